What follows belongs to an exercise in optimizing a design on an open flow for small area, a short achievable clock period and few clock cycles per item; a production flow would make more cautious choices.
RTL that was checked went through simulation tests only; none was proved equivalent to the original.
The runs stand in the order in which they began. Some may have run side by side, so a run need not build on the results above it, and the first need not be the original design.
Some runs may be left out. An edit can pass the tests and still lose a function that they never use.
Function not checked in run 1: the RTL went through the layout flow alone.

$ cat flow/run.sh
#!/bin/bash
# synth_recipe.tcl (not shown) runs the flow's synth.tcl, then flattens the netlist and writes it again
# the make line also repeats each setting of config.mk as NAME=value (left out here)
make -C /OpenROAD-flow-scripts/flow DESIGN_CONFIG=/design/flow/config.mk WORK_HOME=/design/flow/orfs CLKGATE_MAP_FILE= SYNTH_SCRIPT=/design/flow/synth_recipe.tcl finish
$ cat flow/config.mk
export PLATFORM = sky130hd
export DESIGN_NAME = zmt_tile_decoder
export DESIGN_NICKNAME = zmt_tile_decoder
export VERILOG_FILES = /design/flow/design.v
export SDC_FILE = /design/flow/constraint.sdc
export NUM_CORES = 4
export LEC_CHECK = 0
export CAP_MARGIN = 20
export CORE_MARGIN = 2
export CORE_UTILIZATION = 40
export PLACE_DENSITY = 0.6
export SLEW_MARGIN = 20
export SYNTH_MEMORY_MAX_BITS = 8192
$ cat flow/constraint.sdc
create_clock -name core_clock -period 20.0 [get_ports {clk}]
set_input_delay 4.0000 -clock core_clock [delete_from_list [all_inputs] [get_ports {clk}]]
set_output_delay 4.0000 -clock core_clock [all_outputs]
set_load 0.01 [all_outputs]
$ cat flow/design.v
module zmt_tile_decoder (
    input  wire        clk,
    input  wire        rst,
    input  wire        pal_we,
    input  wire [3:0]  pal_idx,
    input  wire [31:0] pal_data,
    input  wire        in_valid,
    output wire        in_ready,
    input  wire [7:0]  in_byte,
    input  wire [1:0]  in_mode,
    output reg         out_valid,
    input  wire        out_ready,
    output reg  [31:0] out_pixel,
    output reg         out_last
);
    localparam S_LOAD  = 1'b0;
    localparam S_DRAIN = 1'b1;
    reg        state;
    reg [8:0]  wcnt;           
    reg [10:0] rcnt;           
    reg [1:0]  mode_q;         
    reg [31:0] pal [0:15];
    reg [3:0]  nbuf [0:1023];   
    always @(posedge clk) begin
        if (pal_we)
            pal[pal_idx] <= pal_data;
    end
    assign in_ready = (state == S_LOAD);
    wire in_fire = in_valid && in_ready;
    always @(posedge clk) begin
        if (in_fire) begin
            nbuf[{wcnt, 1'b0}] <= in_byte[7:4];
            nbuf[{wcnt, 1'b1}] <= in_byte[3:0];
        end
    end
    always @(posedge clk) begin
        if (in_fire && wcnt == 9'd0)
            mode_q <= in_mode;
    end
    function [7:0] mix;
        input [7:0] p;    
        input [7:0] q;    
        input [7:0] a;    
        reg   [16:0] t;
        begin
            t   = p * (8'd255 - a) + q * a + 17'd128;
            mix = (t + (t >> 8)) >> 8;
        end
    endfunction
    function [31:0] blend;
        input [31:0] d;
        input [31:0] s;
        begin
            blend = {mix(d[31:24], s[31:24], s[7:0]),
                     mix(d[23:16], s[23:16], s[7:0]),
                     mix(d[15:8],  s[15:8],  s[7:0]),
                     mix(d[7:0],   s[7:0],   s[7:0])};
        end
    endfunction
    wire [9:0]  ridx  = rcnt[9:0];
    wire [9:0]  sidx  = {ridx[4:1], ridx[9], ridx[8:5], ridx[0]};
    wire [3:0]  nib   = nbuf[sidx];
    wire [31:0] src   = pal[nib];
    wire [31:0] once  = blend(pal[0], src);
    wire [31:0] twice = blend(pal[0], once);
    reg  [31:0] pix;
    always @(*) begin
        case (mode_q)
            2'd0:    pix = src;
            2'd3:    pix = twice;
            default: pix = once;
        endcase
    end
    wire out_free = !out_valid || out_ready;
    wire issue    = (state == S_DRAIN) && out_free;
    always @(posedge clk) begin
        if (rst) begin
            state     <= S_LOAD;
            wcnt      <= 9'd0;
            rcnt      <= 11'd0;
            out_valid <= 1'b0;
            out_last  <= 1'b0;
        end else begin
            if (in_fire) begin
                wcnt <= wcnt + 9'd1;
                if (wcnt == 9'd511) begin
                    state <= S_DRAIN;
                    rcnt  <= 11'd0;
                end
            end
            if (issue) begin
                out_valid <= 1'b1;
                out_last  <= (rcnt == 11'd1023);
                rcnt      <= rcnt + 11'd1;
                if (rcnt == 11'd1023)
                    state <= S_LOAD;
            end else if (out_ready) begin
                out_valid <= 1'b0;
                out_last  <= 1'b0;
            end
        end
    end
    always @(posedge clk) begin
        if (issue)
            out_pixel <= pix;
    end
endmodule
==> results of run 1 <==
-- path summary, 6_finish.rpt --
path                                from           end  cells past startpoint
worst max-delay path                flop  out_pixel[7]                     80
worst min-delay path            out_last      out_last                      2
worst max register to register      flop  out_pixel[7]                     80
worst min register to register  out_last      out_last                      2
-- cell usage in the layout (no fill, tap or decap), types with 155 or more instances in the layout --
| cell type | synthesis | layout |
|---|---|---|
| a21oi_1 | 310 | 286 |
| a22oi_1 | 181 | 180 |
| and2_1 | 334 | 330 |
| buf_4 | 64 | 1121 |
| clkbuf_16 | 0 | 473 |
| edfxtp_1 | 4642 | 4642 |
| fa_1 | 752 | 752 |
| ha_1 | 580 | 580 |
| inv_1 | 1193 | 1187 |
| mux2i_1 | 435 | 430 |
| mux4_2 | 961 | 961 |
| nand2_1 | 561 | 538 |
| nor2_1 | 987 | 961 |
| nor2b_1 | 169 | 155 |
-- per-layer routing --
metal / wire length (um) / global-route usage [%] / vias to the layer above / part of all wire, %
met5: 62 / 0 / - / 0.0096
met4: 29160 / 8.802 / 10 / 4.5
met3: 53840 / 4.049 / 1138 / 8.3
met2: 306200 / 37.31 / 5420 / 47
met1: 258800 / 31.32 / 65596 / 40
li1: - / - / 52209 / -
-- repair_timing --
item,in CTS,in global routing
setup buffers,1,49
gates resized for setup,7,156
gates cloned,0,3
pin swaps,1,23
setup endpoints to repair,28,32
hold buffers,0,0
-- worst min-delay path: cells and delay by family, from the launching register on --
| family | cells | cell delay, ns |
|---|---|---|
| flip-flops | 1 | 0.31 |
| AND/OR/NAND/NOR | 1 | 0.08 |
| AO/OA/AOI/OAI | 1 | 0.06 |
-- cell type report --
cell class	instances	area, sq um	share of cell area, %
repair buffers	1376	12480	4.929
diodes	19	47.55	0.01878
clock buffers	581	12220	4.825
flip-flops and latches	4675	140100	55.32
well taps	7234	9051	3.574
clock inverters	275	2399	0.9472
inverters	1200	4529	1.789
multi-input cells	6722	72420	28.60
-- sequential cells by signal, indices dropped and copies added (netlist names), named ones only --
register,flops
pal,512
mode_q,2
rcnt,11
nbuf,4096
out_pixel,32
state,1
out_valid,1
wcnt,9
out_last,1
-- cells by family after synthesis --
kind of cell / count (synthesis) / synth area share, %
AO/OA/AOI/OAI: 1211 / 3.805
XOR/XNOR: 174 / 0.7371
adder cells (fa/ha/maj): 1335 / 10.20
buffers and inverters: 1889 / 3.562
flip-flops: 4675 / 63.91
multiplexers: 1538 / 12.59
other: 2 / 0.003427
AND/OR/NAND/NOR: 2450 / 5.191
-- metrics by stage --
| stage | utilization (%) | instances | instance area [sq um] | hold slack, ns | setup TNS (ns) |
|---|---|---|---|---|---|
| finish | 46.44 | 22082 | 253200 | 0.5033 | 0 |
| global route | 46.44 | 22068 | 253200 | 0.5150 | -0.08263 |
| CTS | 46.22 | 22011 | 252000 | 0.5031 | 0 |
| detailed placement | 43.53 | 21154 | 237300 | 0.4670 | -6.060 |
| global placement | 43.53 | 21153 | 237300 | 0.4623 | -4.956 |
| floorplan | - | 13286 | 219200 | 0.4518 | 0 |
==> flow_summary.json, run 1 <==
{
  "cts_inserted_buffers": 467,
  "setup_slack_ns": 0.7999,
  "worst_clock_skew_ns": 0.1515,
  "synth_common_cells": "4,642 x edfxtp_1, 1,193 x inv_1, 987 x nor2_1",
  "ys_seq_area_share_pct": 63.91,
  "fin_nets": 15825,
  "clk_path_buf_depth": 4,
  "grt_pass1_vias": 124570,
  "clk_latency_ns": 1.13,
  "io-pin-count": 86,
  "path_common_cell": "fa_1",
  "cts.reportedPaths.clkPinSlew_ns": 0.06,
  "outcome": "no timing/DRC/antenna violations",
  "critPathBufInv": 20,
  "synthesis.instances": 13274,
  "portBuffers": 85,
  "post-route-drc-count": 0,
  "syn_to_final_growth_pct": 15.56,
  "wl_um": 648000,
  "synth_area_leader_cell": "edfxtp_1",
  "die_w_um": 744.2,
  "ant_nets": 0,
  "gr-total-overflow": 0,
  "critical-path-slowest-cell": "nor3_1",
  "die_h_um": 744.2,
  "num-fill-cells": 46602,
  "cts_max_level": 5,
  "via_count": 124373,
  "grt_antenna_before_repair": 44,
  "synth_top_area_share_pct": 63.61,
  "yosys_warnings": 1,
  "min_path_type": "reg -> reg",
  "worst_setup_path_start_kind": "flop",
  "gp_congestion": 0.8793,
  "hpwl_um": 429700,
  "crit_type": "reg -> reg",
  "tightestPinTransition_ns": 1.269,
  "syn_area_sq_um": 219100,
  "worst-path-max-fanout": 18,
  "finalMaxSlewViolations": 0,
  "hold_viol_final": 0,
  "detail_route.first_pass.iterations": 8,
  "dp_slack_ns": -0.4799,
  "rows": 271,
  "grt_util_all_layers_pct": 23.08,
  "drtIter0Drc": 14862,
  "end_kind": "flop",
  "fin_crit_ns": 19.20,
  "slew_headroom_pct": 15.40,
  "synth_edf_count": 4642,
  "core_region_area_sq_um": 545200,
  "required_ns": 20.79,
  "critPathTopFamily": "adder cells",
  "maxCapViolCount": 0,
  "synthArstFlopShare_pct": 0,
  "root_buffer": "clkbuf_16",
  "viasPerCell": 5.632,
  "yosysMostFrequentCell": "edfxtp_1",
  "r2r_setup_slack_ns": 0.80,
  "syn_area_per_cell_sq_um": 16.51,
  "setup_viol_count_final": 0,
  "arrival_ns": 19.99,
  "grt_first_pass_wirelength_um": 924600,
  "grt_max_degree": 173,
  "ys_ff_latch": 4675,
  "synth_area_leaders": "edfxtp_1 64%, mux4_2 9.9%, fa_1 6.9%",
  "max_freq_mhz": 52.08,
  "cts.sinks": 4675,
  "start_util_pct": 40.19,
  "cts_tree": "done",
  "routedWlPerCell_um": 29.35,
  "drive_gt1_share_pct": 22.25,
  "period_share_pct": 96.00,
  "critPathMaxStageDelay_ns": 0.93,
  "die_area_sq_um": 553800,
  "dominantRegCellSynth": "edfxtp_1",
  "synth_cell_type_count": 95
}
Power of run 1 is left out: the tool's default activity adds up to more than one toggle a clock period on the data nets, which glitch-free logic cannot reach.
==> run 2: changes to the inputs <==
==> flow/design.v (replaced) <==
module zmt_tile_decoder (
    input  wire        clk,
    input  wire        rst,
    input  wire        pal_we,
    input  wire [3:0]  pal_idx,
    input  wire [31:0] pal_data,
    input  wire        in_valid,
    output reg         in_ready,
    input  wire [7:0]  in_byte,
    input  wire [1:0]  in_mode,
    output reg         out_valid,
    input  wire        out_ready,
    output reg  [31:0] out_pixel,
    output reg         out_last
);
    localparam LAT = 465;             
    reg        pw_v;
    reg [3:0]  pw_idx;
    reg [31:0] pw_data;
    reg [31:0] pal [0:15];
    always @(posedge clk) begin
        pw_v    <= pal_we && !rst;
        pw_idx  <= pal_idx;
        pw_data <= pal_data;
        if (pw_v)
            pal[pw_idx] <= pw_data;
    end
    reg [1:0]  icnt;
    reg [9:0]  ie0, ie1;
    wire       in_fire = in_valid && in_ready;
    wire       ipop;                  
    wire       ihave = (icnt != 2'd0);
    always @(posedge clk) begin
        if ((icnt == 2'd0) || (icnt == 2'd1 && ipop) || (icnt == 2'd2 && ipop))
            ie0 <= (icnt == 2'd2) ? ie1 : {in_mode, in_byte};
        if (icnt == 2'd1 && !ipop)
            ie1 <= {in_mode, in_byte};
    end
    wire [1:0] icnt_nx = icnt + {1'b0, in_fire} - {1'b0, ipop};
    always @(posedge clk) begin
        if (rst) begin
            icnt     <= 2'd0;
            in_ready <= 1'b0;
        end else begin
            icnt     <= icnt_nx;
            in_ready <= (icnt_nx != 2'd2);
        end
    end
    localparam SL_UND = 2'd0, SL_REAL = 2'd1, SL_BUB = 2'd2;
    reg [8:0] pos;                    
    reg [1:0] sl;                     
    reg [1:0] cur_mode;
    reg       prev_real;              
    reg [1:0] prev_mode;
    reg       br_v, br_ph, br_last;
    reg [7:0] br_byte;
    reg [1:0] br_mode;
    wire      pipe_en;
    wire in_ok = (sl == SL_REAL) ? ihave :
                 (sl == SL_BUB)  ? 1'b1 : (ihave || prev_real);
    wire step  = in_ok && (!br_v || (br_ph && pipe_en));
    assign ipop = step && ((sl == SL_REAL) || (sl == SL_UND && ihave));
    wire       late      = (pos >= LAT);            
    wire       elem_v    = late ? (sl == SL_REAL) : prev_real;
    wire [1:0] elem_mode = late ? cur_mode : prev_mode;
    wire       elem_last = (pos == LAT - 1);
    always @(posedge clk) begin
        if (rst) begin
            pos       <= 9'd0;
            sl        <= SL_UND;
            prev_real <= 1'b0;
        end else if (step) begin
            pos <= pos + 9'd1;
            if (sl == SL_UND) begin
                sl <= ihave ? SL_REAL : SL_BUB;
            end
            if (pos == 9'd511) begin
                sl        <= SL_UND;
                prev_real <= (sl == SL_REAL);
            end
        end
    end
    always @(posedge clk) begin
        if (step && sl == SL_UND)
            cur_mode <= ie0[9:8];
        if (step && pos == 9'd511)
            prev_mode <= cur_mode;
    end
    wire [7:0] n0, n1, n2, n3, n4, n5, n6, n7, n8;
    assign n0 = ie0[7:0];
    zmt_xstage #(.I(5), .J(4), .LS(0))   u_s0 (.clk(clk), .en(step), .pos(pos), .x(n0), .y(n1));
    zmt_xstage #(.I(4), .J(0), .LS(16))  u_s1 (.clk(clk), .en(step), .pos(pos), .x(n1), .y(n2));
    zmt_xstage #(.I(6), .J(5), .LS(31))  u_s2 (.clk(clk), .en(step), .pos(pos), .x(n2), .y(n3));
    zmt_xstage #(.I(5), .J(1), .LS(63))  u_s3 (.clk(clk), .en(step), .pos(pos), .x(n3), .y(n4));
    zmt_xstage #(.I(7), .J(6), .LS(93))  u_s4 (.clk(clk), .en(step), .pos(pos), .x(n4), .y(n5));
    zmt_xstage #(.I(6), .J(2), .LS(157)) u_s5 (.clk(clk), .en(step), .pos(pos), .x(n5), .y(n6));
    zmt_xstage #(.I(8), .J(7), .LS(217)) u_s6 (.clk(clk), .en(step), .pos(pos), .x(n6), .y(n7));
    zmt_xstage #(.I(7), .J(3), .LS(345)) u_s7 (.clk(clk), .en(step), .pos(pos), .x(n7), .y(n8));
    always @(posedge clk) begin
        if (rst) begin
            br_v  <= 1'b0;
            br_ph <= 1'b0;
        end else if (step) begin
            br_v  <= elem_v;
            br_ph <= 1'b0;
        end else if (br_v && pipe_en) begin
            br_ph <= 1'b1;
            if (br_ph)
                br_v <= 1'b0;
        end
    end
    always @(posedge clk) begin
        if (step) begin
            br_byte <= n8;
            br_mode <= elem_mode;
            br_last <= elem_last;
        end
    end
    function [15:0] mixu;             
        input [7:0] p;
        input [7:0] q;
        input [7:0] a;
        reg   [8:0]  d;               
        reg   [15:0] m;
        begin
            d    = {1'b0, q} - {1'b0, p};
            m    = d[7:0] * a;        
            mixu = {p, 8'd0} - {8'd0, p} + 16'd128 + m - (d[8] ? {a, 8'd0} : 16'd0);
        end
    endfunction
    function [7:0] mixr;
        input [15:0] u;
        reg   [16:0] v;
        begin
            v    = {1'b0, u} + {9'd0, u[15:8]};
            mixr = v[15:8];
        end
    endfunction
    function [63:0] blendu;
        input [31:0] d;
        input [31:0] s;
        begin
            blendu = {mixu(d[31:24], s[31:24], s[7:0]),
                      mixu(d[23:16], s[23:16], s[7:0]),
                      mixu(d[15:8],  s[15:8],  s[7:0]),
                      mixu(d[7:0],   s[7:0],   s[7:0])};
        end
    endfunction
    function [31:0] blendr;
        input [63:0] u;
        begin
            blendr = {mixr(u[63:48]), mixr(u[47:32]), mixr(u[31:16]), mixr(u[15:0])};
        end
    endfunction
    wire [31:0] p0 = pal[0];
    reg        s1_v, s1_last;
    reg [1:0]  s1_mode;
    reg [31:0] s1_src;
    wire [3:0] nib = br_ph ? br_byte[3:0] : br_byte[7:4];
    always @(posedge clk) begin
        if (rst)
            s1_v <= 1'b0;
        else if (pipe_en)
            s1_v <= br_v;
        if (pipe_en) begin
            s1_last <= br_last && br_ph;
            s1_mode <= br_mode;
            s1_src  <= pal[nib];
        end
    end
    reg        s2_v, s2_last;
    reg [1:0]  s2_mode;
    reg [31:0] s2_res;
    reg [63:0] s2_u;
    always @(posedge clk) begin
        if (rst)
            s2_v <= 1'b0;
        else if (pipe_en)
            s2_v <= s1_v;
        if (pipe_en) begin
            s2_last <= s1_last;
            s2_mode <= s1_mode;
            s2_res  <= s1_src;
            s2_u    <= blendu(p0, s1_src);
        end
    end
    reg        s3_v, s3_last;
    reg [1:0]  s3_mode;
    reg [31:0] s3_res;
    always @(posedge clk) begin
        if (rst)
            s3_v <= 1'b0;
        else if (pipe_en)
            s3_v <= s2_v;
        if (pipe_en) begin
            s3_last <= s2_last;
            s3_mode <= s2_mode;
            s3_res  <= (s2_mode == 2'd0) ? s2_res : blendr(s2_u);
        end
    end
    reg        s4_v, s4_last;
    reg [1:0]  s4_mode;
    reg [31:0] s4_res;
    reg [63:0] s4_u;
    always @(posedge clk) begin
        if (rst)
            s4_v <= 1'b0;
        else if (pipe_en)
            s4_v <= s3_v;
        if (pipe_en) begin
            s4_last <= s3_last;
            s4_mode <= s3_mode;
            s4_res  <= s3_res;
            s4_u    <= blendu(p0, s3_res);
        end
    end
    wire [31:0] s5_pix = (s4_mode == 2'd3) ? blendr(s4_u) : s4_res;
    wire        push   = pipe_en && s4_v;
    reg        full;
    reg [31:0] sp_pix;
    reg        sp_last;
    wire       pop = out_valid && out_ready;
    assign pipe_en = !full;
    always @(posedge clk) begin
        if (rst) begin
            out_valid <= 1'b0;
            full      <= 1'b0;
        end else begin
            if (pop || !out_valid) begin
                if (full) begin
                    out_valid <= 1'b1;
                    full      <= 1'b0;
                end else begin
                    out_valid <= push;
                end
            end else if (push) begin
                full <= 1'b1;
            end
        end
    end
    always @(posedge clk) begin
        if (pop || !out_valid) begin
            out_pixel <= full ? sp_pix  : s5_pix;
            out_last  <= full ? sp_last : s4_last;
        end
        if (push && out_valid && !pop) begin
            sp_pix  <= s5_pix;
            sp_last <= s4_last;
        end
    end
endmodule
module zmt_xstage #(
    parameter I  = 1,
    parameter J  = 0,
    parameter LS = 0
) (
    input  wire       clk,
    input  wire       en,
    input  wire [8:0] pos,
    input  wire [7:0] x,
    output wire [7:0] y
);
    localparam D = (1 << I) - (1 << J);
    localparam [8:0] LSP = LS;
    reg  [8*D-1:0] dl;
    wire [8:0]     n     = pos - LSP;
    wire           xsel = n[I] && !n[J];
    wire [7:0]     dlo   = dl[8*D-1 -: 8];
    wire [7:0]     dli   = xsel ? dlo : x;
    assign y = xsel ? x : dlo;
    always @(posedge clk) begin
        if (en) begin
            if (D > 1)
                dl <= {dl[8*D-9:0], dli};
            else
                dl <= dli;
        end
    end
endmodule
==> run 2 against run 1 <==
Critical path depth down 56; still clean; highest routed layer unchanged; clock skew down 0.090 ns; synthesized cell count down 34%; wire length down 52%; worst setup slack better by 11 ns; first-iteration DRC count down 54%; critical path type unchanged; register-to-register slack better by 11 ns.
==> flow_summary.json, run 2 <==
{
  "outcome": "no timing/DRC/antenna violations",
  "crit_type": "reg -> reg",
  "synthesis.instances": 8774,
  "worst_clock_skew_ns": 0.06122,
  "utilization_pct": 45.38,
  "grt_first_pass_wirelength_um": 467800,
  "synth_area_leader_cell": "edfxtp_1",
  "slew_headroom_pct": 26.47,
  "whs_path_depth": 0,
  "start_util_pct": 40.15,
  "worst-path-max-fanout": 32,
  "postCtsHoldBufs": 0,
  "syn_area_sq_um": 174300,
  "gr-total-overflow": 0,
  "cts_inserted_buffers": 441,
  "met2_usage_pct": 20.74,
  "clk_path_buf_depth": 4,
  "cts_tree": "done",
  "via_count": 75231,
  "period_share_pct": 40.58,
  "grt_pass1_vias": 76483,
  "holdWs_ns": 0.3844,
  "rows": 242,
  "die_area_sq_um": 441100,
  "final_common_cell": "edfxtp_1",
  "setup_viol_count_final": 0,
  "critPathMaxStageDelay_ns": 0.65,
  "top_regs": "u_s6.dl (1024), u_s7.dl (960)",
  "synth_common_cells": "4,601 x edfxtp_1, 530 x inv_1, 464 x fa_1",
  "synth_cell_type_count": 89,
  "synth_area_leaders": "edfxtp_1 79%, fa_1 5.3%, ha_1 3.1%",
  "met3_usage_pct": 2.037,
  "gp_congestion": 0.8158,
  "path_depth": 24,
  "cts.repair.resized": 0,
  "cts_setup_buffers": 0,
  "portBuffers": 85,
  "hold_viol_final": 0,
  "fin_nets": 10188,
  "die_h_um": 664.2,
  "syn_area_per_cell_sq_um": 19.87,
  "critPathBufInv": 5,
  "grt_util_all_layers_pct": 13.66,
  "reg2reg_depth": 24,
  "top_usage_layer": "met2",
  "ys_ff_latch": 4661,
  "yosysMostFrequentCell": "edfxtp_1",
  "wl_um": 308700,
  "post-route-drc-count": 0,
  "min_path_type": "reg -> reg",
  "drtIter0Drc": 6831,
  "drive_gt1_share_pct": 10.45,
  "arrival_ns": 8.81,
  "hpwl_um": 183900,
  "instances_no_fill": 15366,
  "routedWlPerCell_um": 20.09,
  "required_ns": 20.69,
  "grt_max_degree": 206,
  "io-pin-count": 86,
  "die_w_um": 664.2,
  "detail_route.first_pass.iterations": 8,
  "finalSetupTns_ns": 0,
  "worst_setup_path_start_kind": "flop",
  "synth_top_area_share_pct": 79.26,
  "fin_crit_ns": 8.115,
  "tightestPinTransition_ns": 1.097,
  "critical-path-slowest-cell": "fa_1",
  "synthArstFlopShare_pct": 0,
  "core_region_area_sq_um": 434200,
  "cts_max_level": 5,
  "final_cell_mix": "4,601 x edfxtp_1, 529 x inv_1, 464 x fa_1, 451 x nand2_1, 441 x clkbuf_16",
  "max_freq_mhz": 123.2,
  "cts.sinks": 4661,
  "end_kind": "flop",
  "finalMaxSlewViolations": 0,
  "cts.reportedPaths.clkPinSlew_ns": 0.06,
  "syn_to_final_growth_pct": 13.04,
  "ant_nets": 0,
  "ys_seq_area_share_pct": 79.94,
  "dp_cells": 14531,
  "path_common_cell": "fa_1",
  "largest_register_ffs": 1024,
  "viasPerCell": 4.896,
  "grtUsageMet1_pct": 20.44,
  "maxCapViolCount": 0,
  "yosys_warnings": 9,
  "synth_edf_count": 4601,
  "root_buffer": "clkbuf_16",
  "critPathTopFamily": "adder cells",
  "dominantRegCellSynth": "edfxtp_1",
  "path_cells": "buf_4 > clkinv_1 > fa_1 > nor2b_1 > o21ai_0 > a21oi_1 > nand2b_1 > xor2_1 > nand2_1 > fa_1 > fa_1 > fa_1 > inv_1 > fa_1 > inv_1 > fa_1 > inv_1 > ha_1 > a21oi_1 > o21ai_0 > a311o_1 > a211oi_1 > o31ai_1 > xnor2_1",
  "grt_setup_unrepaired": "no",
  "grt_antenna_before_repair": 19,
  "clk_latency_ns": 0.97,
  "r2r_setup_slack_ns": 11.88,
  "largest-register": "u_s6.dl"
}
[run 2: cell type report]
type / instances / area [sq um]
fillers: 36526 / 237100
repair buffers: 192 / 1821
well taps: 5734 / 7174
clock buffers: 567 / 11650
multi-input cells: 3414 / 32450
diodes: 13 / 32.53
inverters: 532 / 2004
flip-flops and latches: 4661 / 139400
clock inverters: 253 / 2554
[run 2: metal layers]
metal	part of all wire [%]	up-vias
met5	0.0029	-
met4	2.6	2
met3	4.5	500
met2	45	1580
met1	48	39104
li1	-	34045
[run 2: cells by family after synthesis]
logic type | share of synthesized area [%]
and+or+nand+nor | 3.800
AOI/OAI and AO/OA | 2.604
buffers and inverters | 1.540
muxes | 2.365
adders and majority gates | 8.422
DFF | 79.94
xor gates and xnor gates | 1.324
[run 2: worst reg2reg max path, delay by kind of cell (launching register included)]
kind	cells	cell delay (ns)
flops	1	0.32
compound gates	7	1.56
buf+inv	5	1.21
fa+ha+maj	7	3.57
xor+xnor	2	0.76
simple gates	3	0.45
[run 2: final timing paths]
kind / from / to
worst max-delay path: s1_src[1] / s2_u[15]
worst min-delay path: u_s6.dl[341] / u_s6.dl[349]
worst max register to register: s1_src[1] / s2_u[15]
worst min register to register: u_s6.dl[341] / u_s6.dl[349]
[run 2: metrics by stage]
| step | setup slack (ns) | area (sq um) |
|---|---|---|
| after floorplan | 2.540 | 174300 |
| after global placement | 11.52 | 182800 |
| after detailed placement | 11.76 | 182800 |
| after CTS | 11.74 | 197000 |
| after global routing | 11.36 | 197100 |
| final | 11.88 | 197100 |
Testbench counts for the RTL of run 2, summed over its fixed seeds: cycles 69,312, tiles 64.
Power of run 2 is left out for the same reason.
==> run 3: changes to the inputs <==
--- a/flow/design.v
+++ b/flow/design.v
@@ -116,47 +116,54 @@
             br_last <= elem_last;
         end
     end
-    function [15:0] mixu;             
+    function [23:0] mixh;             
         input [7:0] p;
         input [7:0] q;
         input [7:0] a;
-        reg   [8:0]  d;               
-        reg   [15:0] m;
-        begin
-            d    = {1'b0, q} - {1'b0, p};
-            m    = d[7:0] * a;        
-            mixu = {p, 8'd0} - {8'd0, p} + 16'd128 + m - (d[8] ? {a, 8'd0} : 16'd0);
-        end
-    endfunction
-    function [7:0] mixr;
-        input [15:0] u;
+        integer     i;
+        reg  [11:0] lo, hi;
+        begin
+            lo = 12'd128;
+            hi = 12'd0;
+            for (i = 0; i < 4; i = i + 1)
+                lo = lo + ((a[i] ? {4'd0, q} : {4'd0, p}) << i);
+            for (i = 4; i < 8; i = i + 1)
+                hi = hi + ((a[i] ? {4'd0, q} : {4'd0, p}) << (i - 4));
+            mixh = {hi, lo};
+        end
+    endfunction
+    function [7:0] mixr;              
+        input [23:0] h;
+        reg   [15:0] u;
         reg   [16:0] v;
         begin
+            u    = {4'd0, h[11:0]} + {h[23:12], 4'd0};
             v    = {1'b0, u} + {9'd0, u[15:8]};
             mixr = v[15:8];
         end
     endfunction
-    function [63:0] blendu;
+    function [95:0] blendh;
         input [31:0] d;
         input [31:0] s;
-        begin
-            blendu = {mixu(d[31:24], s[31:24], s[7:0]),
-                      mixu(d[23:16], s[23:16], s[7:0]),
-                      mixu(d[15:8],  s[15:8],  s[7:0]),
-                      mixu(d[7:0],   s[7:0],   s[7:0])};
+        input [7:0]  a;
+        begin
+            blendh = {mixh(d[31:24], s[31:24], a), mixh(d[23:16], s[23:16], a),
+                      mixh(d[15:8],  s[15:8],  a), mixh(d[7:0],   s[7:0],   a)};
         end
     endfunction
     function [31:0] blendr;
-        input [63:0] u;
-        begin
-            blendr = {mixr(u[63:48]), mixr(u[47:32]), mixr(u[31:16]), mixr(u[15:0])};
+        input [95:0] h;
+        begin
+            blendr = {mixr(h[95:72]), mixr(h[71:48]), mixr(h[47:24]), mixr(h[23:0])};
         end
     endfunction
     wire [31:0] p0 = pal[0];
     reg        s1_v, s1_last;
     reg [1:0]  s1_mode;
     reg [31:0] s1_src;
-    wire [3:0] nib = br_ph ? br_byte[3:0] : br_byte[7:4];
+    reg [7:0]  s1_a;
+    wire [3:0]  nib = br_ph ? br_byte[3:0] : br_byte[7:4];
+    wire [31:0] col = pal[nib];
     always @(posedge clk) begin
         if (rst)
             s1_v <= 1'b0;
@@ -165,13 +172,13 @@
         if (pipe_en) begin
             s1_last <= br_last && br_ph;
             s1_mode <= br_mode;
-            s1_src  <= pal[nib];
+            s1_src  <= col;
+            s1_a    <= (br_mode == 2'd0) ? 8'hff : col[7:0];
         end
     end
     reg        s2_v, s2_last;
     reg [1:0]  s2_mode;
-    reg [31:0] s2_res;
-    reg [63:0] s2_u;
+    reg [95:0] s2_h;
     always @(posedge clk) begin
         if (rst)
             s2_v <= 1'b0;
@@ -180,13 +187,13 @@
         if (pipe_en) begin
             s2_last <= s1_last;
             s2_mode <= s1_mode;
-            s2_res  <= s1_src;
-            s2_u    <= blendu(p0, s1_src);
+            s2_h    <= blendh(p0, s1_src, s1_a);
         end
     end
     reg        s3_v, s3_last;
-    reg [1:0]  s3_mode;
     reg [31:0] s3_res;
+    reg [7:0]  s3_a;
+    wire [31:0] once = blendr(s2_h);
     always @(posedge clk) begin
         if (rst)
             s3_v <= 1'b0;
@@ -194,14 +201,12 @@
             s3_v <= s2_v;
         if (pipe_en) begin
             s3_last <= s2_last;
-            s3_mode <= s2_mode;
-            s3_res  <= (s2_mode == 2'd0) ? s2_res : blendr(s2_u);
+            s3_res  <= once;
+            s3_a    <= (s2_mode == 2'd3) ? once[7:0] : 8'hff;
         end
     end
     reg        s4_v, s4_last;
-    reg [1:0]  s4_mode;
-    reg [31:0] s4_res;
-    reg [63:0] s4_u;
+    reg [95:0] s4_h;
     always @(posedge clk) begin
         if (rst)
             s4_v <= 1'b0;
@@ -209,12 +214,10 @@
             s4_v <= s3_v;
         if (pipe_en) begin
             s4_last <= s3_last;
-            s4_mode <= s3_mode;
-            s4_res  <= s3_res;
-            s4_u    <= blendu(p0, s3_res);
-        end
-    end
-    wire [31:0] s5_pix = (s4_mode == 2'd3) ? blendr(s4_u) : s4_res;
+            s4_h    <= blendh(p0, s3_res, s3_a);
+        end
+    end
+    wire [31:0] s5_pix = blendr(s4_h);
     wire        push   = pipe_en && s4_v;
     reg        full;
     reg [31:0] sp_pix;
==> run 3 against run 2 <==
Critical path depth decreased by 13; worst setup slack gained 1.3 ns; area after synthesis shrank 2.7%.
==> flow_summary.json, run 3 <==
{
  "whs_path_depth": 0,
  "cts_setup_buffers": 0,
  "period_share_pct": 34.20,
  "reg2reg_depth": 11,
  "clk_latency_ns": 0.98,
  "min_to": "u_s5.dl[60]",
  "utilization_pct": 45.48,
  "synth_top_area_share_pct": 81.67,
  "synth_edf_count": 4613,
  "cts.reportedPaths.clkPinSlew_ns": 0.06,
  "finalSetupTns_ns": 0,
  "dominantRegCellSynth": "edfxtp_1",
  "worst_setup_path_start_kind": "flop",
  "path_cells": "buf_4 > inv_8 > a21boi_0 > buf_4 > a21oi_4 > buf_12 > buf_4 > buf_4 > buf_4 > buf_12 > buf_6",
  "cts.sinks": 4673,
  "syn_to_final_growth_pct": 13.37,
  "synth_area_leader_cell": "edfxtp_1",
  "post-route-drc-count": 0,
  "end_kind": "flop",
  "instances_no_fill": 14529,
  "cts_inserted_buffers": 448,
  "postCtsHoldBufs": 0,
  "required_ns": 20.60,
  "start_util_pct": 40.11,
  "largest_register_ffs": 1024,
  "ys_ff_latch": 4673,
  "final_common_cell": "edfxtp_1",
  "syn_area_per_cell_sq_um": 21.11,
  "finalMaxSlewViolations": 0,
  "fin_nets": 9139,
  "critPathTopFamily": "buffers and inverters",
  "min_from": "u_s5.dl[52]",
  "drive_gt1_share_pct": 13.61,
  "die_w_um": 655.2,
  "clk_path_buf_depth": 4,
  "worst_clock_skew_ns": 0.09331,
  "final_cell_mix": "4,613 x edfxtp_1, 452 x clkbuf_16, 383 x ha_1, 374 x inv_1, 344 x mux2i_1",
  "placed_area_sq_um": 177800,
  "yosys_warnings": 9,
  "syn_area_sq_um": 169600,
  "ys_seq_area_share_pct": 82.38,
  "num-fill-cells": 35095,
  "gp_congestion": 0.7610,
  "worst-path-max-fanout": 204,
  "wl_um": 275900,
  "viasPerCell": 4.821,
  "tightestPinTransition_ns": 1.115,
  "dp_cells": 13692,
  "path_depth": 11,
  "cts_tree": "done",
  "hpwl_um": 155400,
  "detail_route.first_pass.iterations": 5,
  "grt_first_pass_wirelength_um": 424600,
  "root_buffer": "clkbuf_16",
  "min_path_type": "reg -> reg",
  "cts_max_level": 5,
  "rows": 239,
  "synth_area_leaders": "edfxtp_1 82%, ha_1 2.8%, fa_1 2.6%",
  "synth_common_cells": "4,613 x edfxtp_1, 383 x ha_1, 374 x inv_1",
  "setup_viol_count_final": 0,
  "portBuffers": 85,
  "synth_cell_type_count": 80,
  "synthesis.instances": 8033,
  "critical-path-slowest-cell": "buf_4",
  "largest-register": "u_s6.dl",
  "design_area_sq_um": 192300,
  "grt_pass1_vias": 70923,
  "core_region_area_sq_um": 422800,
  "arrival_ns": 7.44,
  "critPathMaxStageDelay_ns": 0.90,
  "die_h_um": 655.2,
  "slew_headroom_pct": 25.64,
  "outcome": "no timing/DRC/antenna violations",
  "hold_viol_final": 0,
  "r2r_setup_slack_ns": 13.16,
  "rr_endpoint": "u_s0.dl[28]",
  "synthArstFlopShare_pct": 0,
  "crit_type": "reg -> reg",
  "ant_nets": 0,
  "path_common_cell": "buf_4",
  "cts.repair.resized": 0,
  "io-pin-count": 86,
  "grt_setup_unrepaired": "no",
  "die_area_sq_um": 429300,
  "routedWlPerCell_um": 18.99,
  "grt_antenna_before_repair": 10,
  "grt_util_all_layers_pct": 12.60,
  "max_freq_mhz": 146.2,
  "yosysMostFrequentCell": "edfxtp_1",
  "maxCapViolCount": 0,
  "regToRegStartpoint": "full",
  "top_regs": "u_s6.dl (1024), u_s7.dl (960)",
  "grt_max_degree": 223,
  "fin_crit_ns": 6.840,
  "via_count": 70038,
  "gr-total-overflow": 0,
  "drtIter0Drc": 6254,
  "critPathBufInv": 9
}
-- run 3: cell count changes in the layout (fill, tap and decap cells not counted), moves of 155 or more --
cell,before,now
inv_1,529,374
and2_1,233,41
mux2_2,77,291
nand2_1,451,195
fa_1,464,224
mux2i_1,31,344
-- run 3: layout make-up --
class / count / area (sq um) / share of cell area, %
tap: 5663 / 7086 / 3.685
timing repair buffer: 187 / 1772 / 0.9214
sequential: 4673 / 139700 / 72.66
antenna: 4 / 10.01 / 0.005205
clock inverter: 261 / 2591 / 1.348
multi-input combinational: 2795 / 27890 / 14.50
clock buffer: 570 / 11800 / 6.138
inverter: 376 / 1419 / 0.7379
-- run 3: per-layer routing --
layer  wire [um]  global-route usage, %  up-vias
met1      137200                  19.34    36204
met2      121200                  18.72     1288
met5           0                      0        -
met4        7086                  3.750        0
li1            -                      -    32075
met3       10350                  1.694      471
-- run 3: logic make-up after synthesis --
logic type               count (synthesis)  synth area share, %
flip-flops                            4673                82.38
buffers and inverters                  565                1.261
AND/OR/NAND/NOR                        592                1.665
AO/OA/AOI/OAI                          570                2.158
multiplexers                           768                5.692
XOR/XNOR                               251                1.334
adder cells (fa/ha/maj)                614                5.511
-- run 3: through the flow --
stage | hold slack [ns] | setup WS, ns
3_3_place_gp | 0.4003 | 12.87
4_1_cts | 0.3664 | 12.74
3_5_place_dp | 0.4045 | 12.67
5_1_grt | 0.3881 | 12.49
6_report | 0.3703 | 13.16
2_1_floorplan | 0.4003 | 1.778
-- run 3: worst max-delay path by stage --
stage | startpoint | end | slack, ns
6_report | full | u_s0.dl[28] | 13.16
3_5_place_dp | full | u_s3.dl[72] | 12.67
4_1_cts | full | u_s3.dl[133] | 12.74
5_1_grt | full | u_s3.dl[145] | 12.49
3_3_place_gp | full | u_s0.dl[71] | 12.87
2_1_floorplan | br_ph | pos[6] | 1.78
-- run 3: worst reg2reg max path, delay by kind of cell (launching register included) --
kind / cells / cell delay [ns]
buf+inv: 9 / 5.70
flops: 1 / 0.30
compound gates: 2 / 0.46
Testbench counts for the RTL of run 3, summed over its fixed seeds: cycles 69,312, tiles 64.
Power of run 3 is left out for the same reason.
==> run 4: changes to the inputs <==
==> flow/flow/run.sh (new file) <==
#!/bin/bash
# The standard layout, with timing repair asked to leave a setup margin so
# that the achieved period, not only the 20 ns constraint, is optimised.
set -euo pipefail
export SETUP_SLACK_MARGIN=14
bash standard.sh > standard.log 2>&1
==> flow/standard.sh (new file) <==
#!/bin/bash
# synth_recipe.tcl (not shown) runs the flow's synth.tcl, then flattens the netlist and writes it again
# the make line also repeats each setting of config.mk as NAME=value (left out here)
make -C /OpenROAD-flow-scripts/flow DESIGN_CONFIG=/design/flow/config.mk WORK_HOME=/design/flow/orfs CLKGATE_MAP_FILE= SYNTH_SCRIPT=/design/flow/synth_recipe.tcl "${@:-finish}"
removed: flow/run.sh
==> run 4 against run 3 <==
Critical path depth shrank 10; final area barely moved; critical path type is now reg -> out; clock skew decreased by 0.022 ns; largest cell class unchanged; still clean.
==> flow_summary.json, run 4 <==
{
  "via_count": 69825,
  "synth_area_leaders": "edfxtp_1 82%, ha_1 2.8%, fa_1 2.6%",
  "syn_to_final_growth_pct": 13.38,
  "dominantRegCellSynth": "edfxtp_1",
  "wl_met3_um": 11380,
  "setup_viol_count_final": 0,
  "tightestPinTransition_ns": 1.170,
  "io-pin-count": 86,
  "worst-path-max-fanout": 2,
  "worst_setup_path_start_kind": "flop",
  "cts_max_level": 5,
  "end_kind": "output pin",
  "die_area_sq_um": 429300,
  "critPathBufInv": 1,
  "cts_setup_buffers": 0,
  "syn_area_per_cell_sq_um": 21.11,
  "drtIter0Drc": 6360,
  "grt_setup_unrepaired": "no",
  "max_freq_mhz": 171.9,
  "routedWlPerCell_um": 18.46,
  "required_ns": 16.00,
  "clk_path_buf_depth": 4,
  "postCtsHoldBufs": 0,
  "synthesis.instances": 8033,
  "largest-register": "u_s6.dl",
  "yosysMostFrequentCell": "edfxtp_1",
  "rows": 239,
  "critPathMaxStageDelay_ns": 0.55,
  "cts_tree": "done",
  "synth_area_leader_cell": "edfxtp_1",
  "synth_cell_type_count": 80,
  "maxCapViolCount": 0,
  "root_buffer": "clkbuf_16",
  "die_w_um": 655.2,
  "ant_nets": 0,
  "min_path_type": "reg -> reg",
  "synth_common_cells": "4,613 x edfxtp_1, 383 x ha_1, 374 x inv_1",
  "reg2reg_depth": 6,
  "final_common_cell": "edfxtp_1",
  "crit_type": "reg -> out",
  "finalSetupTns_ns": 0,
  "routed.top_layer": "met4",
  "rr_endpoint": "u_s4.dl[284]",
  "core_region_area_sq_um": 422800,
  "grt_first_pass_wirelength_um": 413500,
  "slew_headroom_pct": 22.00,
  "min_from": "u_s5.dl[30]",
  "min_to": "u_s5.dl[38]",
  "synth_top_area_share_pct": 81.67,
  "outcome": "no timing/DRC/antenna violations",
  "dp_cells": 13681,
  "critical-path-slowest-cell": "clkdlybuf4s50_1",
  "ys_seq_area_share_pct": 82.38,
  "gp_congestion": 0.7706,
  "drive_gt1_share_pct": 13.81,
  "start_util_pct": 40.11,
  "dr_wl_met2_um": 117300,
  "num-fill-cells": 35065,
  "syn_area_sq_um": 169600,
  "cts_inserted_buffers": 445,
  "gr-total-overflow": 0,
  "hold_viol_final": 0,
  "period_share_pct": 29.09,
  "regToRegStartpoint": "br_ph",
  "wl_um": 267900,
  "r2r_setup_slack_ns": 14.43,
  "die_h_um": 655.2,
  "largest_register_ffs": 1024,
  "cts.sinks": 4673,
  "met1Wirelength_um": 132600,
  "fin_nets": 9125,
  "whs_path_depth": 0,
  "fin_crit_ns": 5.818,
  "viasPerCell": 4.812,
  "hpwl_um": 146600,
  "cts.reportedPaths.clkPinSlew_ns": 0.06,
  "synthArstFlopShare_pct": 0,
  "top_regs": "u_s6.dl (1024), u_s7.dl (960)",
  "yosys_warnings": 9,
  "grt_util_all_layers_pct": 12.13,
  "ys_ff_latch": 4673,
  "cts.repair.resized": 5,
  "critPathTopFamily": "buffers and inverters",
  "detail_route.first_pass.iterations": 7,
  "arrival_ns": 1.82,
  "finalMaxSlewViolations": 0,
  "clk_latency_ns": 0.96,
  "grt_pass1_vias": 70382,
  "grt_antenna_before_repair": 3,
  "worst_clock_skew_ns": 0.07149,
  "path_cells": "clkdlybuf4s50_1",
  "synth_edf_count": 4613,
  "grt_max_degree": 218,
  "post-route-drc-count": 0,
  "instances_no_fill": 14510,
  "portBuffers": 85,
  "final_cell_mix": "4,613 x edfxtp_1, 454 x clkbuf_16, 383 x ha_1, 374 x inv_1, 344 x mux2i_1"
}
==> run 4: worst max path at each step <==
stage	cells after the start	slack, ns	from	endpoint
2_1_floorplan	9	8.72	sl[1]	pos[6]
3_3_place_gp	9	13.49	in_valid	in_ready
3_5_place_dp	9	13.62	in_valid	in_ready
4_1_cts	1	13.93	in_ready	in_ready
5_1_grt	6	14.01	br_ph	u_s6.dl[754]
6_report	1	14.18	out_valid	out_valid
==> run 4: metrics by stage <==
step / worst slack, ns / cell area (sq um) / utilization, % / hold slack, ns
finish: 14.18 / 192300 / 45.48 / 0.3664
global route: 14.01 / 192300 / 45.48 / 0.3771
CTS: 13.93 / 192200 / 45.46 / 0.3710
detailed placement: 13.62 / 177800 / 42.04 / 0.4045
global placement: 13.49 / 177800 / 42.04 / 0.4007
floorplan: 8.722 / 169700 / - / 0.4003
==> run 4: metal layers <==
layer | global-route usage (%) | up-vias
met5 | 0 | -
met4 | 3.631 | 0
met3 | 1.713 | 459
met2 | 18.11 | 1338
met1 | 18.49 | 35949
li1 | - | 32079
==> run 4: final cells by class <==
cell class | count | area, sq um | area share [%]
well taps | 5663 | 7086 | 3.684
inverters | 376 | 1419 | 0.7378
flip-flops and latches | 4673 | 139700 | 72.66
repair buffers | 176 | 1743 | 0.9063
clock inverters | 278 | 2656 | 1.381
multi-input cells | 2795 | 27890 | 14.50
diodes | 4 | 10.01 | 0.005205
clock buffers | 545 | 11780 | 6.127
==> run 4: logic make-up after synthesis <==
| family | after synthesis | share of synthesized area (%) |
|---|---|---|
| flip-flops | 4673 | 82.38 |
| XOR/XNOR | 251 | 1.334 |
| multiplexers | 768 | 5.692 |
| AO/OA/AOI/OAI | 570 | 2.158 |
| buffers and inverters | 565 | 1.261 |
| AND/OR/NAND/NOR | 592 | 1.665 |
| adder cells (fa/ha/maj) | 614 | 5.511 |
Power of run 4 is left out for the same reason.
==> run 5: changes to the inputs <==
--- a/flow/design.v
+++ b/flow/design.v
@@ -56,28 +56,35 @@
     reg [7:0] br_byte;
     reg [1:0] br_mode;
     wire      pipe_en;
-    wire in_ok = (sl == SL_REAL) ? ihave :
-                 (sl == SL_BUB)  ? 1'b1 : (ihave || prev_real);
-    wire step  = in_ok && (!br_v || (br_ph && pipe_en));
+    reg  step;
     assign ipop = step && ((sl == SL_REAL) || (sl == SL_UND && ihave));
     wire       late      = (pos >= LAT);            
     wire       elem_v    = late ? (sl == SL_REAL) : prev_real;
     wire [1:0] elem_mode = late ? cur_mode : prev_mode;
     wire       elem_last = (pos == LAT - 1);
+    wire       slot_end  = step && (pos == 9'd511);
+    wire [1:0] sl_nx     = slot_end ? SL_UND :
+                           (step && sl == SL_UND) ? (ihave ? SL_REAL : SL_BUB) : sl;
+    wire       prev_nx   = slot_end ? (sl == SL_REAL) : prev_real;
+    wire       br_v_nx   = step ? elem_v : ((br_v && br_ph && pipe_en) ? 1'b0 : br_v);
+    wire       br_ph_nx  = step ? 1'b0 : ((br_v && pipe_en) ? 1'b1 : br_ph);
+    wire       full_nx;
+    wire       ihave_nx  = (icnt_nx != 2'd0);
+    wire       in_ok_nx  = (sl_nx == SL_REAL) ? ihave_nx :
+                           (sl_nx == SL_BUB)  ? 1'b1 : (ihave_nx || prev_nx);
+    wire       step_nx   = in_ok_nx && (!br_v_nx || (br_ph_nx && !full_nx));
     always @(posedge clk) begin
         if (rst) begin
             pos       <= 9'd0;
             sl        <= SL_UND;
             prev_real <= 1'b0;
-        end else if (step) begin
-            pos <= pos + 9'd1;
-            if (sl == SL_UND) begin
-                sl <= ihave ? SL_REAL : SL_BUB;
-            end
-            if (pos == 9'd511) begin
-                sl        <= SL_UND;
-                prev_real <= (sl == SL_REAL);
-            end
+            step      <= 1'b0;
+        end else begin
+            if (step)
+                pos <= pos + 9'd1;
+            sl        <= sl_nx;
+            prev_real <= prev_nx;
+            step      <= step_nx;
         end
     end
     always @(posedge clk) begin
@@ -100,13 +107,9 @@
         if (rst) begin
             br_v  <= 1'b0;
             br_ph <= 1'b0;
-        end else if (step) begin
-            br_v  <= elem_v;
-            br_ph <= 1'b0;
-        end else if (br_v && pipe_en) begin
-            br_ph <= 1'b1;
-            if (br_ph)
-                br_v <= 1'b0;
+        end else begin
+            br_v  <= br_v_nx;
+            br_ph <= br_ph_nx;
         end
     end
     always @(posedge clk) begin
@@ -224,21 +227,15 @@
     reg        sp_last;
     wire       pop = out_valid && out_ready;
     assign pipe_en = !full;
+    assign full_nx = (pop || !out_valid) ? 1'b0 : (push ? 1'b1 : full);
     always @(posedge clk) begin
         if (rst) begin
             out_valid <= 1'b0;
             full      <= 1'b0;
         end else begin
-            if (pop || !out_valid) begin
-                if (full) begin
-                    out_valid <= 1'b1;
-                    full      <= 1'b0;
-                end else begin
-                    out_valid <= push;
-                end
-            end else if (push) begin
-                full <= 1'b1;
-            end
+            if (pop || !out_valid)
+                out_valid <= full || push;
+            full <= full_nx;
         end
     end
     always @(posedge clk) begin
==> flow/flow/run.sh (replaced) <==
#!/bin/bash
# The standard layout, with two changes to how it is made:
#  - timing repair is asked to leave a setup margin, so that the period the
#    layout achieves is optimised, not only the 20 ns constraint;
#  - the port buffers that the standard flow inserts are buf_4 cells.
set -euo pipefail
export SETUP_SLACK_MARGIN=14
export BUFFER_PORTS_ARGS="-inputs -outputs -buffer_cell sky130_fd_sc_hd__buf_4"
bash standard.sh > standard.log 2>&1
--- a/flow/config.mk
+++ b/flow/config.mk
@@ -7,7 +7,7 @@
 export LEC_CHECK = 0
 export CAP_MARGIN = 20
 export CORE_MARGIN = 2
-export CORE_UTILIZATION = 40
-export PLACE_DENSITY = 0.6
+export CORE_UTILIZATION = 55
+export PLACE_DENSITY = 0.65
 export SLEW_MARGIN = 20
 export SYNTH_MEMORY_MAX_BITS = 8192
==> run 5 against run 4 <==
Still clean; clock skew increased by 0.011 ns; sequential share of layout area rose by 0.66 points; die area down 27%; worst hold slack got worse by 0.012 ns; synthesized cell count up 1.1%; via count increased by 1.2%; maximum frequency increased by 6.1%; wire length decreased by 1.4%; first-iteration DRC count grew 1.4%; utilization rose by 16 points; critical path type unchanged; largest cell class unchanged.
==> flow_summary.json, run 5 <==
{
  "grt_antenna_before_repair": 4,
  "cts.sinks": 4674,
  "rows": 204,
  "finalMaxSlewViolations": 0,
  "io-pin-count": 86,
  "largest-register": "u_s6.dl",
  "core_region_area_sq_um": 308600,
  "routedWlPerCell_um": 20.25,
  "wl_um": 264000,
  "fin_nets": 9198,
  "hpwl_um": 146500,
  "synth_cell_type_count": 102,
  "synthArstFlopShare_pct": 0,
  "drive_gt1_share_pct": 14.84,
  "start_util_pct": 55.20,
  "post-route-drc-count": 0,
  "grt_first_pass_wirelength_um": 408000,
  "critical-path-slowest-cell": "edfxtp_1",
  "ant_nets": 0,
  "clk_latency_ns": 0.95,
  "grt_pass1_vias": 69836,
  "die_area_sq_um": 314200,
  "ys_ff_latch": 4674,
  "gp_congestion": 0.7805,
  "clk_path_buf_depth": 4,
  "grt_util_all_layers_pct": 16.51,
  "worst_setup_path_start_kind": "flop",
  "yosys_warnings": 9,
  "synth_top_area_share_pct": 81.32,
  "syn_area_per_cell_sq_um": 20.98,
  "critPathTopFamily": "flip-flops",
  "via_count": 70642,
  "viasPerCell": 5.418,
  "yosysMostFrequentCell": "edfxtp_1",
  "grt_setup_unrepaired": "no",
  "tightestPinTransition_ns": 1.109,
  "critPathBufInv": 1,
  "top_regs": "u_s6.dl (1024), u_s7.dl (960)",
  "die_h_um": 560.5,
  "cts_inserted_buffers": 439,
  "fin_crit_ns": 5.486,
  "critPathMaxStageDelay_ns": 0.38,
  "maxCapViolCount": 0,
  "min_path_type": "reg -> reg",
  "detail_route.first_pass.iterations": 8,
  "path_cells": "buf_4",
  "required_ns": 16.00,
  "multiInputGateArea_sq_um": 28480,
  "cts_setup_buffers": 0,
  "cts.repair.resized": 3,
  "dominantRegCellSynth": "edfxtp_1",
  "finalSetupTns_ns": 0,
  "synth_area_leader_cell": "edfxtp_1",
  "final_cell_mix": "4,613 x edfxtp_1, 441 x clkbuf_16, 385 x inv_1, 383 x ha_1, 317 x mux2i_1",
  "synth_edf_count": 4613,
  "final_common_cell": "edfxtp_1",
  "postCtsHoldBufs": 0,
  "slew_headroom_pct": 25.96,
  "portBuffers": 85,
  "hold_viol_final": 0,
  "drtIter0Drc": 6446,
  "root_buffer": "clkbuf_16",
  "largest_register_ffs": 1024,
  "ys_seq_area_share_pct": 82.04,
  "max_freq_mhz": 182.3,
  "arrival_ns": 1.49,
  "synth_common_cells": "4,613 x edfxtp_1, 385 x inv_1, 383 x ha_1",
  "grt_max_degree": 218,
  "cts_max_level": 5,
  "worst-path-max-fanout": 1,
  "syn_to_final_growth_pct": 11.91,
  "cts_tree": "done",
  "crit_type": "reg -> out",
  "cts.reportedPaths.clkPinSlew_ns": 0.06,
  "worst_clock_skew_ns": 0.08259,
  "regArea_sq_um": 139700,
  "gr-total-overflow": 0,
  "die_w_um": 560.5,
  "synthesis.instances": 8119,
  "outcome": "no timing/DRC/antenna violations",
  "synth_area_leaders": "edfxtp_1 81%, ha_1 2.8%, fa_1 2.6%",
  "syn_area_sq_um": 170300,
  "period_share_pct": 27.43,
  "setup_viol_count_final": 0,
  "end_kind": "output pin",
  "num-fill-cells": 21098
}
run 5: changes by cell type after synthesis, sizes merged, moves of 9 or more:
cell and change:
o21ai +32, a21oi -29, mux2i -27, buf +22, nand2 -19, mux2 +18
o22ai +16, a21o +12, inv +12, xnor2 -11, o21a +10, clkbuf -9
run 5: per-layer routing:
layer | up-vias | global-route usage (%) | share of wire (%)
li1 | 32396 | - | -
met1 | 36344 | 27.09 | 51
met2 | 1486 | 23.28 | 42
met3 | 416 | 2.144 | 4.4
met4 | 0 | 4.779 | 2.4
met5 | - | 0 | 0
run 5: metrics by stage:
| stage | util (%) | hold slack [ns] | setup WS (ns) | instances | instance area (sq um) |
|---|---|---|---|---|---|
| 3_5_place_dp | 57.13 | 0.4045 | 13.37 | 12215 | 176300 |
| 6_report | 61.77 | 0.3549 | 14.51 | 13039 | 190600 |
| 5_1_grt | 61.77 | 0.3351 | 14.16 | 13037 | 190600 |
| 2_1_floorplan | - | 0.4003 | -9.076 | 8119 | 170400 |
| 4_1_cts | 61.73 | 0.3411 | 14.16 | 13031 | 190500 |
| 3_3_place_gp | 57.13 | 0.4005 | 13.69 | 12215 | 176300 |
run 5: path summary, 6_finish.rpt:
| check | start | end | slack, ns | cells after the start |
|---|---|---|---|---|
| max | out_last | out_last | 14.51 | 1 |
| min | u_s7.dl[377] | u_s7.dl[385] | 0.35 | 0 |
| max reg2reg | step | u_s7.dl[501] | 14.57 | 6 |
| min reg2reg | u_s7.dl[377] | u_s7.dl[385] | 0.35 | 0 |
run 5: cell type report:
type	instances	area share [%]
Sequential cell	4674	73.31
Multi-Input combinational cell	2856	14.94
Clock buffer	535	6.011
Tap cell	4120	2.704
Clock inverter	281	1.439
Timing Repair Buffer	182	0.8205
Inverter	387	0.7660
Antenna cell	4	0.005251
run 5: cells by family (layout without fill, tap and decap cells):
logic type / count (synthesis) / in the layout / synth area share (%)
fa+ha+maj: 609 / 609 / 5.458
flops: 4674 / 4674 / 82.04
compound gates: 631 / 631 / 2.514
other cells: 0 / 4 / 0
mux: 759 / 759 / 5.630
buf+inv: 589 / 1385 / 1.321
xor+xnor: 247 / 247 / 1.286
simple gates: 610 / 610 / 1.750
Testbench counts for the RTL of run 5, summed over its fixed seeds: cycles 69,312, tiles 64.
Power of run 5 is not shown: the default activity estimate is doubtful for this run.
==> run 6: changes to the inputs <==
--- a/flow/config.mk
+++ b/flow/config.mk
@@ -8,6 +8,8 @@
 export CAP_MARGIN = 20
 export CORE_MARGIN = 2
 export CORE_UTILIZATION = 55
+export CTS_CLUSTER_DIAMETER = 100
+export CTS_CLUSTER_SIZE = 25
 export PLACE_DENSITY = 0.65
 export SLEW_MARGIN = 20
 export SYNTH_MEMORY_MAX_BITS = 8192
==> run 6 against run 5 <==
Flip-flop and latch count did not move; still clean; sequential share of layout area grew 3.2 points; clock-buffer cell count fell by 245; via count is 2.6% lower; synthesized cell count stayed put; non-clock buffer count is 1 lower; die area unchanged; area after synthesis is the same; global-route usage fell by 0.53 points.
==> flow_summary.json, run 6 <==
{
  "outcome": "no timing/DRC/antenna violations",
  "synthesis.instances": 8119,
  "tightestPinTransition_ns": 1.124,
  "instances_no_fill": 12545,
  "io-pin-count": 86,
  "critPathBufInv": 1,
  "die_area_sq_um": 314200,
  "yosysMostFrequentCell": "edfxtp_1",
  "finalSetupTns_ns": 0,
  "slew_headroom_pct": 24.97,
  "min_from": "u_s7.dl[328]",
  "viasPerCell": 5.485,
  "fin_crit_ns": 5.486,
  "grt_setup_unrepaired": "no",
  "ant_nets": 0,
  "synthArstFlopShare_pct": 0,
  "largest_register_ffs": 1024,
  "syn_area_sq_um": 170300,
  "synth_common_cells": "4,613 x edfxtp_1, 385 x inv_1, 383 x ha_1",
  "ys_seq_area_share_pct": 82.04,
  "synth_top_area_share_pct": 81.32,
  "rows": 204,
  "period_share_pct": 27.43,
  "grt_first_pass_wirelength_um": 394900,
  "maxCapViolCount": 0,
  "grt_util_all_layers_pct": 15.98,
  "design_area_sq_um": 182600,
  "syn_to_final_growth_pct": 7.194,
  "fin_nets": 8978,
  "critPathTopFamily": "flip-flops",
  "clk_latency_ns": 0.91,
  "postCtsHoldBufs": 0,
  "startpoint": "in_ready",
  "start_util_pct": 55.20,
  "grt_max_degree": 218,
  "cts.sinks": 4674,
  "gp_congestion": 0.7805,
  "ys_ff_latch": 4674,
  "synth_area_leaders": "edfxtp_1 81%, ha_1 2.8%, fa_1 2.6%",
  "synth_cell_type_count": 102,
  "required_ns": 16.00,
  "detail_route.first_pass.iterations": 6,
  "crit_type": "reg -> out",
  "clk_path_buf_depth": 4,
  "regToRegStartpoint": "step",
  "drive_gt1_share_pct": 11.26,
  "post-route-drc-count": 0,
  "worst_setup_path_start_kind": "flop",
  "top_regs": "u_s6.dl (1024), u_s7.dl (960)",
  "root_buffer": "clkbuf_16",
  "setup_viol_count_final": 0,
  "synth_edf_count": 4613,
  "cts_max_level": 4,
  "dominantRegCellSynth": "edfxtp_1",
  "placed_area_sq_um": 176300,
  "drtIter0Drc": 6818,
  "critPathMaxStageDelay_ns": 0.42,
  "core_region_area_sq_um": 308600,
  "grt_pass1_vias": 67014,
  "worst_clock_skew_ns": 0.07170,
  "synth_area_leader_cell": "edfxtp_1",
  "yosys_warnings": 9,
  "path_cells": "buf_4",
  "hpwl_um": 146500,
  "arrival_ns": 1.49,
  "routedWlPerCell_um": 20.45,
  "hold_viol_final": 0,
  "cts_setup_buffers": 0,
  "finalMaxSlewViolations": 0,
  "wl_um": 256500,
  "largest-register": "u_s6.dl",
  "critical-path-slowest-cell": "dfxtp_1",
  "gr-total-overflow": 0,
  "cts_inserted_buffers": 220,
  "max_freq_mhz": 182.3,
  "min_path_type": "reg -> reg",
  "syn_area_per_cell_sq_um": 20.98,
  "end_kind": "output pin",
  "grt_antenna_before_repair": 4,
  "worst-path-max-fanout": 2,
  "dp_cells": 12215,
  "cts.reportedPaths.clkPinSlew_ns": 0.09,
  "via_count": 68814,
  "portBuffers": 85,
  "utilization_pct": 59.17,
  "die_w_um": 560.5,
  "final_cell_mix": "4,613 x edfxtp_1, 385 x inv_1, 383 x ha_1, 317 x mux2i_1, 306 x mux2_2",
  "final_common_cell": "edfxtp_1",
  "die_h_um": 560.5,
  "cts_tree": "done"
}
[run 6: cell counts after synthesis]
Identical to the previous run, type by type.
[run 6: worst paths after layout]
| kind | slack [ns] | end | depth (start not counted) |
|---|---|---|---|
| min | 0.36 | u_s7.dl[336] | 0 |
| max reg2reg | 14.57 | u_s7.dl[588] | 6 |
| max | 14.51 | in_ready | 1 |
| min reg2reg | 0.36 | u_s7.dl[336] | 0 |
[run 6: cell families (layout without fill, tap and decap cells)]
kind of cell	after synthesis	after routing	synth area share, %
compound gates	631	631	2.514
mux	759	759	5.630
simple gates	610	610	1.750
buf+inv	589	890	1.321
xor+xnor	247	247	1.286
fa+ha+maj	609	609	5.458
flops	4674	4674	82.04
other cells	0	5	0
[run 6: timing repair]
| action | 4_1_cts | 5_1_grt |
|---|---|---|
| hold endpoints to repair | 0 | 0 |
| resized for setup | 3 | 3 |
| endpoints found under the setup margin | 82 | 170 |
[run 6: layer usage]
layer  GRT usage, %  routed length [um]
met1          26.67              132800
met2          22.86              109500
met3          1.701                9536
met4          3.508                4642
met5              0                   0
[run 6: cell type report]
cell class	instances	area, sq um
multi-input cells	2856	28480
repair buffers	181	1553
clock buffers	290	5811
inverters	387	1460
flip-flops and latches	4674	139700
clock inverters	32	372.9
diodes	5	12.51
well taps	4120	5155
fillers	21853	126000
[run 6: per-stage QoR]
stage                     hold WS, ns  worst slack, ns
after floorplan                0.4003           -9.076
after global placement         0.4005            13.69
after detailed placement       0.4045            13.37
after CTS                      0.3557            14.17
after global routing           0.3615            14.18
final                          0.3637            14.51
Power of run 6 is not shown: default switching activity piles up to over one toggle a cycle in this logic, so the estimate is an artifact.
==> run 7: changes to the inputs <==
--- a/flow/design.v
+++ b/flow/design.v
@@ -14,16 +14,10 @@
     output reg         out_last
 );
     localparam LAT = 465;             
-    reg        pw_v;
-    reg [3:0]  pw_idx;
-    reg [31:0] pw_data;
     reg [31:0] pal [0:15];
     always @(posedge clk) begin
-        pw_v    <= pal_we && !rst;
-        pw_idx  <= pal_idx;
-        pw_data <= pal_data;
-        if (pw_v)
-            pal[pw_idx] <= pw_data;
+        if (pal_we)
+            pal[pal_idx] <= pal_data;
     end
     reg [1:0]  icnt;
     reg [9:0]  ie0, ie1;
--- a/flow/config.mk
+++ b/flow/config.mk
@@ -7,9 +7,9 @@
 export LEC_CHECK = 0
 export CAP_MARGIN = 20
 export CORE_MARGIN = 2
-export CORE_UTILIZATION = 55
+export CORE_UTILIZATION = 65
 export CTS_CLUSTER_DIAMETER = 100
 export CTS_CLUSTER_SIZE = 25
-export PLACE_DENSITY = 0.65
+export PLACE_DENSITY = 0.72
 export SLEW_MARGIN = 20
 export SYNTH_MEMORY_MAX_BITS = 8192
==> run 7 against run 6 <==
Wire length increased by 2.8%; clock skew grew 0.022 ns; first-iteration DRC count decreased by 6.1%; via count is essentially flat; still clean on timing, DRC and antenna; maximum frequency down 0.44%.
==> flow_summary.json, run 7 <==
{
  "die_h_um": 514.7,
  "start_util_pct": 65.34,
  "rr_endpoint": "u_s6.dl[440]",
  "worst_setup_path_start_kind": "flop",
  "synth_top_area_share_pct": 81.70,
  "cts.repair.resized": 0,
  "yosysMostFrequentCell": "edfxtp_1",
  "cts_tree": "done",
  "ys_seq_area_share_pct": 81.99,
  "grt_antenna_before_repair": 4,
  "cts.sinks": 4637,
  "period_share_pct": 27.55,
  "cts_inserted_buffers": 215,
  "max_freq_mhz": 181.5,
  "grt_util_all_layers_pct": 19.65,
  "ant_nets": 0,
  "clk_latency_ns": 0.95,
  "die_w_um": 514.7,
  "die_area_sq_um": 264900,
  "fin_crit_ns": 5.511,
  "final_common_cell": "edfxtp_1",
  "synth_area_leaders": "edfxtp_1 82%, ha_1 2.8%, fa_1 2.6%",
  "synth_edf_count": 4613,
  "multiInputGateArea_sq_um": 28390,
  "arrival_ns": 1.51,
  "rows": 187,
  "grt_setup_unrepaired": "no",
  "cts.reportedPaths.clkPinSlew_ns": 0.10,
  "synth_common_cells": "4,613 x edfxtp_1, 398 x inv_1, 383 x ha_1",
  "fin_nets": 8947,
  "regToRegStartpoint": "step",
  "post-route-drc-count": 0,
  "clk_path_buf_depth": 4,
  "portBuffers": 85,
  "critical-path-slowest-cell": "dfxtp_1",
  "cts_max_level": 4,
  "utilization_pct": 69.56,
  "outcome": "no timing/DRC/antenna violations",
  "dp_cells": 11472,
  "cts_setup_buffers": 0,
  "slew_headroom_pct": 24.84,
  "end_kind": "output pin",
  "syn_area_per_cell_sq_um": 20.94,
  "synthesis.instances": 8095,
  "instances_no_fill": 11765,
  "synth_cell_type_count": 85,
  "via_count": 68871,
  "finalSetupTns_ns": 0,
  "finalMaxSlewViolations": 0,
  "worst_clock_skew_ns": 0.09323,
  "r2r_setup_slack_ns": 14.57,
  "setup_viol_count_final": 0,
  "regArea_sq_um": 139000,
  "viasPerCell": 5.854,
  "gr-total-overflow": 0,
  "detail_route.first_pass.iterations": 7,
  "hold_viol_final": 0,
  "maxCapViolCount": 0,
  "grt_pass1_vias": 67384,
  "largest-register": "u_s6.dl",
  "syn_to_final_growth_pct": 6.462,
  "synth_area_leader_cell": "edfxtp_1",
  "drtIter0Drc": 6404,
  "path_depth": 1,
  "io-pin-count": 86,
  "required_ns": 16.00,
  "largest_register_ffs": 1024,
  "tightestPinTransition_ns": 1.127,
  "crit_type": "reg -> out",
  "ys_ff_latch": 4637,
  "critPathBufInv": 1,
  "num-fill-cells": 15515,
  "yosys_warnings": 9,
  "min_path_type": "reg -> reg",
  "grt_max_degree": 216,
  "dominantRegCellSynth": "edfxtp_1",
  "top_regs": "u_s6.dl (1024), u_s7.dl (960)",
  "core_region_area_sq_um": 259500,
  "wl_um": 263800,
  "cp-endpoint": "in_ready",
  "critPathMaxStageDelay_ns": 0.43,
  "worst-path-max-fanout": 2,
  "final_cell_mix": "4,613 x edfxtp_1, 398 x inv_1, 383 x ha_1, 327 x mux2i_1, 310 x mux2_2",
  "path_cells": "buf_4",
  "postCtsHoldBufs": 0,
  "synthArstFlopShare_pct": 0,
  "syn_area_sq_um": 169500,
  "reg2reg_depth": 5,
  "drive_gt1_share_pct": 11.15,
  "routedWlPerCell_um": 22.42,
  "hpwl_um": 149200,
  "root_buffer": "clkbuf_16",
  "grt_first_pass_wirelength_um": 399800,
  "gp_congestion": 0.7912,
  "startpoint": "in_ready",
  "critPathTopFamily": "flip-flops"
}
[run 7: cell count changes after synthesis, sizes merged, moves of 11 or more]
cell | previous run | this run
a211oi | 42 | 53
a21oi | 159 | 187
buf | 74 | 54
clkbuf | 128 | 148
dfxtp | 61 | 24
inv | 386 | 398
o21ai | 117 | 79
o221ai | 1 | 12
xnor2 | 163 | 177
xor2 | 82 | 70
[run 7: layout make-up]
| class | instances | area share [%] |
|---|---|---|
| timing repair buffer | 180 | 0.8422 |
| inverter | 399 | 0.8339 |
| multi-input combinational | 2856 | 15.73 |
| clock buffer | 273 | 3.113 |
| antenna | 3 | 0.004159 |
| sequential | 4637 | 77.01 |
| clock inverter | 15 | 0.1081 |
| tap | 3402 | 2.358 |
[run 7: cells by family (layout without fill, tap and decap cells)]
logic type               Yosys count  in the layout  synth area share [%]
multiplexers                     770            770                 5.722
flip-flops                      4637           4637                 81.99
other                              0              3                     0
AO/OA/AOI/OAI                    645            645                 2.484
AND/OR/NAND/NOR                  579            579                 1.632
XOR/XNOR                         251            251                 1.330
adder cells (fa/ha/maj)          611            611                 5.495
buffers and inverters            602            867                 1.348
[run 7: how the worst min path moves through the flow]
stage | start | endpoint | slack (ns) | cells after the start
2_1_floorplan | ie0[8] | cur_mode[0] | 0.40 | 0
3_3_place_gp | u_s5.dl[250] | u_s5.dl[258] | 0.40 | 0
3_5_place_dp | u_s0.dl[101] | u_s0.dl[109] | 0.40 | 0
4_1_cts | u_s7.dl[813] | u_s7.dl[821] | 0.39 | 0
5_1_grt | u_s3.dl[214] | u_s3.dl[222] | 0.40 | 0
6_report | u_s3.dl[6] | u_s3.dl[14] | 0.38 | 0
[run 7: per-layer routing]
metal  up-vias  part of all wire [%]  track usage [%]
li1      31477                     -                -
met1     35544                    49            32.30
met2      1567                    45            29.14
met3       283                   5.0            2.550
met4         0                   1.6            3.346
met5         -                     0                0
[run 7: per-stage QoR]
stage | area, sq um | hold WS (ns) | setup slack (ns)
2_1_floorplan | 169500 | 0.4003 | -6.886
3_5_place_dp | 174600 | 0.4045 | 14.12
6_report | 180500 | 0.3834 | 14.49
4_1_cts | 180400 | 0.3875 | 14.37
5_1_grt | 180500 | 0.3955 | 14.07
3_3_place_gp | 174600 | 0.4004 | 13.89
Testbench counts for the RTL of run 7, summed over its fixed seeds: cycles 69,312, tiles 64.
Power of run 7 is left out for the same reason.
==> run 8: changes to the inputs <==
--- a/flow/flow/run.sh
+++ b/flow/flow/run.sh
@@ -4,6 +4,6 @@
 #    layout achieves is optimised, not only the 20 ns constraint;
 #  - the port buffers that the standard flow inserts are buf_4 cells.
 set -euo pipefail
-export SETUP_SLACK_MARGIN=14
+export SETUP_SLACK_MARGIN=14.5
 export BUFFER_PORTS_ARGS="-inputs -outputs -buffer_cell sky130_fd_sc_hd__buf_4"
 bash standard.sh > standard.log 2>&1
==> run 8 against run 7 <==
Maximum frequency grew 0.35%; sequential share of layout area decreased by 0.052 points; critical path depth stayed put; utilization barely moved; area after synthesis unchanged; worst setup slack gained 0.019 ns; synthesized cell count is the same; cell count is the same; flip-flop and latch count did not move; global-route usage about the same; clock-buffer cell count unchanged; critical path type unchanged.
==> flow_summary.json, run 8 <==
{
  "outcome": "no timing/DRC/antenna violations",
  "drtIter0Drc": 6668,
  "critPathBufInv": 1,
  "dp_slack_ns": 14.12,
  "die_w_um": 514.7,
  "required_ns": 16.00,
  "drive_gt1_share_pct": 11.17,
  "synth_comb_area_leader": "multiplexers",
  "ys_seq_area_share_pct": 81.99,
  "gr-total-overflow": 0,
  "grt_antenna_before_repair": 4,
  "critPathTopFamily": "flip-flops",
  "routed.top_layer": "met4",
  "grt_pass1_vias": 67385,
  "cts_inserted_buffers": 215,
  "yosysMostFrequentCell": "edfxtp_1",
  "synthArstFlopShare_pct": 0,
  "dr_wl_met2_um": 117700,
  "portBuffers": 85,
  "clk_latency_ns": 0.95,
  "gp_congestion": 0.7912,
  "start_util_pct": 65.34,
  "cts_tree": "done",
  "grt_util_all_layers_pct": 19.65,
  "root_buffer": "clkbuf_16",
  "multiInputGateArea_sq_um": 28390,
  "worst-path-max-fanout": 1,
  "met1Wirelength_um": 128800,
  "maxCapViolCount": 0,
  "period_share_pct": 27.46,
  "syn_area_per_cell_sq_um": 20.94,
  "synthesis.instances": 8095,
  "regArea_sq_um": 139000,
  "slew_headroom_pct": 24.43,
  "syn_area_sq_um": 169500,
  "synth_common_cells": "4,613 x edfxtp_1, 398 x inv_1, 383 x ha_1",
  "reg2reg_depth": 5,
  "grt_first_pass_wirelength_um": 399900,
  "finalSetupTns_ns": 0,
  "crit_type": "reg -> out",
  "synth_area_leaders": "edfxtp_1 82%, ha_1 2.8%, fa_1 2.6%",
  "r2r_setup_slack_ns": 15.02,
  "die_area_sq_um": 264900,
  "postCtsHoldBufs": 0,
  "post-route-drc-count": 0,
  "ant_nets": 0,
  "end_kind": "output pin",
  "finalMaxSlewViolations": 0,
  "synth_area_leader_cell": "edfxtp_1",
  "wl_met3_um": 12860,
  "largest_register_ffs": 1024,
  "syn_to_final_growth_pct": 6.538,
  "cts.reportedPaths.clkPinSlew_ns": 0.10,
  "clk_path_buf_depth": 4,
  "wl_um": 263500,
  "die_h_um": 514.7,
  "critical-path-slowest-cell": "edfxtp_1",
  "synthXorXnorAreaFrac_pct": 1.330,
  "hold_viol_final": 0,
  "whs_path_depth": 0,
  "fin_crit_ns": 5.491,
  "min_to": "u_s3.dl[14]",
  "rr_endpoint": "u_s6.dl[420]",
  "synth_top_area_share_pct": 81.70,
  "cts_setup_buffers": 0,
  "largest-register": "u_s6.dl",
  "final_cell_mix": "4,613 x edfxtp_1, 398 x inv_1, 383 x ha_1, 327 x mux2i_1, 310 x mux2_2",
  "rows": 187,
  "core_region_area_sq_um": 259500,
  "detail_route.first_pass.iterations": 6,
  "dominantRegCellSynth": "edfxtp_1",
  "synth_mux_area_share_pct": 5.722,
  "regToRegStartpoint": "step",
  "synth_compound_area_share_pct": 2.484,
  "synth-adder-area-share_pct": 5.495,
  "min_path_type": "reg -> reg",
  "synth_edf_count": 4613,
  "max_freq_mhz": 182.1,
  "setup_viol_count_final": 0,
  "io-pin-count": 86,
  "routedWlPerCell_um": 22.40,
  "yosys_warnings": 9,
  "synth-simple-area-share_pct": 1.632,
  "worst_clock_skew_ns": 0.09228,
  "path_cells": "buf_6",
  "worst_setup_path_start_kind": "flop",
  "cts.sinks": 4637,
  "min_from": "u_s3.dl[6]",
  "fin_nets": 8947,
  "setup_slack_ns": 14.51,
  "num-fill-cells": 15502,
  "ys_ff_latch": 4637,
  "grt_setup_unrepaired": "yes",
  "synth_cell_type_count": 85,
  "top_regs": "u_s6.dl (1024), u_s7.dl (960)",
  "final_common_cell": "edfxtp_1",
  "via_count": 68982,
  "critPathMaxStageDelay_ns": 0.44,
  "arrival_ns": 1.49,
  "viasPerCell": 5.863,
  "grt_max_degree": 216,
  "hpwl_um": 149200,
  "tightestPinTransition_ns": 1.134,
  "cts_max_level": 4
}
## run 8: metrics by stage
stage                     instances  cell area (sq um)  hold WS, ns  util (%)
after floorplan                8095             169500       0.4003         -
after global placement        11471             174600       0.4004     67.29
after detailed placement      11472             174600       0.4045     67.29
after CTS                     11760             180500       0.3875     69.57
after global routing          11764             180600       0.3955     69.61
final                         11765             180600       0.3853     69.61
## run 8: layout make-up
type,instances,share of cell area (%)
well taps,3402,2.357
clock buffers,273,3.111
repair buffers,180,0.9102
flip-flops and latches,4637,76.96
multi-input cells,2856,15.72
clock inverters,15,0.1081
diodes,3,0.004156
inverters,399,0.8333
## run 8: timing repair
item,in CTS,in global routing
gates resized for setup,27,9
setup endpoints to repair,46,185
cloned,0,0
endpoints found under the hold margin,0,0
## run 8: logic make-up (layout without fill, tap and decap cells)
family	Yosys count	in the layout
AOI/OAI and AO/OA	645	645
xor gates and xnor gates	251	251
adders and majority gates	611	611
buffers and inverters	602	867
DFF	4637	4637
muxes	770	770
other	0	3
and+or+nand+nor	579	579
## run 8: worst max-delay path by stage
stage / slack (ns) / end / from / depth (start not counted)
6_report: 14.51 / out_pixel[13] / out_pixel[13] / 1
3_5_place_dp: 14.12 / pal[7][24] / pal_idx[3] / 4
3_3_place_gp: 13.89 / pal[4][30] / pal_idx[3] / 4
5_1_grt: 14.39 / out_pixel[13] / out_pixel[13] / 1
4_1_cts: 14.38 / out_pixel[13] / out_pixel[13] / 1
2_1_floorplan: -6.89 / step / step / 9
## run 8: metal layers
metal  vias to the layer above  global-route usage [%]
li1                      31490                       -
met1                     35591                   32.32
met2                      1607                   29.16
met3                       294                   2.521
met4                         0                   3.346
met5                         -                       0
Power of run 8 is left out for the same reason.
==> run 9: changes to the inputs <==
--- a/flow/design.v
+++ b/flow/design.v
@@ -113,45 +113,40 @@
             br_last <= elem_last;
         end
     end
-    function [23:0] mixh;             
+    function [15:0] mixu;             
         input [7:0] p;
         input [7:0] q;
         input [7:0] a;
         integer     i;
-        reg  [11:0] lo, hi;
-        begin
-            lo = 12'd128;
-            hi = 12'd0;
-            for (i = 0; i < 4; i = i + 1)
-                lo = lo + ((a[i] ? {4'd0, q} : {4'd0, p}) << i);
-            for (i = 4; i < 8; i = i + 1)
-                hi = hi + ((a[i] ? {4'd0, q} : {4'd0, p}) << (i - 4));
-            mixh = {hi, lo};
+        reg  [15:0] u;
+        begin
+            u = 16'd128;
+            for (i = 0; i < 8; i = i + 1)
+                u = u + ((a[i] ? {8'd0, q} : {8'd0, p}) << i);
+            mixu = u;
         end
     endfunction
     function [7:0] mixr;              
-        input [23:0] h;
-        reg   [15:0] u;
+        input [15:0] u;
         reg   [16:0] v;
         begin
-            u    = {4'd0, h[11:0]} + {h[23:12], 4'd0};
             v    = {1'b0, u} + {9'd0, u[15:8]};
             mixr = v[15:8];
         end
     endfunction
-    function [95:0] blendh;
+    function [63:0] blendu;
         input [31:0] d;
         input [31:0] s;
         input [7:0]  a;
         begin
-            blendh = {mixh(d[31:24], s[31:24], a), mixh(d[23:16], s[23:16], a),
-                      mixh(d[15:8],  s[15:8],  a), mixh(d[7:0],   s[7:0],   a)};
+            blendu = {mixu(d[31:24], s[31:24], a), mixu(d[23:16], s[23:16], a),
+                      mixu(d[15:8],  s[15:8],  a), mixu(d[7:0],   s[7:0],   a)};
         end
     endfunction
     function [31:0] blendr;
-        input [95:0] h;
-        begin
-            blendr = {mixr(h[95:72]), mixr(h[71:48]), mixr(h[47:24]), mixr(h[23:0])};
+        input [63:0] u;
+        begin
+            blendr = {mixr(u[63:48]), mixr(u[47:32]), mixr(u[31:16]), mixr(u[15:0])};
         end
     endfunction
     wire [31:0] p0 = pal[0];
@@ -175,7 +170,7 @@
     end
     reg        s2_v, s2_last;
     reg [1:0]  s2_mode;
-    reg [95:0] s2_h;
+    reg [63:0] s2_u;
     always @(posedge clk) begin
         if (rst)
             s2_v <= 1'b0;
@@ -184,13 +179,13 @@
         if (pipe_en) begin
             s2_last <= s1_last;
             s2_mode <= s1_mode;
-            s2_h    <= blendh(p0, s1_src, s1_a);
+            s2_u    <= blendu(p0, s1_src, s1_a);
         end
     end
     reg        s3_v, s3_last;
     reg [31:0] s3_res;
     reg [7:0]  s3_a;
-    wire [31:0] once = blendr(s2_h);
+    wire [31:0] once = blendr(s2_u);
     always @(posedge clk) begin
         if (rst)
             s3_v <= 1'b0;
@@ -203,7 +198,7 @@
         end
     end
     reg        s4_v, s4_last;
-    reg [95:0] s4_h;
+    reg [63:0] s4_u;
     always @(posedge clk) begin
         if (rst)
             s4_v <= 1'b0;
@@ -211,10 +206,10 @@
             s4_v <= s3_v;
         if (pipe_en) begin
             s4_last <= s3_last;
-            s4_h    <= blendh(p0, s3_res, s3_a);
-        end
-    end
-    wire [31:0] s5_pix = blendr(s4_h);
+            s4_u    <= blendu(p0, s3_res, s3_a);
+        end
+    end
+    wire [31:0] s5_pix = blendr(s4_u);
     wire        push   = pipe_en && s4_v;
     reg        full;
     reg [31:0] sp_pix;
==> run 9 against run 8 <==
Flip-flop and latch count decreased by 64; critical path type unchanged; via count down 4.6%; cell count is 3.8% lower; synthesized cell count shrank 5.5%; clock-buffer cell count down 24; now fails the layout checks on antenna rules.
==> flow_summary.json, run 9 <==
{
  "die_w_um": 508.6,
  "syn_area_sq_um": 165500,
  "grt_setup_unrepaired": "yes",
  "critPathTopFamily": "flip-flops",
  "synth_area_leader_cell": "edfxtp_1",
  "finalSetupTns_ns": 0,
  "critical-path-slowest-cell": "edfxtp_1",
  "grt_util_all_layers_pct": 19.83,
  "grt_first_pass_wirelength_um": 390300,
  "tightestPinTransition_ns": 1.149,
  "synth_area_leaders": "edfxtp_1 83%, fa_1 3.7%, ha_1 2.4%",
  "dp_slack_ns": 13.46,
  "synth_cell_type_count": 76,
  "synth_top_area_share_pct": 82.53,
  "ys_ff_latch": 4573,
  "setup_viol_count_final": 0,
  "clk_path_buf_depth": 3,
  "startpoint": "out_pixel[14]",
  "cts_tree": "done",
  "path_cells": "buf_6",
  "hold_viol_final": 0,
  "hpwl_um": 145000,
  "fin_nets": 8545,
  "synthArstFlopShare_pct": 0,
  "grt_max_degree": 210,
  "gr-total-overflow": 0,
  "ys_seq_area_share_pct": 82.82,
  "min_path_type": "reg -> reg",
  "via_count": 65826,
  "period_share_pct": 27.36,
  "rows": 185,
  "utilization_pct": 69.72,
  "required_ns": 16.00,
  "worst-path-max-fanout": 1,
  "cts.sinks": 4573,
  "setup_slack_ns": 14.53,
  "maxCapViolCount": 0,
  "syn_to_final_growth_pct": 6.868,
  "dominantRegCellSynth": "edfxtp_1",
  "final_cell_mix": "4,549 x edfxtp_1, 376 x inv_1, 327 x mux2i_1, 318 x ha_1, 304 x fa_1",
  "portBuffers": 85,
  "arrival_ns": 1.47,
  "critPathBufInv": 1,
  "fin_crit_ns": 5.472,
  "critPathMaxStageDelay_ns": 0.46,
  "cts_max_level": 4,
  "yosysMostFrequentCell": "edfxtp_1",
  "core_region_area_sq_um": 253700,
  "num-fill-cells": 15108,
  "grt_pass1_vias": 65123,
  "routedWlPerCell_um": 22.65,
  "drive_gt1_share_pct": 11.60,
  "detail_route.first_pass.iterations": 5,
  "drtIter0Drc": 6329,
  "gp_congestion": 0.8251,
  "r2r_setup_slack_ns": 14.70,
  "regToRegStartpoint": "s3_a[5]",
  "largest-register": "u_s6.dl",
  "largest_register_ffs": 1024,
  "die_h_um": 508.6,
  "design_area_sq_um": 176900,
  "reg2reg_depth": 14,
  "synth_common_cells": "4,549 x edfxtp_1, 377 x inv_1, 331 x mux2i_1",
  "yosys_warnings": 9,
  "finalMaxSlewViolations": 0,
  "synth_edf_count": 4549,
  "max_freq_mhz": 182.8,
  "viasPerCell": 5.817,
  "grt_antenna_before_repair": 20,
  "top_regs": "u_s6.dl (1024), u_s7.dl (960)",
  "final_common_cell": "edfxtp_1",
  "worst_setup_path_start_kind": "flop",
  "outcome": "finished with violations",
  "ant_nets": 1,
  "post-route-drc-count": 0,
  "die_area_sq_um": 258700,
  "postCtsHoldBufs": 0,
  "syn_area_per_cell_sq_um": 21.64,
  "cts_inserted_buffers": 204,
  "failed_checks": "antenna rules",
  "wl_um": 256300,
  "worst_clock_skew_ns": 0.05988,
  "rr_endpoint": "s4_u[47]",
  "root_buffer": "clkbuf_16",
  "placed_area_sq_um": 170400,
  "slew_headroom_pct": 23.41,
  "path_depth": 1,
  "crit_type": "reg -> out",
  "start_util_pct": 65.24,
  "synthesis.instances": 7650,
  "cp-endpoint": "out_pixel[14]",
  "clk_latency_ns": 0.89,
  "io-pin-count": 86,
  "cts.reportedPaths.clkPinSlew_ns": 0.09,
  "end_kind": "output pin"
}
## run 9: cell types whose count changed after synthesis, sizes merged, moves of 27 or more
cell / delta
a21oi: -113
fa: +80
a21o: -29
nand2: +48
clkbuf: -29
xnor2: -79
edfxtp: -64
o21bai: -64
nor2: -28
ha: -64
xor2: -27
buf: +33
## run 9: metrics by stage
step,hold WS (ns),cells
global route,0.4093,11308
global placement,0.4005,10992
finish,0.4011,11316
floorplan,0.4003,7650
detailed placement,0.4045,10992
CTS,0.4033,11262
## run 9: what timing repair did
item                       4_1_cts  5_1_grt
setup endpoints to repair      178      181
cloned                           0        2
resized for setup               19       28
setup buffers                    1       36
## run 9: cell type report
cell class	instances	area (sq um)	share of cell area [%]
Timing Repair Buffer	221	2130	1.204
Antenna cell	16	40.04	0.02264
Clock inverter	20	364.1	0.2058
Sequential cell	4573	137100	77.50
Tap cell	3366	4212	2.381
Clock buffer	249	5359	3.030
Multi-Input combinational cell	2492	26260	14.85
Inverter	379	1430	0.8085
## run 9: cells by family after synthesis
kind of cell | count (synthesis) | synth area share, %
AOI/OAI and AO/OA | 355 | 1.467
xor gates and xnor gates | 141 | 0.7506
and+or+nand+nor | 629 | 1.798
buffers and inverters | 585 | 1.395
adders and majority gates | 623 | 6.088
DFF | 4573 | 82.82
muxes | 744 | 5.682
## run 9: metal layers
metal	GRT usage [%]	share of wire, %	up-vias
li1	-	-	29762
met3	2.439	5.0	325
met1	31.57	47	34140
met5	0	0.0078	-
met2	30.19	46	1595
met4	4.435	2.1	4
## run 9: worst min path at each step
| stage | to | from | cells after the start |
|---|---|---|---|
| floorplan | cur_mode[0] | ie0[8] | 0 |
| global placement | u_s7.dl[27] | u_s7.dl[19] | 0 |
| detailed placement | u_s0.dl[33] | u_s0.dl[25] | 0 |
| CTS | u_s7.dl[657] | u_s7.dl[649] | 0 |
| global route | u_s7.dl[641] | u_s7.dl[633] | 0 |
| finish | u_s7.dl[892] | u_s7.dl[884] | 0 |
Testbench counts for the RTL of run 9, summed over its fixed seeds: cycles 69,312, tiles 64.
Power of run 9 is left out for the same reason.
==> run 10: changes to the inputs <==
==> flow/flow/run.sh (replaced) <==
#!/bin/bash
# The standard layout, with these changes to how it is made:
#  - timing repair is asked to leave a setup margin, so that the period the
#    layout achieves is optimised, not only the 20 ns constraint;
#  - the port buffers that the standard flow inserts are buf_4 cells;
#  - if the routed layout still has an antenna violation, the layout is made
#    again from scratch at another placement density (at most three tries).
# Each try's output goes to standard_<density>.log; the ORFS logs of the
# last try are under orfs/logs.
set -uo pipefail
export SETUP_SLACK_MARGIN=14.5
export BUFFER_PORTS_ARGS="-inputs -outputs -buffer_cell sky130_fd_sc_hd__buf_4"
ant=orfs/reports/${FLOW_PLATFORM}/zmt_tile_decoder/base/drt_antennas.log
for d in 0.72 0.69 0.75; do
  rm -rf orfs out/final.def
  export PLACE_DENSITY=$d
  if bash standard.sh > standard_$d.log 2>&1 && [[ -f out/final.def ]]; then
    if ! grep -q '^Net:' "$ant" 2>/dev/null; then
      exit 0
    fi
    echo "density $d: antenna violations left, trying again" >> tries.log
  else
    echo "density $d: flow failed, trying again" >> tries.log
  fi
done
[[ -f out/final.def ]]
--- a/flow/config.mk
+++ b/flow/config.mk
@@ -10,6 +10,5 @@
 export CORE_UTILIZATION = 65
 export CTS_CLUSTER_DIAMETER = 100
 export CTS_CLUSTER_SIZE = 25
-export PLACE_DENSITY = 0.72
 export SLEW_MARGIN = 20
 export SYNTH_MEMORY_MAX_BITS = 8192
==> run 10 against run 9 <==
Clock skew increased by 0.0045 ns; highest routed layer is now met4; cell count about the same; area after synthesis did not move; global-route usage fell by 1.1 points; flip-flop and latch count did not move; non-clock buffer count is 10 lower; worst hold slack lost 0.0095 ns; largest cell class unchanged; die area unchanged; critical path type unchanged; synthesized cell count unchanged; now clean on timing, DRC and antenna.
==> flow_summary.json, run 10 <==
{
  "outcome": "no timing/DRC/antenna violations",
  "syn_area_per_cell_sq_um": 21.64,
  "drive_gt1_share_pct": 11.49,
  "largest-register": "u_s6.dl",
  "synthArstFlopShare_pct": 0,
  "yosysMostFrequentCell": "edfxtp_1",
  "fin_nets": 8536,
  "critical-path-slowest-cell": "edfxtp_1",
  "largest_register_ffs": 1024,
  "critPathMaxStageDelay_ns": 0.51,
  "wl_um": 243500,
  "worst_clock_skew_ns": 0.06437,
  "start_util_pct": 65.24,
  "ant_nets": 0,
  "hpwl_um": 138300,
  "cts_tree": "done",
  "root_buffer": "clkbuf_16",
  "die_h_um": 508.6,
  "via_count": 65478,
  "required_ns": 16.00,
  "design_area_sq_um": 176800,
  "startpoint": "out_last",
  "multiInputGateArea_sq_um": 26260,
  "routedWlPerCell_um": 21.53,
  "gp_congestion": 0.8010,
  "drtIter0Drc": 6314,
  "ys_seq_area_share_pct": 82.82,
  "grt_antenna_before_repair": 16,
  "grt_max_degree": 197,
  "synth_area_leaders": "edfxtp_1 83%, fa_1 3.7%, ha_1 2.4%",
  "instances_no_fill": 11311,
  "setup_viol_count_final": 0,
  "syn_to_final_growth_pct": 6.787,
  "grt_util_all_layers_pct": 18.71,
  "cts.reportedPaths.clkPinSlew_ns": 0.09,
  "gr-total-overflow": 0,
  "regToRegStartpoint": "s3_a[3]",
  "holdWs_ns": 0.3916,
  "final_cell_mix": "4,549 x edfxtp_1, 376 x inv_1, 327 x mux2i_1, 318 x ha_1, 304 x fa_1",
  "final_common_cell": "edfxtp_1",
  "clk_latency_ns": 0.90,
  "synthesis.instances": 7650,
  "worst_setup_path_start_kind": "flop",
  "dominantRegCellSynth": "edfxtp_1",
  "grt_first_pass_wirelength_um": 372900,
  "placed_area_sq_um": 170400,
  "r2r_setup_slack_ns": 14.71,
  "postCtsHoldBufs": 0,
  "post-route-drc-count": 0,
  "cts_inserted_buffers": 205,
  "min_path_type": "reg -> reg",
  "portBuffers": 85,
  "critPathTopFamily": "flip-flops",
  "die_w_um": 508.6,
  "arrival_ns": 1.53,
  "synth_common_cells": "4,549 x edfxtp_1, 377 x inv_1, 331 x mux2i_1",
  "tightestPinTransition_ns": 1.070,
  "synth_edf_count": 4549,
  "rows": 185,
  "max_freq_mhz": 180.8,
  "io-pin-count": 86,
  "maxCapViolCount": 0,
  "critPathBufInv": 1,
  "path_cells": "buf_6",
  "synth_area_leader_cell": "edfxtp_1",
  "finalSetupTns_ns": 0,
  "ys_ff_latch": 4573,
  "hold_viol_final": 0,
  "grt_pass1_vias": 64269,
  "clk_path_buf_depth": 3,
  "end_kind": "output pin",
  "top_regs": "u_s6.dl (1024), u_s7.dl (960)",
  "core_region_area_sq_um": 253700,
  "path_depth": 1,
  "die_area_sq_um": 258700,
  "worst-path-max-fanout": 1,
  "cp-endpoint": "out_last",
  "finalMaxSlewViolations": 0,
  "dp_cells": 10990,
  "syn_area_sq_um": 165500,
  "grt_setup_unrepaired": "yes",
  "cts.sinks": 4573,
  "synth_cell_type_count": 76,
  "slew_headroom_pct": 28.38,
  "detail_route.first_pass.iterations": 5,
  "rr_endpoint": "s4_u[47]",
  "cts_max_level": 4,
  "crit_type": "reg -> out",
  "viasPerCell": 5.789,
  "fin_crit_ns": 5.532,
  "reg2reg_depth": 14,
  "yosys_warnings": 9,
  "num-fill-cells": 15415,
  "regArea_sq_um": 137100,
  "period_share_pct": 27.66,
  "synth_top_area_share_pct": 82.53
}
## run 10: worst min-delay path by stage
stage,end,cells past startpoint,start,slack (ns)
detailed placement,s2_mode[1],0,s1_mode[1],0.40
global placement,u_s0.dl[118],0,u_s0.dl[110],0.40
floorplan,cur_mode[0],0,ie0[8],0.40
global route,u_s7.dl[73],0,u_s7.dl[65],0.40
CTS,s2_mode[1],0,s1_mode[1],0.39
finish,s2_mode[1],0,s1_mode[1],0.39
## run 10: area by class of cell
class                   count  area share (%)
inverters                 379          0.8091
well taps                3366           2.383
flip-flops and latches   4573           77.56
diodes                      8         0.01133
repair buffers            211           1.118
clock inverters            25          0.2492
clock buffers             257           3.013
multi-input cells        2492           14.86
## run 10: per-layer routing
layer	global-route usage (%)	up-vias	part of all wire (%)
met5	0	-	0
met3	2.225	317	3.9
met1	30.31	34211	49
met2	27.59	1189	45
li1	-	29761	-
met4	5.122	0	2.4
## run 10: cells by family after synthesis
logic type / synth area share, %
DFF: 82.82
buffers and inverters: 1.395
adders and majority gates: 6.088
AOI/OAI and AO/OA: 1.467
muxes: 5.682
xor gates and xnor gates: 0.7506
and+or+nand+nor: 1.798
## run 10: stage by stage
step                util (%)  setup WS (ns)
CTS                    69.46          14.34
global placement       67.17          14.05
global route           69.67          14.40
detailed placement     67.17          13.81
finish                 69.67          14.47
floorplan                  -         -9.292
## run 10: timing repair
item                       CTS  global route
gates resized for setup     19            27
setup endpoints to repair  335           334
cloned                       0             0
setup buffers                0            29
Power of run 10 is left out for the same reason.
==> run 11: changes to the inputs <==
--- a/flow/flow/run.sh
+++ b/flow/flow/run.sh
@@ -11,7 +11,7 @@
 export SETUP_SLACK_MARGIN=14.5
 export BUFFER_PORTS_ARGS="-inputs -outputs -buffer_cell sky130_fd_sc_hd__buf_4"
 ant=orfs/reports/${FLOW_PLATFORM}/zmt_tile_decoder/base/drt_antennas.log
-for d in 0.72 0.69 0.75; do
+for d in 0.69 0.72 0.75; do
   rm -rf orfs out/final.def
   export PLACE_DENSITY=$d
   if bash standard.sh > standard_$d.log 2>&1 && [[ -f out/final.def ]]; then
--- a/flow/config.mk
+++ b/flow/config.mk
@@ -10,5 +10,6 @@
 export CORE_UTILIZATION = 65
 export CTS_CLUSTER_DIAMETER = 100
 export CTS_CLUSTER_SIZE = 25
+export GPL_TIMING_DRIVEN = 0
 export SLEW_MARGIN = 20
 export SYNTH_MEMORY_MAX_BITS = 8192
==> run 11 against run 10 <==
Flip-flop and latch count unchanged; sequential share of layout area down 1.2 points; wire length rose by 12%.
==> flow_summary.json, run 11 <==
{
  "dominantRegCellSynth": "edfxtp_1",
  "worst_setup_path_start_kind": "flop",
  "start_util_pct": 65.24,
  "top_regs": "u_s6.dl (1024), u_s7.dl (960)",
  "syn_to_final_growth_pct": 8.475,
  "via_count": 66712,
  "rows": 185,
  "arrival_ns": 1.42,
  "period_share_pct": 27.10,
  "core_region_area_sq_um": 253700,
  "grt_max_degree": 68,
  "drive_gt1_share_pct": 13.25,
  "grt_first_pass_wirelength_um": 406400,
  "end_kind": "output pin",
  "routedWlPerCell_um": 23.61,
  "grt_antenna_before_repair": 27,
  "grt_util_all_layers_pct": 21.01,
  "cts.reportedPaths.clkPinSlew_ns": 0.09,
  "startpoint": "out_pixel[28]",
  "critPathBufInv": 1,
  "r2r_setup_slack_ns": 14.67,
  "synth_area_leader_cell": "edfxtp_1",
  "final_common_cell": "edfxtp_1",
  "syn_area_per_cell_sq_um": 21.64,
  "cts_max_level": 4,
  "largest-register": "u_s6.dl",
  "max_freq_mhz": 184.5,
  "post-route-drc-count": 0,
  "critical-path-slowest-cell": "edfxtp_1",
  "fin_crit_ns": 5.420,
  "finalMaxSlewViolations": 0,
  "die_w_um": 508.6,
  "portBuffers": 85,
  "wl_um": 272200,
  "final_cell_mix": "4,549 x edfxtp_1, 376 x inv_1, 327 x mux2i_1, 318 x ha_1, 304 x fa_1",
  "grt_setup_unrepaired": "yes",
  "synth_cell_type_count": 76,
  "hpwl_um": 167400,
  "gp_congestion": 0.8617,
  "worst-path-max-fanout": 1,
  "synthArstFlopShare_pct": 0,
  "yosysMostFrequentCell": "edfxtp_1",
  "rr_endpoint": "s4_u[15]",
  "ys_seq_area_share_pct": 82.82,
  "detail_route.first_pass.iterations": 6,
  "ant_nets": 0,
  "die_h_um": 508.6,
  "root_buffer": "clkbuf_16",
  "critPathMaxStageDelay_ns": 0.42,
  "slew_headroom_pct": 30.60,
  "outcome": "no timing/DRC/antenna violations",
  "path_depth": 1,
  "postCtsHoldBufs": 0,
  "tightestPinTransition_ns": 1.030,
  "clk_path_buf_depth": 3,
  "cts_tree": "done",
  "reg2reg_depth": 16,
  "ys_ff_latch": 4573,
  "crit_type": "reg -> out",
  "critPathTopFamily": "flip-flops",
  "worst_clock_skew_ns": 0.08323,
  "finalSetupTns_ns": 0,
  "yosys_warnings": 9,
  "fin_nets": 8765,
  "io-pin-count": 86,
  "synth_area_leaders": "edfxtp_1 83%, fa_1 3.7%, ha_1 2.4%",
  "synthesis.instances": 7650,
  "clk_latency_ns": 0.92,
  "synth_common_cells": "4,549 x edfxtp_1, 377 x inv_1, 331 x mux2i_1",
  "min_path_type": "reg -> reg",
  "cp-endpoint": "out_pixel[28]",
  "synth_top_area_share_pct": 82.53,
  "syn_area_sq_um": 165500,
  "synth_edf_count": 4549,
  "die_area_sq_um": 258700,
  "grt_pass1_vias": 66313,
  "cts.sinks": 4573,
  "regToRegStartpoint": "s3_a[1]",
  "path_cells": "buf_6",
  "gr-total-overflow": 0,
  "drtIter0Drc": 6103,
  "largest_register_ffs": 1024,
  "viasPerCell": 5.784,
  "required_ns": 16.00,
  "maxCapViolCount": 0,
  "setup_viol_count_final": 0,
  "hold_viol_final": 0,
  "cts_inserted_buffers": 204
}
-- run 11: cell counts after synthesis --
Identical to the previous run, type by type.
-- run 11: final cells by class --
cell class	instances	area (sq um)
Clock buffer	236	5225
Buffer	206	1242
Tap cell	3366	4212
Sequential cell	4573	137100
Multi-Input combinational cell	2492	26310
Clock inverter	25	549.3
Timing Repair Buffer	235	3443
Fill cell	15051	74150
Inverter	379	1423
Antenna cell	21	52.55
-- run 11: timing repair --
action                                  in CTS  in global routing
pin swaps                                    0                  1
setup buffers                               12                 24
endpoints found under the setup margin      33                 13
resized for setup                          169                118
-- run 11: per-stage QoR --
| stage | area (sq um) | setup WS (ns) | hold WS, ns | utilization, % | std cells |
|---|---|---|---|---|---|
| after global routing | 179500 | 14.49 | 0.4041 | 70.77 | 11529 |
| after global placement | 170400 | -17.46 | 0.4004 | 67.16 | 11101 |
| after floorplan | 165500 | -9.292 | 0.4003 | - | 7650 |
| after CTS | 179100 | 14.47 | 0.3996 | 70.61 | 11488 |
| after detailed placement | 173000 | 13.75 | 0.4045 | 68.19 | 11215 |
| final | 179500 | 14.58 | 0.3967 | 70.77 | 11533 |
-- run 11: cells by family (layout without fill, tap and decap cells) --
| kind of cell | count (synthesis) | after routing | share of synthesized area (%) |
|---|---|---|---|
| compound gates | 355 | 355 | 1.467 |
| xor+xnor | 141 | 141 | 0.7506 |
| fa+ha+maj | 623 | 623 | 6.088 |
| buf+inv | 585 | 1081 | 1.395 |
| flops | 4573 | 4573 | 82.82 |
| mux | 744 | 744 | 5.682 |
| other cells | 0 | 21 | 0 |
| simple gates | 629 | 629 | 1.798 |
-- run 11: worst min path at each step --
stage	start	end	slack [ns]	depth (start not counted)
6_report	u_s2.dl[80]	u_s2.dl[88]	0.40	0
5_1_grt	u_s7.dl[642]	u_s7.dl[650]	0.40	0
4_1_cts	u_s5.dl[451]	u_s5.dl[459]	0.40	0
3_5_place_dp	s1_last	s2_last	0.40	0
3_3_place_gp	u_s7.dl[13]	u_s7.dl[21]	0.40	0
2_1_floorplan	ie0[8]	cur_mode[0]	0.40	0
-- run 11: routing by layer --
layer	up-vias	part of all wire (%)	routed length, um	global-route usage [%]
met4	2	2.5	6886	5.651
met2	1393	46	126300	32.57
met5	-	0.0044	12	0
li1	30244	-	-	-
met1	34747	47	127800	32.33
met3	326	4.1	11230	2.693
Power of run 11 is left out for the same reason.

## separate check: timing with driven ports
The flow's constraints put no driver on any port. The routed layouts listed below were extracted and timed again, unchanged, in two steps. Step 1 assumes that a clkbuf_16 drives the clock port and a buf_2 every other input. Step 2 moves the port delays by t, midway between the first and last clock arrival at a register: inputs arrive t later, outputs are due t later. That takes back most of the time a late clock gives input paths. a / b / c = ideal / step 1 / step 2; a / b = the first two.
| run | t, ns | setup WS [ns] | hold slack, ns | worst data-port slew with drivers (ns) | pins driven straight from the clock port |
|---|---|---|---|---|---|
| run 1 | 1.208 | 0.800 / 0.800 / 0.800 | 0.503 / 0.503 / 0.503 | 0.18 | 1 |
| run 2 | 1.050 | 11.885 / 11.885 / 11.885 | 0.384 / 0.384 / 0.384 | 0.11 | 1 |
| run 3 | 1.042 | 13.160 / 13.160 / 13.160 | 0.370 / 0.370 / 0.370 | 0.04 | 1 |
| run 4 | 1.047 | 14.182 / 14.072 / 13.772 | 0.366 / 0.366 / 0.366 | 0.04 | 1 |
| run 5 | 1.006 | 14.514 / 14.415 / 14.220 | 0.355 / 0.355 / 0.355 | 0.04 | 1 |
| run 6 | 0.969 | 14.514 / 14.415 / 14.258 | 0.364 / 0.364 / 0.364 | 0.04 | 1 |
| run 7 | 0.995 | 14.489 / 14.396 / 14.126 | 0.383 / 0.383 / 0.383 | 0.09 | 1 |
| run 8 | 0.995 | 14.509 / 14.416 / 14.133 | 0.385 / 0.385 / 0.385 | 0.09 | 1 |
| run 9 | 0.950 | 14.528 / 14.434 / 14.151 | 0.401 / 0.401 / 0.401 | 0.21 | 1 |
| run 10 | 0.958 | 14.468 / 14.376 / 14.184 | 0.392 / 0.392 / 0.392 | 0.20 | 1 |
| run 11 | 0.983 | 14.580 / 14.480 / 13.762 | 0.397 / 0.397 / 0.397 | 0.19 | 1 |
For run 11, which loses most, drivers alone change the setup slack by -0.100 ns; drivers and shift together by -0.818 ns.
